From an optimization exercise on the open Yosys and OpenROAD flow, aimed at a short achievable clock period and few clock cycles; shortcuts taken in it are not production practice. In this exercise RTL edits were held to simulation tests only and were not proved equivalent to the original. Order is by start time. A run may have started before the one above it ended, and the first run may already hold edits. Not every run is shown, and edits may drop behaviour that the tests do not exercise. Power and IR drop assume default switching activity.

--- config.mk ---
export PLATFORM = sky130hd
export DESIGN_NAME = z70_core
export DESIGN_NICKNAME = z70_core
export VERILOG_FILES = /design/flow/design.v
export SDC_FILE = /design/flow/constraint.sdc
export NUM_CORES = 4
export LEC_CHECK = 0
export ABC_CLOCK_PERIOD_IN_PS = 3500
export CAP_MARGIN = 20
export CORE_MARGIN = 2
export CORE_UTILIZATION = 40
export SETUP_SLACK_MARGIN = 3
export SLEW_MARGIN = 20
--- constraint.sdc ---
create_clock -name core_clock -period 8.5 [get_ports {clk}]
set_input_delay 1.7000 -clock core_clock [delete_from_list [all_inputs] [get_ports {clk}]]
set_output_delay 1.7000 -clock core_clock [all_outputs]
set_load 0.01 [all_outputs]
--- design.v ---
module z70_core (
    input  wire       clk,
    input  wire       rst,
    input  wire [8:0] pend,
    output wire [7:0] mem_addr,
    output wire       mem_we,
    output wire [7:0] mem_wdata,
    input  wire [7:0] mem_rdata,
    output wire       halted,
    output wire       faulted,
    output wire [1:0] fault_cause,
    output wire [7:0] fault_pc,
    output wire [8:0] fault_info,
    output wire [7:0] reg_a,
    output wire [7:0] reg_b,
    output wire [7:0] reg_i,
    output wire [8:0] pc,
    output wire [4:0] flags
);
    localparam C_FETCH_PAST_END = 2'd1;
    localparam C_ILLEGAL_OPCODE = 2'd2;
    localparam C_ILLEGAL_MODE   = 2'd3;
    localparam K_A   = 3'd0;
    localparam K_B   = 3'd1;
    localparam K_I   = 3'd2;
    localparam K_IND = 3'd3;
    localparam K_IMM = 3'd4;
    localparam K_DIR = 3'd5;
    localparam T_OP    = 3'd0;   
    localparam T_JCC   = 3'd1;   
    localparam T_HALT  = 3'd2;   
    localparam T_FAULT = 3'd3;   
    localparam T_NOP   = 3'd4;   
    function [255:0] onehot(input [7:0] a);
        onehot = 256'd1 << a;
    endfunction
    function [255:0] rotup(input [255:0] v, input integer k);
        rotup = (v << k) | (v >> (256 - k));
    endfunction
    reg [8:0] pend_r;
    reg [9:0] pend_m1, pend_m2, pend_m3;    
    reg  [2047:0] mir;
    reg  [255:0]  vld;
    reg [7:0]   ra, rb, ri;
    reg [255:0] ri_oh;
    reg         f_of, f_cf, f_zf, f_pf, f_sf;
    reg         st_halt, st_fault;
    reg       pw_q;             
    reg [7:0] pa_q, pd_q;
    reg       fl_v;             
    reg [7:0] fl_a;
    reg [7:0] qa0, qa1, qd0, qd1;
    reg [1:0] qn;
    reg [7:0] sp;               
    assign mem_addr  = pa_q;
    assign mem_we    = pw_q;
    assign mem_wdata = pd_q;
    reg [8:0]   fpc;
    reg [255:0] foh;            
    reg         f_act;
    wire [7:0] fb0, fb1, fb2, fb3;
    wire       fv0, fv1, fv2, fv3;
    z70_ohrd #(.W(8), .ROT(0)) u_rf0 (.d(mir), .oh(foh), .q(fb0));
    z70_ohrd #(.W(8), .ROT(1)) u_rf1 (.d(mir), .oh(foh), .q(fb1));
    z70_ohrd #(.W(8), .ROT(2)) u_rf2 (.d(mir), .oh(foh), .q(fb2));
    z70_ohrd #(.W(8), .ROT(3)) u_rf3 (.d(mir), .oh(foh), .q(fb3));
    z70_ohrd #(.W(1), .ROT(0)) u_vf0 (.d(vld), .oh(foh), .q(fv0));
    z70_ohrd #(.W(1), .ROT(1)) u_vf1 (.d(vld), .oh(foh), .q(fv1));
    z70_ohrd #(.W(1), .ROT(2)) u_vf2 (.d(vld), .oh(foh), .q(fv2));
    z70_ohrd #(.W(1), .ROT(3)) u_vf3 (.d(vld), .oh(foh), .q(fv3));
    wire       fd_nop, fd_jump, fd_binary, fd_unary, fd_ill_op, fd_ill_md;
    wire       fd_extra, fd_dst_mem, fd_src_mem, fd_needs_read, fd_mem_is_ind;
    wire [2:0] fd_dkind, fd_skind;
    z70_decode u_dec_f (
        .ins(fb0), .is_nop(fd_nop), .is_jump(fd_jump), .is_binary(fd_binary),
        .is_unary(fd_unary), .is_ill_op(fd_ill_op), .is_ill_md(fd_ill_md),
        .dkind(fd_dkind), .skind(fd_skind), .has_extra(fd_extra), .dst_mem(fd_dst_mem),
        .src_mem(fd_src_mem), .needs_read(fd_needs_read), .mem_is_ind(fd_mem_is_ind)
    );
    wire [9:0] fpc_s  = {1'b0, fpc};
    wire f_end  = (fpc >= pend_r);
    wire f_last = (fpc_s == pend_m1);    
    wire f_in2  = !pend_m2[9] && (fpc_s < pend_m2);    
    wire f_in3  = !pend_m3[9] && (fpc_s < pend_m3);    
    wire f_fold1 = !fd_extra && fv1 && fv2 && (fb1 == 8'hF0) && f_in2;
    wire f_fold2 =  fd_extra && fv2 && fv3 && (fb2 == 8'hF0) && f_in3;
    reg         r_v;
    reg [2:0]   r_t;
    reg [8:0]   r_pc;
    reg [255:0] r_pcoh;
    reg [7:0]   r_b0, r_b1;
    reg [255:0] r_b1oh;
    reg         r_ind;          
    reg         r_rd;           
    wire         x_ii, x_di;
    wire [7:0]   r_ri   = x_ii ? ri + 8'd1 : x_di ? ri - 8'd1 : ri;
    wire [255:0] r_rioh = x_ii ? rotup(ri_oh, 1) : x_di ? rotup(ri_oh, 255) : ri_oh;
    wire [7:0]   r_addr = r_ind ? r_ri : r_b1;
    wire [255:0] r_aoh  = r_ind ? r_rioh : r_b1oh;
    wire [7:0]   r_mb;
    wire         r_mv;
    z70_ohrd #(.W(8), .ROT(0)) u_rr (.d(mir), .oh(r_aoh), .q(r_mb));
    z70_ohrd #(.W(1), .ROT(0)) u_vr (.d(vld), .oh(r_aoh), .q(r_mv));
    wire       rd_nop, rd_jump, rd_binary, rd_unary, rd_ill_op, rd_ill_md;
    wire       rd_extra, rd_dst_mem, rd_src_mem, rd_needs_read, rd_mem_is_ind;
    wire [2:0] rd_dkind, rd_skind;
    z70_decode u_dec_r (
        .ins(r_b0), .is_nop(rd_nop), .is_jump(rd_jump), .is_binary(rd_binary),
        .is_unary(rd_unary), .is_ill_op(rd_ill_op), .is_ill_md(rd_ill_md),
        .dkind(rd_dkind), .skind(rd_skind), .has_extra(rd_extra), .dst_mem(rd_dst_mem),
        .src_mem(rd_src_mem), .needs_read(rd_needs_read), .mem_is_ind(rd_mem_is_ind)
    );
    wire [3:0] r_op = r_b0[7:4];
    wire r_isop = r_v && (r_t == T_OP);
    wire r_cmp  = (r_op == 4'h3);
    wire r_mov  = (r_op == 4'h6);
    wire r_not  = (r_op == 4'h9);
    wire r_wen  = !r_cmp;
    wire [3:0] r_dsel = {rd_dst_mem, rd_dkind == K_I, rd_dkind == K_B, rd_dkind == K_A};
    wire [4:0] r_ssel = {rd_src_mem, rd_skind == K_IMM, rd_skind == K_I, rd_skind == K_B, rd_skind == K_A};
    wire r_arith = (r_op == 4'h1) || (r_op == 4'h2) || (r_op == 4'h3) || (r_op == 4'h7) || (r_op == 4'h8);
    wire [6:0] r_rsel = {r_op == 4'hB, r_op == 4'hA, r_not, r_mov, r_op == 4'h5, r_op == 4'h4, r_arith};
    reg       x_v;
    reg [2:0] x_t;
    reg [8:0] x_pc;
    reg [7:0] x_b0, x_b1;
    reg [255:0] x_b1oh;
    reg [7:0] x_mv;             
    reg [7:0] x_addr;           
    reg [3:0] x_dsel;
    reg [4:0] x_ssel;
    reg [6:0] x_rsel;
    reg       x_sub;            
    reg       x_inc, x_dec;
    reg       x_add;
    reg       x_wa, x_wb, x_wi, x_st, x_fw, x_logic;
    wire x_op   = x_v && (x_t == T_OP);
    assign x_ii = x_op && x_wi && x_inc;
    assign x_di = x_op && x_wi && x_dec;
    wire x_term = x_v && (x_t == T_HALT || x_t == T_FAULT);
    wire [7:0] dval = ({8{x_dsel[0]}} & ra) | ({8{x_dsel[1]}} & rb) |
                      ({8{x_dsel[2]}} & ri) | ({8{x_dsel[3]}} & x_mv);
    wire [7:0] sval = ({8{x_ssel[0]}} & ra) | ({8{x_ssel[1]}} & rb) |
                      ({8{x_ssel[2]}} & ri) | ({8{x_ssel[3]}} & x_b1) |
                      ({8{x_ssel[4]}} & x_mv);
    wire [7:0] bop = x_sub ? ~sval : x_inc ? 8'h00 : x_dec ? 8'hFF : sval;
    wire       cin = x_sub || x_inc;
    wire [8:0] sum;
    z70_add8 u_add (.a(dval), .b(bop), .ci(cin), .s(sum));
    wire [7:0] res = ({8{x_rsel[0]}} & sum[7:0]) |
                     ({8{x_rsel[1]}} & (dval & sval)) |
                     ({8{x_rsel[2]}} & (dval | sval)) |
                     ({8{x_rsel[3]}} & sval) |
                     ({8{x_rsel[4]}} & ~dval) |
                     ({8{x_rsel[5]}} & {1'b0, dval[7:1]}) |
                     ({8{x_rsel[6]}} & {dval[6:0], 1'b0});
    wire carry = x_add ? sum[8] : x_sub ? !sum[8] : x_rsel[5] ? dval[0] :
                 x_rsel[6] ? dval[7] : f_cf;
    wire ovf   = x_rsel[0] ? ((dval[7] == bop[7]) && (sum[7] != dval[7])) :
                 x_rsel[5] ? dval[7] : (dval[7] ^ dval[6]);
    wire       st_en = x_op && x_st;                
    wire [7:0] st_a  = x_addr;
    wire [7:0] st_d  = res;
    wire       x_wr_i = x_op && x_wi;
    wire x_fwe = x_op && x_fw;
    wire n_zf = x_fwe ? (res == 8'h00) : f_zf;
    wire n_sf = x_fwe ? res[7] : f_sf;
    wire n_pf = x_fwe ? ~^res : f_pf;
    wire n_cf = x_fwe ? (!x_logic && carry) : f_cf;
    wire n_of = x_fwe ? (!x_logic && ovf) : f_of;
    reg x_taken;
    always @(*) begin
        case (x_b0[2:0])
            3'd1: x_taken = f_zf;
            3'd2: x_taken = f_sf;
            3'd3: x_taken = f_cf;
            3'd4: x_taken = f_of;
            default: x_taken = f_pf;
        endcase
    end
    wire jmp_redir = x_v && (x_t == T_JCC) && x_taken;
    reg r_tk;
    always @(*) begin
        case (r_b0[2:0])
            3'd1: r_tk = f_zf;
            3'd2: r_tk = f_sf;
            3'd3: r_tk = f_cf;
            3'd4: r_tk = f_of;
            default: r_tk = f_pf;
        endcase
    end
    wire r_res = r_v && (r_t == T_JCC) && !(x_op && x_fw);
    wire [7:0] st_r0 = st_a - r_pc[7:0];
    wire [7:0] st_f0 = st_a - fpc[7:0];
    wire smc_r = r_v && (st_r0[7:2] == 6'd0);
    wire smc_f = f_act && (st_f0[7:2] == 6'd0);
    wire smc   = st_en && (smc_r || smc_f);
    wire redir = jmp_redir || smc;
    wire r_redir = r_res && r_tk && !redir;
    wire [8:0]   redir_pc = smc ? (r_v ? r_pc : fpc) : {1'b0, x_b1};
    wire [255:0] redir_oh = smc ? (r_v ? r_pcoh : foh) : x_b1oh;
    wire r_need  = r_isop && r_rd;
    wire r_fwd   = st_en && (st_a == r_addr);
    wire r_ihaz  = r_isop && r_ind && x_wr_i && !x_ii && !x_di;
    wire r_stall = r_ihaz || (r_need && !r_fwd && !r_mv);
    wire [7:0] r_opnd = r_fwd ? st_d : r_mb;
    wire f_stall = r_stall;         
    reg        f_emit;
    reg  [2:0] f_t;
    reg        f_stop;
    reg        f_adv;
    reg  [1:0] f_nk;                
    reg  [7:0] f_tgt;
    always @(*) begin
        f_emit = 1'b0;
        f_t    = T_OP;
        f_stop = 1'b0;
        f_adv  = 1'b0;
        f_nk   = 2'd1;
        f_tgt  = fb1;
        if (f_end) begin
            f_emit = 1'b1; f_t = T_HALT; f_stop = 1'b1;
        end else if (fv0) begin
            if (fd_ill_op || fd_ill_md) begin
                f_emit = 1'b1; f_t = T_FAULT; f_stop = 1'b1;
            end else if (fd_extra && f_last) begin
                f_emit = 1'b1; f_t = T_FAULT; f_stop = 1'b1;
            end else if (fd_extra) begin
                if (fv1) begin
                    f_adv  = 1'b1;
                    f_emit = 1'b1;
                    if (fb0 == 8'hF0) begin
                        f_nk  = 2'd3;
                        f_tgt = fb1;
                        f_t   = T_NOP;
                    end else begin
                        f_nk  = f_fold2 ? 2'd3 : 2'd2;
                        f_tgt = fb3;
                        f_t   = fd_jump ? T_JCC : T_OP;
                    end
                end
            end else begin
                f_adv  = 1'b1;
                f_emit = 1'b1;
                f_nk   = f_fold1 ? 2'd3 : 2'd1;
                f_tgt  = fb2;
                f_t    = fd_nop ? T_NOP : T_OP;
            end
        end
    end
    wire [8:0]   f_npc   = (f_nk == 2'd3) ? {1'b0, f_tgt} : (f_nk == 2'd2) ? fpc + 9'd2 : fpc + 9'd1;
    wire [255:0] f_npcoh = (f_nk == 2'd3) ? onehot(f_tgt) : (f_nk == 2'd2) ? rotup(foh, 2) : rotup(foh, 1);
    wire [7:0] pf_1 = fpc[7:0] + 8'd1;
    wire [7:0] pf0  = fpc[7:0] + 8'd2;
    wire [7:0] pf1  = fpc[7:0] + 8'd3;
    wire [7:0] pf2  = ri + 8'd1;
    wire [7:0] pf3  = sp;
    wire [7:0] pf4  = sp + 8'd1;
    wire pv2, pv3, pv4;
    z70_ohrd #(.W(1), .ROT(1)) u_vp2 (.d(vld), .oh(ri_oh), .q(pv2));
    z70_rd1 u_vp3 (.d(vld), .a(pf3), .q(pv3));
    z70_rd1 u_vp4 (.d(vld), .a(pf4), .q(pv4));
    function inflight(input [7:0] a, input pw, input [7:0] pa, input fv, input [7:0] fa);
        inflight = (!pw && pa == a) || (fv && fa == a);
    endfunction
    reg       dem_v;
    reg [7:0] dem_a;
    always @(*) begin
        dem_v = 1'b0;
        dem_a = r_addr;
        if (r_need && !r_mv && !r_fwd && !inflight(r_addr, pw_q, pa_q, fl_v, fl_a)) begin
            dem_v = 1'b1; dem_a = r_addr;
        end else if (f_act && !f_end && !fv0 && !inflight(fpc[7:0], pw_q, pa_q, fl_v, fl_a)) begin
            dem_v = 1'b1; dem_a = fpc[7:0];
        end else if (f_act && !f_end && fv0 && fd_extra && !f_last && !fv1 &&
                     !inflight(pf_1, pw_q, pa_q, fl_v, fl_a)) begin
            dem_v = 1'b1; dem_a = pf_1;
        end
    end
    reg       pfv;
    reg [7:0] pfa;
    reg [7:0] sp_n;
    reg       s0ok, s1ok;
    always @(*) begin
        pfv  = 1'b1;
        pfa  = pf0;
        s0ok = pv3 || inflight(pf3, pw_q, pa_q, fl_v, fl_a);
        s1ok = pv4 || inflight(pf4, pw_q, pa_q, fl_v, fl_a);
        sp_n = sp;
        if (!fv2 && !inflight(pf0, pw_q, pa_q, fl_v, fl_a)) pfa = pf0;
        else if (!fv3 && !inflight(pf1, pw_q, pa_q, fl_v, fl_a)) pfa = pf1;
        else if (!pv2 && !inflight(pf2, pw_q, pa_q, fl_v, fl_a)) pfa = pf2;
        else if (!s0ok) begin pfa = pf3; s0ok = 1'b1; end
        else if (!s1ok) begin pfa = pf4; s1ok = 1'b1; end
        else pfv = 1'b0;
        if (s0ok) sp_n = s1ok ? sp + 8'd2 : sp + 8'd1;
    end
    wire do_w = (qn != 2'd0);
    wire       is_ill_op_x, is_ill_md_x;
    wire       xd_nop, xd_jump, xd_binary, xd_unary, xd_extra, xd_dst_mem, xd_src_mem;
    wire       xd_needs_read, xd_mem_is_ind;
    wire [2:0] xd_dkind, xd_skind;
    z70_decode u_dec_x (
        .ins(x_b0), .is_nop(xd_nop), .is_jump(xd_jump), .is_binary(xd_binary),
        .is_unary(xd_unary), .is_ill_op(is_ill_op_x), .is_ill_md(is_ill_md_x),
        .dkind(xd_dkind), .skind(xd_skind), .has_extra(xd_extra), .dst_mem(xd_dst_mem),
        .src_mem(xd_src_mem), .needs_read(xd_needs_read), .mem_is_ind(xd_mem_is_ind)
    );
    assign reg_a   = ra;
    assign reg_b   = rb;
    assign reg_i   = ri;
    assign pc      = x_pc;
    assign flags   = {f_of, f_cf, f_zf, f_pf, f_sf};
    assign halted  = st_halt;
    assign faulted = st_fault;
    wire   [8:0] x_pc1 = x_pc + 9'd1;
    assign fault_cause = is_ill_op_x ? C_ILLEGAL_OPCODE : is_ill_md_x ? C_ILLEGAL_MODE : C_FETCH_PAST_END;
    assign fault_pc    = x_pc[7:0];
    assign fault_info  = (is_ill_op_x || is_ill_md_x) ? {1'b0, x_b0} : x_pc1;
    wire [255:0] st_oh = onehot(st_a);
    wire [255:0] fl_oh = onehot(fl_a);
    integer k;
    always @(posedge clk) begin
        for (k = 0; k < 256; k = k + 1) begin
            if (st_en && st_oh[k])
                mir[k*8 +: 8] <= st_d;
            else if (fl_v && fl_oh[k] && !vld[k])
                mir[k*8 +: 8] <= mem_rdata;
        end
    end
    always @(posedge clk) begin
        if (rst) begin
            vld <= 256'd0;
        end else begin
            for (k = 0; k < 256; k = k + 1) begin
                if ((st_en && st_oh[k]) || (fl_v && fl_oh[k]))
                    vld[k] <= 1'b1;
            end
        end
    end
    always @(posedge clk) begin
        if (rst) begin
            pend_r   <= pend;
            pend_m1  <= {1'b0, pend} - 10'd1;
            pend_m2  <= {1'b0, pend} - 10'd2;
            pend_m3  <= {1'b0, pend} - 10'd3;
            ra       <= 8'h00;
            rb       <= 8'h00;
            ri       <= 8'h00;
            ri_oh    <= 256'd1;
            f_of     <= 1'b0;
            f_cf     <= 1'b0;
            f_zf     <= 1'b0;
            f_pf     <= 1'b0;
            f_sf     <= 1'b0;
            st_halt  <= 1'b0;
            st_fault <= 1'b0;
            pw_q     <= 1'b0;
            pa_q     <= 8'h00;
            pd_q     <= 8'h00;
            fl_v     <= 1'b0;
            fl_a     <= 8'h00;
            qa0      <= 8'h00;
            qa1      <= 8'h00;
            qd0      <= 8'h00;
            qd1      <= 8'h00;
            qn       <= 2'd0;
            sp       <= 8'h00;
            fpc      <= 9'd0;
            foh      <= 256'd1;
            f_act    <= 1'b1;
            r_v      <= 1'b0;
            r_t      <= T_OP;
            r_pc     <= 9'd0;
            r_pcoh   <= 256'd1;
            r_b0     <= 8'h00;
            r_b1     <= 8'h00;
            r_b1oh   <= 256'd1;
            r_ind    <= 1'b0;
            r_rd     <= 1'b0;
            x_v      <= 1'b0;
            x_t      <= T_OP;
            x_pc     <= 9'd0;
            x_b0     <= 8'h00;
            x_b1     <= 8'h00;
            x_b1oh   <= 256'd1;
            x_mv     <= 8'h00;
            x_addr   <= 8'h00;
            x_dsel   <= 4'd0;
            x_ssel   <= 5'd0;
            x_rsel   <= 7'd0;
            x_sub    <= 1'b0;
            x_inc    <= 1'b0;
            x_dec    <= 1'b0;
            x_add    <= 1'b0;
            x_wa     <= 1'b0;
            x_wb     <= 1'b0;
            x_wi     <= 1'b0;
            x_st     <= 1'b0;
            x_fw     <= 1'b0;
            x_logic  <= 1'b0;
        end else begin
            if (x_op) begin
                if (x_wa) ra <= res;
                if (x_wb) rb <= res;
                if (x_wi) begin
                    ri    <= res;
                    ri_oh <= onehot(res);
                end
            end
            f_zf <= n_zf;
            f_sf <= n_sf;
            f_pf <= n_pf;
            f_cf <= n_cf;
            f_of <= n_of;
            if (x_term && qn == 2'd0) begin
                if (x_t == T_HALT) st_halt  <= 1'b1;
                else               st_fault <= 1'b1;
            end
            if (!x_term) begin
                if (redir || r_stall || !r_v) begin
                    x_v <= 1'b0;
                end else begin
                    x_v     <= 1'b1;
                    x_t     <= r_res ? T_NOP : r_t;
                    x_pc    <= r_pc;
                    x_b0    <= r_b0;
                    x_b1    <= r_b1;
                    x_b1oh  <= r_b1oh;
                    x_mv    <= r_opnd;
                    x_addr  <= r_addr;
                    x_dsel  <= r_dsel;
                    x_ssel  <= r_ssel;
                    x_rsel  <= r_rsel;
                    x_sub   <= (r_op == 4'h2) || r_cmp;
                    x_inc   <= (r_op == 4'h7);
                    x_dec   <= (r_op == 4'h8);
                    x_add   <= (r_op == 4'h1);
                    x_wa    <= r_wen && !rd_dst_mem && (rd_dkind == K_A);
                    x_wb    <= r_wen && !rd_dst_mem && (rd_dkind == K_B);
                    x_wi    <= r_wen && !rd_dst_mem && (rd_dkind == K_I);
                    x_st    <= r_wen && rd_dst_mem;
                    x_fw    <= !r_mov && !r_not;
                    x_logic <= (r_op == 4'h4) || (r_op == 4'h5);
                end
            end
            if (redir || r_redir) begin
                r_v <= 1'b0;
            end else if (!r_stall) begin
                r_v    <= f_act && f_emit;
                r_t    <= f_t;
                r_pc   <= fpc;
                r_pcoh <= foh;
                r_b0   <= fb0;
                r_b1   <= fb1;
                r_b1oh <= onehot(fb1);
                r_ind  <= fd_mem_is_ind;
                r_rd   <= fd_needs_read;
            end
            if (redir) begin
                fpc   <= redir_pc;
                foh   <= redir_oh;
                f_act <= 1'b1;
            end else if (r_redir) begin
                fpc   <= {1'b0, r_b1};
                foh   <= r_b1oh;
                f_act <= 1'b1;
            end else if (f_act && !f_stall) begin
                if (f_stop) f_act <= 1'b0;
                if (f_adv) begin
                    fpc <= f_npc;
                    foh <= f_npcoh;
                end
            end
            fl_v <= !pw_q;
            fl_a <= pa_q;
            if (do_w) begin
                pw_q <= 1'b1;
                pa_q <= qa0;
                pd_q <= qd0;
                if (qn == 2'd2) begin
                    qa0 <= qa1; qd0 <= qd1;
                    qa1 <= st_a; qd1 <= st_d;
                    qn  <= st_en ? 2'd2 : 2'd1;
                end else begin
                    qa0 <= st_a; qd0 <= st_d;
                    qn  <= st_en ? 2'd1 : 2'd0;
                end
            end else begin
                pw_q <= 1'b0;
                pa_q <= dem_v ? dem_a : pfa;
                qa0  <= st_a; qd0 <= st_d;
                qn   <= st_en ? 2'd1 : 2'd0;
            end
            if (!do_w && !dem_v) sp <= sp_n;
            else if (pv3 && pv4) sp <= sp + 8'd2;
        end
    end
endmodule
module z70_ohrd #(parameter integer W = 8, parameter integer ROT = 0) (
    input  wire [256*W-1:0] d,
    input  wire [255:0]     oh,
    output wire [W-1:0]     q
);
    genvar i, b;
    generate
        for (b = 0; b < W; b = b + 1) begin : g_bit
            wire [255:0] t;
            for (i = 0; i < 256; i = i + 1) begin : g_ent
                assign t[i] = oh[i] & d[((i + ROT) % 256)*W + b];
            end
            assign q[b] = |t;
        end
    endgenerate
endmodule
module z70_rd1 (
    input  wire [255:0] d,
    input  wire [7:0]   a,
    output wire         q
);
    assign q = d[a];
endmodule
module z70_decode (
    input  wire [7:0] ins,
    output wire       is_nop,
    output wire       is_jump,
    output wire       is_binary,
    output wire       is_unary,
    output wire       is_ill_op,
    output wire       is_ill_md,
    output reg  [2:0] dkind,
    output reg  [2:0] skind,
    output wire       has_extra,
    output wire       dst_mem,
    output wire       src_mem,
    output wire       needs_read,
    output wire       mem_is_ind
);
    localparam K_A   = 3'd0;
    localparam K_B   = 3'd1;
    localparam K_I   = 3'd2;
    localparam K_IND = 3'd3;
    localparam K_IMM = 3'd4;
    localparam K_DIR = 3'd5;
    wire [3:0] op   = ins[7:4];
    wire [3:0] mode = ins[3:0];
    assign is_nop    = (ins == 8'hFF);
    assign is_jump   = (op == 4'hF) && (mode <= 4'd5);
    assign is_binary = (op >= 4'h1) && (op <= 4'h6);
    wire   is_unop   = (op >= 4'h7) && (op <= 4'hB);
    assign is_unary  = is_unop && (mode <= 4'd3);
    assign is_ill_md = is_unop && (mode > 4'd3);
    assign is_ill_op = !is_nop && !is_jump && !is_binary && !is_unop;
    always @(*) begin
        dkind = K_A;
        skind = K_A;
        if (is_binary) begin
            case (mode)
                4'h0: begin dkind = K_A;   skind = K_B;   end
                4'h1: begin dkind = K_A;   skind = K_I;   end
                4'h2: begin dkind = K_A;   skind = K_IND; end
                4'h3: begin dkind = K_A;   skind = K_IMM; end
                4'h4: begin dkind = K_A;   skind = K_DIR; end
                4'h5: begin dkind = K_B;   skind = K_A;   end
                4'h6: begin dkind = K_B;   skind = K_I;   end
                4'h7: begin dkind = K_B;   skind = K_IND; end
                4'h8: begin dkind = K_B;   skind = K_IMM; end
                4'h9: begin dkind = K_B;   skind = K_DIR; end
                4'hA: begin dkind = K_I;   skind = K_A;   end
                4'hB: begin dkind = K_I;   skind = K_B;   end
                4'hC: begin dkind = K_I;   skind = K_IMM; end
                4'hD: begin dkind = K_IND; skind = K_A;   end
                4'hE: begin dkind = K_IND; skind = K_B;   end
                default: begin dkind = K_DIR; skind = K_A; end
            endcase
        end else begin
            case (mode[1:0])
                2'd0: dkind = K_A;
                2'd1: dkind = K_B;
                2'd2: dkind = K_I;
                default: dkind = K_IND;
            endcase
        end
    end
    wire   is_mov     = (op == 4'h6);
    assign has_extra  = is_jump || (is_binary && (skind == K_IMM || skind == K_DIR || dkind == K_DIR));
    assign dst_mem    = (dkind == K_IND) || (dkind == K_DIR);
    assign src_mem    = is_binary && ((skind == K_IND) || (skind == K_DIR));
    assign needs_read = src_mem || (dst_mem && !is_mov);
    assign mem_is_ind = (dkind == K_IND) || (is_binary && skind == K_IND);
endmodule
module z70_add8 (
    input  wire [7:0] a,
    input  wire [7:0] b,
    input  wire       ci,
    output wire [8:0] s
);
    wire [7:0] p = a ^ b;
    wire [7:0] g0 = {a[7:1] & b[7:1], (a[0] & b[0]) | (p[0] & ci)};
    wire [7:0] p0 = p;
    wire [7:0] g1 = {g0[7:1] | (p0[7:1] & g0[6:0]), g0[0]};
    wire [7:0] p1 = {p0[7:1] & p0[6:0], p0[0]};
    wire [7:0] g2 = {g1[7:2] | (p1[7:2] & g1[5:0]), g1[1:0]};
    wire [7:0] p2 = {p1[7:2] & p1[5:0], p1[1:0]};
    wire [7:0] g3 = {g2[7:4] | (p2[7:4] & g2[3:0]), g2[3:0]};
    wire [7:0] c = {g3[6:0], ci};
    assign s = {g3[7], p ^ c};
endmodule
--- run.sh ---
#!/bin/bash
# synth_recipe.tcl (not shown) runs the flow's synth.tcl, then flattens the netlist and writes it again
# the make line also repeats each setting of config.mk as NAME=value (left out here)
make -C /OpenROAD-flow-scripts/flow DESIGN_CONFIG=/design/flow/config.mk WORK_HOME=/design/flow/orfs CLKGATE_MAP_FILE= SYNTH_SCRIPT=/design/flow/synth_recipe.tcl finish
==> impl_metrics.env, run 1 <==
export IMPL_pre_cts_slack_ns=0.7399
export IMPL_hpwlAfterDp_microns=2869000
export IMPL_error="[ERROR GRT-0116] Global routing finished with congestion. Check the congestion regions in the DRC Viewer."
export IMPL_synth_edf_count=2085
export IMPL_synth_seq_cells=3838
export IMPL_ys_types=102
export IMPL_grt_pass1_vias=382557
export IMPL_syn_inst=27763
export IMPL_synthArstFlopShare_pct=0
export IMPL_initial_core_util_pct=40.20
export IMPL_synth_fa_ha_area_share_pct=0.4152
export IMPL_place_area_sq_um=278700
export IMPL_grt_ovfl_total=143165
export IMPL_grt_max_degree=177
export IMPL_cts_sinks=3838
export IMPL_grt_pass1_wl_microns=5066000
export IMPL_io_pins=95
export IMPL_synth_compound_area_share_pct=37.08
export IMPL_numPortBuffers=94
export IMPL_gp_congestion=1.917
export IMPL_synth_area_per_cell_sq_um=8.793
export IMPL_clockBufferDepth=4
export IMPL_synth_fp_nets=27861
export IMPL_syn_area_sq_um=244100
export IMPL_cts_root_buffer="clkbuf_16"
export IMPL_synthSimpleGateAreaFrac_pct=13.09
export IMPL_yosys_warnings=2
export IMPL_synth_xor_area_share_pct=0.7653
export IMPL_rows=286
export IMPL_synthMuxAreaShare_pct=3.030
export IMPL_die_h_microns=785.2
export IMPL_yosysSeqAreaShare_pct=40.02
export IMPL_synth_ff_type="edfxtp_1"
export IMPL_synth_comb_area_leader="compound AO/OA/AOI/OAI gates"
export IMPL_status="stopped before the end"
export IMPL_haltStage="global routing (5_1_grt)"
export IMPL_grt_usage_pct=126.2
export IMPL_htree_num_levels=5
export IMPL_fp_dieW_microns=785.2
export IMPL_numCtsBuffers=424
[synth_stat cells (81+ instances only)]
| master | count | area [sq um] |
|---|---|---|
| dfxtp_1 | 1753 | 35090 |
| xor2_1 | 81 | 709.4 |
| xnor2_1 | 122 | 1069 |
| nand3_1 | 288 | 1441 |
| nand2_1 | 3732 | 14010 |
| nor4_1 | 341 | 2133 |
| a22oi_1 | 1638 | 12300 |
| inv_1 | 221 | 829.6 |
| a21oi_1 | 1004 | 5025 |
| a211oi_1 | 158 | 1186 |
| a31oi_1 | 399 | 2496 |
| buf_1 | 485 | 1821 |
| nor3_1 | 162 | 810.8 |
| nand4_1 | 1004 | 6281 |
| a311oi_1 | 127 | 1112 |
| mux2i_1 | 310 | 3103 |
| mux2_2 | 98 | 1104 |
| o31ai_1 | 230 | 1727 |
| edfxtp_1 | 2085 | 62610 |
| a22o_1 | 2400 | 21020 |
| a21o_1 | 247 | 1854 |
| a222oi_1 | 116 | 1161 |
| clkbuf_1 | 2779 | 10430 |
| mux4_2 | 140 | 3153 |
| o21ai_0 | 2865 | 14340 |
| a221oi_1 | 2634 | 23070 |
| nor2_1 | 1133 | 4253 |
[power groups by stage]
stage               Combinational (mW)  Sequential (mW)  Clock (mW)
global placement                  50.7             27.7           0
CTS                               53.6             27.0        19.6
detailed placement                50.2             27.6           0
floorplan                         20.6             21.5           0
[cells by family after synthesis]
group | Yosys count
xor+xnor | 207
buf+inv | 3590
mux | 551
compound gates | 12435
flops | 3838
simple gates | 7062
fa+ha+maj | 80
[what timing repair did]
item	in CTS
hold buffers	0
resized for setup	1254
endpoints found under the setup margin	1770
setup buffers	330
pin swaps	305
gates cloned	37
[worst max-delay path by stage]
stage,endpoint,slack [ns],depth (start not counted)
floorplan,foh[108]$_SDFFE_PP0P_,3.02,23
global placement,foh[194]$_SDFFE_PP0P_,-0.45,18
detailed placement,foh[238]$_SDFFE_PP0P_,0.74,17
CTS,foh[121]$_SDFFE_PP0P_,2.49,17
[routing by layer]
layer | GRT usage [%] | overflow
met2 | 165.7 | 86186
met1 | 114.0 | 27688
met4 | 118.2 | 16048
met3 | 102.9 | 12007
met5 | 94.21 | 1236
[per-stage QoR]
stage	std cells	TNS, ns
2_1_floorplan	27763	0
3_3_place_gp	36353	-0.4547
3_5_place_dp	36382	0
4_1_cts	37545	0
Testbench counts, summed over its fixed seeds: cycles 53,104.
==> run 2: changes to the inputs <==
--- a/design.v
+++ b/design.v
@@ -58,32 +58,22 @@
     reg [8:0]   fpc;
     reg [255:0] foh;            
     reg         f_act;
-    wire [7:0] fb0, fb1, fb2, fb3;
-    wire       fv0, fv1, fv2, fv3;
-    z70_ohrd #(.W(8), .ROT(0)) u_rf0 (.d(mir), .oh(foh), .q(fb0));
-    z70_ohrd #(.W(8), .ROT(1)) u_rf1 (.d(mir), .oh(foh), .q(fb1));
-    z70_ohrd #(.W(8), .ROT(2)) u_rf2 (.d(mir), .oh(foh), .q(fb2));
-    z70_ohrd #(.W(8), .ROT(3)) u_rf3 (.d(mir), .oh(foh), .q(fb3));
-    z70_ohrd #(.W(1), .ROT(0)) u_vf0 (.d(vld), .oh(foh), .q(fv0));
-    z70_ohrd #(.W(1), .ROT(1)) u_vf1 (.d(vld), .oh(foh), .q(fv1));
-    z70_ohrd #(.W(1), .ROT(2)) u_vf2 (.d(vld), .oh(foh), .q(fv2));
-    z70_ohrd #(.W(1), .ROT(3)) u_vf3 (.d(vld), .oh(foh), .q(fv3));
-    wire       fd_nop, fd_jump, fd_binary, fd_unary, fd_ill_op, fd_ill_md;
-    wire       fd_extra, fd_dst_mem, fd_src_mem, fd_needs_read, fd_mem_is_ind;
-    wire [2:0] fd_dkind, fd_skind;
-    z70_decode u_dec_f (
-        .ins(fb0), .is_nop(fd_nop), .is_jump(fd_jump), .is_binary(fd_binary),
-        .is_unary(fd_unary), .is_ill_op(fd_ill_op), .is_ill_md(fd_ill_md),
-        .dkind(fd_dkind), .skind(fd_skind), .has_extra(fd_extra), .dst_mem(fd_dst_mem),
-        .src_mem(fd_src_mem), .needs_read(fd_needs_read), .mem_is_ind(fd_mem_is_ind)
+    wire [7:0]   fb0, fb1;
+    wire [255:0] fb1oh;
+    wire         fv0, fv1, fv2, fv3;
+    wire         fd_extra, fd_needs_read, fd_mem_is_ind;
+    wire         f_end, f_last;
+    wire         f_emit, f_stop, f_adv, f_fj;
+    wire [2:0]   f_t;
+    wire [8:0]   f_npc;
+    wire [255:0] f_npcoh;
+    z70_fetch u_f (
+        .pc(fpc), .oh(foh), .mir(mir), .vld(vld),
+        .pend_r(pend_r), .pend_m1(pend_m1), .pend_m2(pend_m2), .pend_m3(pend_m3),
+        .emit(f_emit), .t(f_t), .stop(f_stop), .adv(f_adv), .npc(f_npc), .npcoh(f_npcoh),
+        .b0(fb0), .b1(fb1), .b1oh(fb1oh), .ind(fd_mem_is_ind), .rd(fd_needs_read),
+        .v0(fv0), .v1(fv1), .v2(fv2), .v3(fv3), .extra(fd_extra), .endp(f_end), .last(f_last), .fj(f_fj)
     );
-    wire [9:0] fpc_s  = {1'b0, fpc};
-    wire f_end  = (fpc >= pend_r);
-    wire f_last = (fpc_s == pend_m1);    
-    wire f_in2  = !pend_m2[9] && (fpc_s < pend_m2);    
-    wire f_in3  = !pend_m3[9] && (fpc_s < pend_m3);    
-    wire f_fold1 = !fd_extra && fv1 && fv2 && (fb1 == 8'hF0) && f_in2;
-    wire f_fold2 =  fd_extra && fv2 && fv3 && (fb2 == 8'hF0) && f_in3;
     reg         r_v;
     reg [2:0]   r_t;
     reg [8:0]   r_pc;
@@ -92,6 +82,7 @@
     reg [255:0] r_b1oh;
     reg         r_ind;          
     reg         r_rd;           
+    reg         r_fj;           
     wire         x_ii, x_di;
     wire [7:0]   r_ri   = x_ii ? ri + 8'd1 : x_di ? ri - 8'd1 : ri;
     wire [255:0] r_rioh = x_ii ? rotup(ri_oh, 1) : x_di ? rotup(ri_oh, 255) : ri_oh;
@@ -101,6 +92,29 @@
     wire         r_mv;
     z70_ohrd #(.W(8), .ROT(0)) u_rr (.d(mir), .oh(r_aoh), .q(r_mb));
     z70_ohrd #(.W(1), .ROT(0)) u_vr (.d(vld), .oh(r_aoh), .q(r_mv));
+    wire [7:0]   tb0, tb1;
+    wire [255:0] tb1oh;
+    wire         tv0, tv1, tv2, tv3;
+    wire         td_extra, td_needs_read, td_mem_is_ind;
+    wire         t_end, t_last;
+    wire         t_emit, t_stop, t_adv, t_fj;
+    wire [2:0]   t_t;
+    wire [8:0]   t_npc;
+    wire [255:0] t_npcoh;
+    z70_fetch u_ft (
+        .pc({1'b0, r_b1}), .oh(r_b1oh), .mir(mir), .vld(vld),
+        .pend_r(pend_r), .pend_m1(pend_m1), .pend_m2(pend_m2), .pend_m3(pend_m3),
+        .emit(t_emit), .t(t_t), .stop(t_stop), .adv(t_adv), .npc(t_npc), .npcoh(t_npcoh),
+        .b0(tb0), .b1(tb1), .b1oh(tb1oh), .ind(td_mem_is_ind), .rd(td_needs_read),
+        .v0(tv0), .v1(tv1), .v2(tv2), .v3(tv3), .extra(td_extra), .endp(t_end), .last(t_last), .fj(t_fj)
+    );
+    reg         rt_v, rt_stop;
+    reg [2:0]   rt_t;
+    reg [8:0]   rt_npc;
+    reg [255:0] rt_npcoh;
+    reg [7:0]   rt_b0, rt_b1;
+    reg [255:0] rt_b1oh;
+    reg         rt_ind, rt_rd, rt_fj;
     wire       rd_nop, rd_jump, rd_binary, rd_unary, rd_ill_op, rd_ill_md;
     wire       rd_extra, rd_dst_mem, rd_src_mem, rd_needs_read, rd_mem_is_ind;
     wire [2:0] rd_dkind, rd_skind;
@@ -134,6 +148,17 @@
     reg       x_inc, x_dec;
     reg       x_add;
     reg       x_wa, x_wb, x_wi, x_st, x_fw, x_logic;
+    reg       x_fj;
+    wire       is_ill_op_x, is_ill_md_x;
+    wire       xd_nop, xd_jump, xd_binary, xd_unary, xd_extra, xd_dst_mem, xd_src_mem;
+    wire       xd_needs_read, xd_mem_is_ind;
+    wire [2:0] xd_dkind, xd_skind;
+    z70_decode u_dec_x (
+        .ins(x_b0), .is_nop(xd_nop), .is_jump(xd_jump), .is_binary(xd_binary),
+        .is_unary(xd_unary), .is_ill_op(is_ill_op_x), .is_ill_md(is_ill_md_x),
+        .dkind(xd_dkind), .skind(xd_skind), .has_extra(xd_extra), .dst_mem(xd_dst_mem),
+        .src_mem(xd_src_mem), .needs_read(xd_needs_read), .mem_is_ind(xd_mem_is_ind)
+    );
     wire x_op   = x_v && (x_t == T_OP);
     assign x_ii = x_op && x_wi && x_inc;
     assign x_di = x_op && x_wi && x_dec;
@@ -194,62 +219,23 @@
     wire [7:0] st_f0 = st_a - fpc[7:0];
     wire smc_r = r_v && (st_r0[7:2] == 6'd0);
     wire smc_f = f_act && (st_f0[7:2] == 6'd0);
-    wire smc   = st_en && (smc_r || smc_f);
+    wire [7:0] st_x0 = st_a - x_pc[7:0];
+    wire smc_x = x_fj && (st_x0[7:2] == 6'd0);
+    wire [8:0] x_hn = x_pc + (xd_extra ? 9'd2 : 9'd1);
+    wire smc   = st_en && (smc_r || smc_f || smc_x);
     wire redir = jmp_redir || smc;
     wire r_redir = r_res && r_tk && !redir;
-    wire [8:0]   redir_pc = smc ? (r_v ? r_pc : fpc) : {1'b0, x_b1};
-    wire [255:0] redir_oh = smc ? (r_v ? r_pcoh : foh) : x_b1oh;
+    wire [7:0] st_t0 = st_a - r_b1;
+    wire t_ok = t_emit && !(st_en && (st_t0[7:2] == 6'd0));
+    wire use_rt = jmp_redir && rt_v;
+    wire [8:0]   redir_pc = (smc && smc_x) ? x_hn : smc ? (r_v ? r_pc : fpc) : {1'b0, x_b1};
+    wire [255:0] redir_oh = (smc && smc_x) ? (256'd1 << x_hn[7:0]) : smc ? (r_v ? r_pcoh : foh) : x_b1oh;
     wire r_need  = r_isop && r_rd;
     wire r_fwd   = st_en && (st_a == r_addr);
     wire r_ihaz  = r_isop && r_ind && x_wr_i && !x_ii && !x_di;
     wire r_stall = r_ihaz || (r_need && !r_fwd && !r_mv);
     wire [7:0] r_opnd = r_fwd ? st_d : r_mb;
     wire f_stall = r_stall;         
-    reg        f_emit;
-    reg  [2:0] f_t;
-    reg        f_stop;
-    reg        f_adv;
-    reg  [1:0] f_nk;                
-    reg  [7:0] f_tgt;
-    always @(*) begin
-        f_emit = 1'b0;
-        f_t    = T_OP;
-        f_stop = 1'b0;
-        f_adv  = 1'b0;
-        f_nk   = 2'd1;
-        f_tgt  = fb1;
-        if (f_end) begin
-            f_emit = 1'b1; f_t = T_HALT; f_stop = 1'b1;
-        end else if (fv0) begin
-            if (fd_ill_op || fd_ill_md) begin
-                f_emit = 1'b1; f_t = T_FAULT; f_stop = 1'b1;
-            end else if (fd_extra && f_last) begin
-                f_emit = 1'b1; f_t = T_FAULT; f_stop = 1'b1;
-            end else if (fd_extra) begin
-                if (fv1) begin
-                    f_adv  = 1'b1;
-                    f_emit = 1'b1;
-                    if (fb0 == 8'hF0) begin
-                        f_nk  = 2'd3;
-                        f_tgt = fb1;
-                        f_t   = T_NOP;
-                    end else begin
-                        f_nk  = f_fold2 ? 2'd3 : 2'd2;
-                        f_tgt = fb3;
-                        f_t   = fd_jump ? T_JCC : T_OP;
-                    end
-                end
-            end else begin
-                f_adv  = 1'b1;
-                f_emit = 1'b1;
-                f_nk   = f_fold1 ? 2'd3 : 2'd1;
-                f_tgt  = fb2;
-                f_t    = fd_nop ? T_NOP : T_OP;
-            end
-        end
-    end
-    wire [8:0]   f_npc   = (f_nk == 2'd3) ? {1'b0, f_tgt} : (f_nk == 2'd2) ? fpc + 9'd2 : fpc + 9'd1;
-    wire [255:0] f_npcoh = (f_nk == 2'd3) ? onehot(f_tgt) : (f_nk == 2'd2) ? rotup(foh, 2) : rotup(foh, 1);
     wire [7:0] pf_1 = fpc[7:0] + 8'd1;
     wire [7:0] pf0  = fpc[7:0] + 8'd2;
     wire [7:0] pf1  = fpc[7:0] + 8'd3;
@@ -296,16 +282,6 @@
         if (s0ok) sp_n = s1ok ? sp + 8'd2 : sp + 8'd1;
     end
     wire do_w = (qn != 2'd0);
-    wire       is_ill_op_x, is_ill_md_x;
-    wire       xd_nop, xd_jump, xd_binary, xd_unary, xd_extra, xd_dst_mem, xd_src_mem;
-    wire       xd_needs_read, xd_mem_is_ind;
-    wire [2:0] xd_dkind, xd_skind;
-    z70_decode u_dec_x (
-        .ins(x_b0), .is_nop(xd_nop), .is_jump(xd_jump), .is_binary(xd_binary),
-        .is_unary(xd_unary), .is_ill_op(is_ill_op_x), .is_ill_md(is_ill_md_x),
-        .dkind(xd_dkind), .skind(xd_skind), .has_extra(xd_extra), .dst_mem(xd_dst_mem),
-        .src_mem(xd_src_mem), .needs_read(xd_needs_read), .mem_is_ind(xd_mem_is_ind)
-    );
     assign reg_a   = ra;
     assign reg_b   = rb;
     assign reg_i   = ri;
@@ -378,6 +354,18 @@
             r_b1oh   <= 256'd1;
             r_ind    <= 1'b0;
             r_rd     <= 1'b0;
+            r_fj     <= 1'b0;
+            rt_v     <= 1'b0;
+            rt_t     <= T_OP;
+            rt_stop  <= 1'b0;
+            rt_npc   <= 9'd0;
+            rt_npcoh <= 256'd1;
+            rt_b0    <= 8'h00;
+            rt_b1    <= 8'h00;
+            rt_b1oh  <= 256'd1;
+            rt_ind   <= 1'b0;
+            rt_rd    <= 1'b0;
+            rt_fj    <= 1'b0;
             x_v      <= 1'b0;
             x_t      <= T_OP;
             x_pc     <= 9'd0;
@@ -399,6 +387,7 @@
             x_st     <= 1'b0;
             x_fw     <= 1'b0;
             x_logic  <= 1'b0;
+            x_fj     <= 1'b0;
         end else begin
             if (x_op) begin
                 if (x_wa) ra <= res;
@@ -442,9 +431,45 @@
                     x_st    <= r_wen && rd_dst_mem;
                     x_fw    <= !r_mov && !r_not;
                     x_logic <= (r_op == 4'h4) || (r_op == 4'h5);
+                    x_fj    <= r_fj;
                 end
             end
-            if (redir || r_redir) begin
+            rt_v     <= r_v && (r_t == T_JCC) && !r_res && t_ok;
+            rt_t     <= t_t;
+            rt_stop  <= t_stop;
+            rt_npc   <= t_npc;
+            rt_npcoh <= t_npcoh;
+            rt_b0    <= tb0;
+            rt_b1    <= tb1;
+            rt_b1oh  <= tb1oh;
+            rt_ind   <= td_mem_is_ind;
+            rt_rd    <= td_needs_read;
+            rt_fj    <= t_fj;
+            if (use_rt) begin
+                r_v    <= 1'b1;
+                r_t    <= rt_t;
+                r_pc   <= {1'b0, x_b1};
+                r_pcoh <= x_b1oh;
+                r_b0   <= rt_b0;
+                r_b1   <= rt_b1;
+                r_b1oh <= rt_b1oh;
+                r_ind  <= rt_ind;
+                r_rd   <= rt_rd;
+                r_fj   <= rt_fj;
+            end else if (redir) begin
+                r_v <= 1'b0;
+            end else if (r_redir && t_ok) begin
+                r_v    <= 1'b1;
+                r_t    <= t_t;
+                r_pc   <= {1'b0, r_b1};
+                r_pcoh <= r_b1oh;
+                r_b0   <= tb0;
+                r_b1   <= tb1;
+                r_b1oh <= tb1oh;
+                r_ind  <= td_mem_is_ind;
+                r_rd   <= td_needs_read;
+                r_fj   <= t_fj;
+            end else if (r_redir) begin
                 r_v <= 1'b0;
             end else if (!r_stall) begin
                 r_v    <= f_act && f_emit;
@@ -453,14 +478,23 @@
                 r_pcoh <= foh;
                 r_b0   <= fb0;
                 r_b1   <= fb1;
-                r_b1oh <= onehot(fb1);
+                r_b1oh <= fb1oh;
                 r_ind  <= fd_mem_is_ind;
                 r_rd   <= fd_needs_read;
+                r_fj   <= f_fj;
             end
-            if (redir) begin
+            if (use_rt) begin
+                fpc   <= rt_npc;
+                foh   <= rt_npcoh;
+                f_act <= !rt_stop;
+            end else if (redir) begin
                 fpc   <= redir_pc;
                 foh   <= redir_oh;
                 f_act <= 1'b1;
+            end else if (r_redir && t_ok) begin
+                fpc   <= t_npc;
+                foh   <= t_npcoh;
+                f_act <= !t_stop;
             end else if (r_redir) begin
                 fpc   <= {1'b0, r_b1};
                 foh   <= r_b1oh;
@@ -606,3 +640,107 @@
     wire [7:0] c = {g3[6:0], ci};
     assign s = {g3[7], p ^ c};
 endmodule
+module z70_fetch (
+    input  wire [8:0]    pc,
+    input  wire [255:0]  oh,
+    input  wire [2047:0] mir,
+    input  wire [255:0]  vld,
+    input  wire [8:0]    pend_r,
+    input  wire [9:0]    pend_m1,
+    input  wire [9:0]    pend_m2,
+    input  wire [9:0]    pend_m3,
+    output reg           emit,      
+    output reg  [2:0]    t,
+    output reg           stop,      
+    output reg           adv,       
+    output wire [8:0]    npc,
+    output wire [255:0]  npcoh,
+    output wire [7:0]    b0,
+    output wire [7:0]    b1,
+    output wire [255:0]  b1oh,
+    output wire          ind,
+    output wire          rd,
+    output wire          v0,
+    output wire          v1,
+    output wire          v2,
+    output wire          v3,
+    output wire          extra,
+    output wire          endp,
+    output wire          last,
+    output wire          fj         
+);
+    localparam T_OP    = 3'd0;
+    localparam T_JCC   = 3'd1;
+    localparam T_HALT  = 3'd2;
+    localparam T_FAULT = 3'd3;
+    localparam T_NOP   = 3'd4;
+    wire [7:0] b2, b3;
+    z70_ohrd #(.W(8), .ROT(0)) u_r0 (.d(mir), .oh(oh), .q(b0));
+    z70_ohrd #(.W(8), .ROT(1)) u_r1 (.d(mir), .oh(oh), .q(b1));
+    z70_ohrd #(.W(8), .ROT(2)) u_r2 (.d(mir), .oh(oh), .q(b2));
+    z70_ohrd #(.W(8), .ROT(3)) u_r3 (.d(mir), .oh(oh), .q(b3));
+    z70_ohrd #(.W(1), .ROT(0)) u_v0 (.d(vld), .oh(oh), .q(v0));
+    z70_ohrd #(.W(1), .ROT(1)) u_v1 (.d(vld), .oh(oh), .q(v1));
+    z70_ohrd #(.W(1), .ROT(2)) u_v2 (.d(vld), .oh(oh), .q(v2));
+    z70_ohrd #(.W(1), .ROT(3)) u_v3 (.d(vld), .oh(oh), .q(v3));
+    assign b1oh = 256'd1 << b1;
+    wire       d_nop, d_jump, d_binary, d_unary, d_ill_op, d_ill_md;
+    wire       d_dst_mem, d_src_mem;
+    wire [2:0] d_dkind, d_skind;
+    z70_decode u_dec (
+        .ins(b0), .is_nop(d_nop), .is_jump(d_jump), .is_binary(d_binary),
+        .is_unary(d_unary), .is_ill_op(d_ill_op), .is_ill_md(d_ill_md),
+        .dkind(d_dkind), .skind(d_skind), .has_extra(extra), .dst_mem(d_dst_mem),
+        .src_mem(d_src_mem), .needs_read(rd), .mem_is_ind(ind)
+    );
+    wire [9:0] pc_s = {1'b0, pc};
+    assign endp = (pc >= pend_r);
+    assign last = (pc_s == pend_m1);                   
+    wire   in2  = !pend_m2[9] && (pc_s < pend_m2);     
+    wire   in3  = !pend_m3[9] && (pc_s < pend_m3);     
+    wire fold1 = !extra && v1 && v2 && (b1 == 8'hF0) && in2;
+    wire fold2 =  extra && v2 && v3 && (b2 == 8'hF0) && in3;
+    reg  [1:0] nk;              
+    reg  [7:0] tgt;
+    always @(*) begin
+        emit = 1'b0;
+        t    = T_OP;
+        stop = 1'b0;
+        adv  = 1'b0;
+        nk   = 2'd1;
+        tgt  = b1;
+        if (endp) begin
+            emit = 1'b1; t = T_HALT; stop = 1'b1;
+        end else if (v0) begin
+            if (d_ill_op || d_ill_md) begin
+                emit = 1'b1; t = T_FAULT; stop = 1'b1;
+            end else if (extra && last) begin
+                emit = 1'b1; t = T_FAULT; stop = 1'b1;
+            end else if (extra) begin
+                if (v1) begin
+                    adv  = 1'b1;
+                    emit = 1'b1;
+                    if (b0 == 8'hF0) begin
+                        nk  = 2'd3;
+                        tgt = b1;
+                        t   = T_NOP;
+                    end else begin
+                        nk  = fold2 ? 2'd3 : 2'd2;
+                        tgt = b3;
+                        t   = d_jump ? T_JCC : T_OP;
+                    end
+                end
+            end else begin
+                adv  = 1'b1;
+                emit = 1'b1;
+                nk   = fold1 ? 2'd3 : 2'd1;
+                tgt  = b2;
+                t    = d_nop ? T_NOP : T_OP;
+            end
+        end
+    end
+    assign fj    = adv && (b0 != 8'hF0) && (nk == 2'd3);
+    assign npc   = (nk == 2'd3) ? {1'b0, tgt} : (nk == 2'd2) ? pc + 9'd2 : pc + 9'd1;
+    assign npcoh = (nk == 2'd3) ? (256'd1 << tgt) :
+                   (nk == 2'd2) ? {oh[253:0], oh[255:254]} : {oh[254:0], oh[255]};
+endmodule
--- a/config.mk
+++ b/config.mk
@@ -7,7 +7,10 @@
 export LEC_CHECK = 0
 export ABC_CLOCK_PERIOD_IN_PS = 3500
 export CAP_MARGIN = 20
+export CELL_PAD_IN_SITES_DETAIL_PLACEMENT = 1
+export CELL_PAD_IN_SITES_GLOBAL_PLACEMENT = 1
 export CORE_MARGIN = 2
 export CORE_UTILIZATION = 40
+export PLACE_DENSITY = 0.42
 export SETUP_SLACK_MARGIN = 3
 export SLEW_MARGIN = 20
==> run 2 against run 1 <==
Net effect: the run again fails in global routing (5_1_grt); synthesized cell count up 53%; area after synthesis rose by 39%.
==> impl_metrics.env, run 2 <==
export IMPL_rows=337
export IMPL_cts_hold_buf=0
export IMPL_cts_sinks=4390
export IMPL_die_h_microns=923.9
export IMPL_grt_usage_pct=129.7
export IMPL_ys_types=115
export IMPL_haltStage="global routing (5_1_grt)"
export IMPL_synth_seq_cells=4390
export IMPL_initial_core_util_pct=40.16
export IMPL_grt_pass1_wl_microns=7116000
export IMPL_synth_edf_count=2085
export IMPL_hpwlAfterDp_microns=3968000
export IMPL_gp_congestion=2.340
export IMPL_yosysTopAreaCell="edfxtp_1"
export IMPL_io_pins=95
export IMPL_fp_dieW_microns=923.9
export IMPL_yosysMostFrequentCell="clkbuf_1"
export IMPL_syn_area_sq_um=338500
export IMPL_yosysTopAreaCellShare_pct=18.50
export IMPL_grt_max_degree=195
export IMPL_syn_inst=42586
export IMPL_synth_area_per_cell_sq_um=7.948
export IMPL_yosys_warnings=3
export IMPL_grt_pass1_vias=551516
export IMPL_synth_area_leaders="edfxtp_1 (18%), dfxtp_1 (14%), a22o_1 (12%)"
export IMPL_synth_common_cells="clkbuf_1 (5,658), nand2_1 (4,692), a22o_1 (4,597), a221oi_1 (4,554), nor2_1 (2,904)"
export IMPL_synth_fp_nets=42734
export IMPL_cts_root_buffer="clkbuf_16"
export IMPL_synthArstFlopShare_pct=0
export IMPL_status="stopped before the end"
export IMPL_numCtsBuffers=547
export IMPL_synth_ff_type="dfxtp_1"
export IMPL_error="[ERROR GRT-0116] Global routing finished with congestion. Check the congestion regions in the DRC Viewer."
export IMPL_clockBufferDepth=4
export IMPL_numPortBuffers=94
export IMPL_htree_num_levels=6
export IMPL_grt_ovfl_total=250424
export IMPL_yosysSeqAreaShare_pct=32.13
[run 2: cell types whose count changed after synthesis, moves of 960 or more]
cell,previous run,this run
clkbuf_1,2779,5658
a22o_1,2400,4597
a221oi_1,2634,4554
nor2_1,1133,2904
a21oi_1,1004,2551
nand2_1,3732,4692
[run 2: kinds of logic after synthesis]
| group | count (synthesis) | synth area share [%] |
|---|---|---|
| xor gates and xnor gates | 240 | 0.6414 |
| and+or+nand+nor | 11050 | 14.62 |
| adders and majority gates | 130 | 0.4865 |
| buffers and inverters | 7415 | 8.365 |
| muxes | 338 | 1.563 |
| DFF | 4390 | 32.13 |
| AOI/OAI and AO/OA | 19023 | 42.20 |
[run 2: timing repair]
item	4_1_cts
cloned	8
setup buffers	1276
gates resized for setup	646
pin swaps	77
endpoints found under the setup margin	2775
endpoints found under the hold margin	0
[run 2: routing by layer]
| metal | overflow | GRT usage (%) |
|---|---|---|
| met2 | 121788 | 165.4 |
| met5 | 3637 | 91.99 |
| met4 | 21856 | 111.7 |
| met3 | 29600 | 103.0 |
| met1 | 73543 | 127.1 |
[run 2: stage by stage]
stage | utilization [%] | cells | setup slack, ns | area [sq um] | TNS (ns)
after CTS | 49.59 | 55185 | 1.974 | 418000 | 0
after global placement | 45.39 | 52869 | -2.899 | 382600 | -620.16
after floorplan | - | 42586 | 3.007 | 338600 | 0
after detailed placement | 45.48 | 52901 | -0.7404 | 383400 | -5.747
[run 2: power by group through the flow]
stage	Sequential (mW)	Combinational, mW	Clock, mW
after global placement	29.5	32.8	0
after floorplan	23.6	16.1	0
after detailed placement	29.5	33.0	0
after CTS	27.5	37.4	24.5
[run 2: worst max path at each step]
stage	from	to	slack, ns	cells past startpoint
2_1_floorplan	x_inc$_SDFFE_PP0P_	f_pf$_SDFFE_PP0P_	3.01	28
3_3_place_gp	mir[1311]$_DFFE_PP_	foh[191]$_SDFFE_PP0P_	-2.90	18
3_5_place_dp	mir[844]$_DFFE_PP_	foh[228]$_SDFFE_PP0P_	-0.74	18
4_1_cts	mir[1182]$_DFFE_PP_	foh[128]$_SDFFE_PP0P_	1.97	21
Testbench counts for the RTL of run 2, summed over its fixed seeds: cycles 49,982.
==> run 3: changes to the inputs <==
--- a/design.v
+++ b/design.v
@@ -92,29 +92,6 @@
     wire         r_mv;
     z70_ohrd #(.W(8), .ROT(0)) u_rr (.d(mir), .oh(r_aoh), .q(r_mb));
     z70_ohrd #(.W(1), .ROT(0)) u_vr (.d(vld), .oh(r_aoh), .q(r_mv));
-    wire [7:0]   tb0, tb1;
-    wire [255:0] tb1oh;
-    wire         tv0, tv1, tv2, tv3;
-    wire         td_extra, td_needs_read, td_mem_is_ind;
-    wire         t_end, t_last;
-    wire         t_emit, t_stop, t_adv, t_fj;
-    wire [2:0]   t_t;
-    wire [8:0]   t_npc;
-    wire [255:0] t_npcoh;
-    z70_fetch u_ft (
-        .pc({1'b0, r_b1}), .oh(r_b1oh), .mir(mir), .vld(vld),
-        .pend_r(pend_r), .pend_m1(pend_m1), .pend_m2(pend_m2), .pend_m3(pend_m3),
-        .emit(t_emit), .t(t_t), .stop(t_stop), .adv(t_adv), .npc(t_npc), .npcoh(t_npcoh),
-        .b0(tb0), .b1(tb1), .b1oh(tb1oh), .ind(td_mem_is_ind), .rd(td_needs_read),
-        .v0(tv0), .v1(tv1), .v2(tv2), .v3(tv3), .extra(td_extra), .endp(t_end), .last(t_last), .fj(t_fj)
-    );
-    reg         rt_v, rt_stop;
-    reg [2:0]   rt_t;
-    reg [8:0]   rt_npc;
-    reg [255:0] rt_npcoh;
-    reg [7:0]   rt_b0, rt_b1;
-    reg [255:0] rt_b1oh;
-    reg         rt_ind, rt_rd, rt_fj;
     wire       rd_nop, rd_jump, rd_binary, rd_unary, rd_ill_op, rd_ill_md;
     wire       rd_extra, rd_dst_mem, rd_src_mem, rd_needs_read, rd_mem_is_ind;
     wire [2:0] rd_dkind, rd_skind;
@@ -225,9 +202,6 @@
     wire smc   = st_en && (smc_r || smc_f || smc_x);
     wire redir = jmp_redir || smc;
     wire r_redir = r_res && r_tk && !redir;
-    wire [7:0] st_t0 = st_a - r_b1;
-    wire t_ok = t_emit && !(st_en && (st_t0[7:2] == 6'd0));
-    wire use_rt = jmp_redir && rt_v;
     wire [8:0]   redir_pc = (smc && smc_x) ? x_hn : smc ? (r_v ? r_pc : fpc) : {1'b0, x_b1};
     wire [255:0] redir_oh = (smc && smc_x) ? (256'd1 << x_hn[7:0]) : smc ? (r_v ? r_pcoh : foh) : x_b1oh;
     wire r_need  = r_isop && r_rd;
@@ -355,17 +329,6 @@
             r_ind    <= 1'b0;
             r_rd     <= 1'b0;
             r_fj     <= 1'b0;
-            rt_v     <= 1'b0;
-            rt_t     <= T_OP;
-            rt_stop  <= 1'b0;
-            rt_npc   <= 9'd0;
-            rt_npcoh <= 256'd1;
-            rt_b0    <= 8'h00;
-            rt_b1    <= 8'h00;
-            rt_b1oh  <= 256'd1;
-            rt_ind   <= 1'b0;
-            rt_rd    <= 1'b0;
-            rt_fj    <= 1'b0;
             x_v      <= 1'b0;
             x_t      <= T_OP;
             x_pc     <= 9'd0;
@@ -434,41 +397,8 @@
                     x_fj    <= r_fj;
                 end
             end
-            rt_v     <= r_v && (r_t == T_JCC) && !r_res && t_ok;
-            rt_t     <= t_t;
-            rt_stop  <= t_stop;
-            rt_npc   <= t_npc;
-            rt_npcoh <= t_npcoh;
-            rt_b0    <= tb0;
-            rt_b1    <= tb1;
-            rt_b1oh  <= tb1oh;
-            rt_ind   <= td_mem_is_ind;
-            rt_rd    <= td_needs_read;
-            rt_fj    <= t_fj;
-            if (use_rt) begin
-                r_v    <= 1'b1;
-                r_t    <= rt_t;
-                r_pc   <= {1'b0, x_b1};
-                r_pcoh <= x_b1oh;
-                r_b0   <= rt_b0;
-                r_b1   <= rt_b1;
-                r_b1oh <= rt_b1oh;
-                r_ind  <= rt_ind;
-                r_rd   <= rt_rd;
-                r_fj   <= rt_fj;
-            end else if (redir) begin
+            if (redir) begin
                 r_v <= 1'b0;
-            end else if (r_redir && t_ok) begin
-                r_v    <= 1'b1;
-                r_t    <= t_t;
-                r_pc   <= {1'b0, r_b1};
-                r_pcoh <= r_b1oh;
-                r_b0   <= tb0;
-                r_b1   <= tb1;
-                r_b1oh <= tb1oh;
-                r_ind  <= td_mem_is_ind;
-                r_rd   <= td_needs_read;
-                r_fj   <= t_fj;
             end else if (r_redir) begin
                 r_v <= 1'b0;
             end else if (!r_stall) begin
@@ -483,18 +413,10 @@
                 r_rd   <= fd_needs_read;
                 r_fj   <= f_fj;
             end
-            if (use_rt) begin
-                fpc   <= rt_npc;
-                foh   <= rt_npcoh;
-                f_act <= !rt_stop;
-            end else if (redir) begin
+            if (redir) begin
                 fpc   <= redir_pc;
                 foh   <= redir_oh;
                 f_act <= 1'b1;
-            end else if (r_redir && t_ok) begin
-                fpc   <= t_npc;
-                foh   <= t_npcoh;
-                f_act <= !t_stop;
             end else if (r_redir) begin
                 fpc   <= {1'b0, r_b1};
                 foh   <= r_b1oh;
==> run 3 against run 2 <==
Net effect: area after synthesis fell by 26%; synthesized cell count fell by 32%; the run again fails in global routing (5_1_grt).
==> impl_metrics.env, run 3 <==
export IMPL_hpwlAfterDp_microns=2628000
export IMPL_rows=290
export IMPL_grt_ovfl_total=146595
export IMPL_clockBufferDepth=4
export IMPL_grt_usage_pct=126.3
export IMPL_cts_sinks=3845
export IMPL_fp_dieW_microns=795.6
export IMPL_initial_core_util_pct=40.16
export IMPL_synth_ff_type="edfxtp_1"
export IMPL_yosysTopAreaCell="edfxtp_1"
export IMPL_numPortBuffers=94
export IMPL_dpl_cell_count=37183
export IMPL_cts_hold_buf=0
export IMPL_synth_edf_count=2085
export IMPL_syn_inst=29069
export IMPL_place_area_sq_um=278900
export IMPL_htree_num_levels=5
export IMPL_gp_congestion=2.112
export IMPL_synth_common_cells="nand2_1 (3,610), a221oi_1 (2,514), clkbuf_1 (2,507), a22o_1 (2,431), o21ai_0 (2,250)"
export IMPL_ys_types=122
export IMPL_synth_fp_nets=29180
export IMPL_grt_pass1_wl_microns=5256000
export IMPL_yosysSeqAreaShare_pct=39.04
export IMPL_synth_area_per_cell_sq_um=8.622
export IMPL_synth_seq_cells=3845
export IMPL_syn_area_sq_um=250600
export IMPL_synthArstFlopShare_pct=0
export IMPL_yosysTopAreaCellShare_pct=24.98
export IMPL_haltStage="global routing (5_1_grt)"
export IMPL_cts_root_buffer="clkbuf_16"
export IMPL_yosys_warnings=3
export IMPL_numCtsBuffers=442
export IMPL_grt_max_degree=205
export IMPL_synth_area_leaders="edfxtp_1 (25%), dfxtp_1 (14%), a221oi_1 (8.8%)"
export IMPL_die_h_microns=795.6
export IMPL_io_pins=95
export IMPL_status="stopped before the end"
export IMPL_grt_pass1_vias=404483
export IMPL_yosysMostFrequentCell="nand2_1"
export IMPL_error="[ERROR GRT-0116] Global routing finished with congestion. Check the congestion regions in the DRC Viewer."
run 3: changes by cell type after synthesis, moves of 229 or more:
cell / delta
clkbuf_1: -3151
nand2_1: -1082
o221ai_1: -229
a21oi_1: -810
buf_1: -583
mux2i_1: +332
nand4_1: -512
o211ai_1: -323
o21ai_0: -427
nor2_1: -789
a22oi_1: -448
a22o_1: -2166
a221oi_1: -2040
dfxtp_1: -545
run 3: cells by family after synthesis:
logic type | synth area share [%]
AOI/OAI and AO/OA | 35.45
adders and majority gates | 0.4723
buffers and inverters | 5.647
xor gates and xnor gates | 0.7753
DFF | 39.04
muxes | 3.481
and+or+nand+nor | 15.14
run 3: worst min-delay path by stage:
stage                       from                   end  slack [ns]
4_1_cts        qd0[7]$_SDFF_PP0_  pd_q[7]$_SDFFE_PP0N_        0.45
2_1_floorplan  qa0[0]$_SDFF_PP0_    pa_q[0]$_SDFF_PP0_        0.42
3_5_place_dp   qd0[0]$_SDFF_PP0_  pd_q[0]$_SDFFE_PP0N_        0.44
3_3_place_gp   qd0[0]$_SDFF_PP0_  pd_q[0]$_SDFFE_PP0N_        0.43
run 3: power groups by stage:
stage,combinational (mW),clock (mW),sequential [mW]
CTS,45.5,20.4,28.3
detailed placement,38.9,0,29.8
global placement,39.0,0,29.7
floorplan,19.2,0,21.4
run 3: stage by stage:
step	power (mW)	worst slack [ns]	setup TNS, ns
3_3_place_gp	68.71	-0.8635	-0.8635
2_1_floorplan	40.59	3.036	0
4_1_cts	94.23	2.279	0
3_5_place_dp	68.65	0.3765	0
run 3: metal layers:
metal	GRT overflow	GRT usage [%]
met2	77850	157.7
met4	14618	115.7
met5	1997	97.72
met3	15848	106.5
met1	36282	119.2
run 3: what timing repair did:
item | in CTS
endpoints found under the hold margin | 0
setup endpoints to repair | 1854
cloned | 115
gates resized for setup | 1212
pin swaps | 331
setup buffers | 657
Testbench counts for the RTL of run 3, summed over its fixed seeds: cycles 53,104.
==> run 4: changes to the inputs <==
==> design.v (replaced) <==
module z70_core (
    input  wire       clk,
    input  wire       rst,
    input  wire [8:0] pend,
    output wire [7:0] mem_addr,
    output wire       mem_we,
    output wire [7:0] mem_wdata,
    input  wire [7:0] mem_rdata,
    output wire       halted,
    output wire       faulted,
    output wire [1:0] fault_cause,
    output wire [7:0] fault_pc,
    output wire [8:0] fault_info,
    output wire [7:0] reg_a,
    output wire [7:0] reg_b,
    output wire [7:0] reg_i,
    output wire [8:0] pc,
    output wire [4:0] flags
);
    localparam C_FETCH_PAST_END = 2'd1;
    localparam C_ILLEGAL_OPCODE = 2'd2;
    localparam C_ILLEGAL_MODE   = 2'd3;
    localparam K_A   = 3'd0;
    localparam K_B   = 3'd1;
    localparam K_I   = 3'd2;
    localparam K_IND = 3'd3;
    localparam K_IMM = 3'd4;
    localparam K_DIR = 3'd5;
    localparam T_OP    = 3'd0;   
    localparam T_JCC   = 3'd1;   
    localparam T_HALT  = 3'd2;   
    localparam T_FAULT = 3'd3;   
    localparam T_NOP   = 3'd4;   
    reg [8:0] pend_r;
    reg  [2047:0] mir;
    reg  [255:0]  vld;
    reg [7:0] ra, rb, ri;
    reg       f_of, f_cf, f_zf, f_pf, f_sf;
    reg       st_halt, st_fault;
    reg       pw_q;             
    reg [7:0] pa_q, pd_q;
    reg       fl_v;             
    reg [7:0] fl_a;
    reg [7:0] qa0, qa1, qa2, qa3;
    reg [7:0] qd0, qd1, qd2, qd3;
    reg [2:0] qn;
    reg [7:0] sp;               
    assign mem_addr  = pa_q;
    assign mem_we    = pw_q;
    assign mem_wdata = pd_q;
    reg [8:0] fpc, fpc1;        
    reg       f_act;
    wire [7:0] fb0, fb1;
    wire       fv0, fv1;
    z70_rd8 u_rf0 (.d(mir), .a(fpc[7:0]),  .q(fb0));
    z70_rd8 u_rf1 (.d(mir), .a(fpc1[7:0]), .q(fb1));
    z70_rd1 u_vf0 (.d(vld), .a(fpc[7:0]),  .q(fv0));
    z70_rd1 u_vf1 (.d(vld), .a(fpc1[7:0]), .q(fv1));
    wire       fd_nop, fd_jump, fd_binary, fd_unary, fd_ill_op, fd_ill_md;
    wire       fd_extra, fd_dst_mem, fd_src_mem, fd_needs_read, fd_mem_is_ind;
    wire [2:0] fd_dkind, fd_skind;
    z70_decode u_dec_f (
        .ins(fb0), .is_nop(fd_nop), .is_jump(fd_jump), .is_binary(fd_binary),
        .is_unary(fd_unary), .is_ill_op(fd_ill_op), .is_ill_md(fd_ill_md),
        .dkind(fd_dkind), .skind(fd_skind), .has_extra(fd_extra), .dst_mem(fd_dst_mem),
        .src_mem(fd_src_mem), .needs_read(fd_needs_read), .mem_is_ind(fd_mem_is_ind)
    );
    wire f_end  = (fpc >= pend_r);
    wire f_last = (fpc1 == pend_r);      
    reg       r_v;
    reg [2:0] r_t;
    reg [8:0] r_pc;
    reg [7:0] r_b0, r_b1;
    wire       rd_nop, rd_jump, rd_binary, rd_unary, rd_ill_op, rd_ill_md;
    wire       rd_extra, rd_dst_mem, rd_src_mem, rd_needs_read, rd_mem_is_ind;
    wire [2:0] rd_dkind, rd_skind;
    z70_decode u_dec_r (
        .ins(r_b0), .is_nop(rd_nop), .is_jump(rd_jump), .is_binary(rd_binary),
        .is_unary(rd_unary), .is_ill_op(rd_ill_op), .is_ill_md(rd_ill_md),
        .dkind(rd_dkind), .skind(rd_skind), .has_extra(rd_extra), .dst_mem(rd_dst_mem),
        .src_mem(rd_src_mem), .needs_read(rd_needs_read), .mem_is_ind(rd_mem_is_ind)
    );
    wire [7:0] r_addr = rd_mem_is_ind ? ri : r_b1;
    wire [7:0] r_mb;
    wire       r_mv;
    z70_rd8 u_rr (.d(mir), .a(r_addr), .q(r_mb));
    z70_rd1 u_vr (.d(vld), .a(r_addr), .q(r_mv));
    reg       x_v;
    reg [2:0] x_t;
    reg [8:0] x_pc;
    reg [7:0] x_b0, x_b1;
    reg [7:0] x_mv;             
    reg [7:0] x_addr;           
    wire       is_nop, is_jump, is_binary, is_unary, is_ill_op, is_ill_md;
    wire       has_extra, dst_mem, src_mem, needs_read, mem_is_ind;
    wire [2:0] dkind, skind;
    z70_decode u_dec_x (
        .ins(x_b0), .is_nop(is_nop), .is_jump(is_jump), .is_binary(is_binary),
        .is_unary(is_unary), .is_ill_op(is_ill_op), .is_ill_md(is_ill_md),
        .dkind(dkind), .skind(skind), .has_extra(has_extra), .dst_mem(dst_mem),
        .src_mem(src_mem), .needs_read(needs_read), .mem_is_ind(mem_is_ind)
    );
    wire [3:0] op   = x_b0[7:4];
    wire [3:0] mode = x_b0[3:0];
    reg taken;
    always @(*) begin
        case (mode[2:0])
            3'd0: taken = 1'b1;
            3'd1: taken = f_zf;
            3'd2: taken = f_sf;
            3'd3: taken = f_cf;
            3'd4: taken = f_of;
            default: taken = f_pf;
        endcase
    end
    reg [7:0] dval, sval;
    always @(*) begin
        case (dkind)
            K_A: dval = ra;
            K_B: dval = rb;
            K_I: dval = ri;
            default: dval = x_mv;
        endcase
        case (skind)
            K_A: sval = ra;
            K_B: sval = rb;
            K_I: sval = ri;
            K_IMM: sval = x_b1;
            default: sval = x_mv;
        endcase
    end
    reg [7:0] res;
    reg       wen, fwen, logical, carry, ovf;
    reg [8:0] sum;
    always @(*) begin
        res     = 8'h00;
        wen     = 1'b1;
        fwen    = 1'b1;
        logical = 1'b0;
        carry   = 1'b0;
        ovf     = 1'b0;
        sum     = 9'd0;
        case (op)
            4'h1: begin  
                sum   = {1'b0, dval} + {1'b0, sval};
                res   = sum[7:0];
                carry = sum[8];
                ovf   = (dval[7] == sval[7]) && (res[7] != dval[7]);
            end
            4'h2, 4'h3: begin  
                sum   = {1'b0, dval} - {1'b0, sval};
                res   = sum[7:0];
                carry = sum[8];
                ovf   = (dval[7] != sval[7]) && (res[7] != dval[7]);
                wen   = (op == 4'h2);
            end
            4'h4: begin  
                res     = dval & sval;
                logical = 1'b1;
            end
            4'h5: begin  
                res     = dval | sval;
                logical = 1'b1;
            end
            4'h6: begin  
                res  = sval;
                fwen = 1'b0;
            end
            4'h7: begin  
                res   = dval + 8'd1;
                carry = f_cf;
                ovf   = (dval == 8'h7F);
            end
            4'h8: begin  
                res   = dval - 8'd1;
                carry = f_cf;
                ovf   = (dval == 8'h80);
            end
            4'h9: begin  
                res  = ~dval;
                fwen = 1'b0;
            end
            4'hA: begin  
                res   = {1'b0, dval[7:1]};
                carry = dval[0];
                ovf   = dval[7];
            end
            4'hB: begin  
                res   = {dval[6:0], 1'b0};
                carry = dval[7];
                ovf   = dval[7] ^ dval[6];
            end
            default: begin
                wen  = 1'b0;
                fwen = 1'b0;
            end
        endcase
    end
    wire x_op   = x_v && (x_t == T_OP);
    wire x_jcc  = x_v && (x_t == T_JCC);
    wire x_term = x_v && (x_t == T_HALT || x_t == T_FAULT);
    wire st_en   = x_op && dst_mem && wen;           
    wire [7:0] st_a = x_addr;
    wire [7:0] st_d = res;
    wire x_wr_i  = x_op && wen && (dkind == K_I);
    wire jmp_redir = x_jcc && taken;
    wire [7:0] st_r0 = st_a - r_pc[7:0];
    wire [7:0] st_f0 = st_a - fpc[7:0];
    wire smc_r = r_v && (st_r0[7:1] == 7'd0);
    wire smc_f = f_act && (st_f0[7:1] == 7'd0);
    wire smc   = st_en && (smc_r || smc_f);
    wire redir = jmp_redir || smc;
    wire [8:0] redir_pc = jmp_redir ? {1'b0, x_b1} : (r_v ? r_pc : fpc);
    wire r_isop  = r_v && (r_t == T_OP);
    wire r_need  = r_isop && rd_needs_read;
    wire r_fwd   = st_en && (st_a == r_addr);
    wire r_ihaz  = r_isop && rd_mem_is_ind && x_wr_i;
    wire r_stall = r_ihaz || (r_need && !r_fwd && !r_mv);
    wire [7:0] r_opnd = r_fwd ? st_d : r_mb;
    wire f_stall = r_stall;         
    reg        f_emit;
    reg  [2:0] f_t;
    reg        f_stop;
    reg        f_adv;
    reg  [8:0] f_npc;
    always @(*) begin
        f_emit = 1'b0;
        f_t    = T_OP;
        f_stop = 1'b0;
        f_adv  = 1'b0;
        f_npc  = fpc1;
        if (f_end) begin
            f_emit = 1'b1; f_t = T_HALT; f_stop = 1'b1;
        end else if (fv0) begin
            if (fd_ill_op || fd_ill_md) begin
                f_emit = 1'b1; f_t = T_FAULT; f_stop = 1'b1;
            end else if (fd_extra && f_last) begin
                f_emit = 1'b1; f_t = T_FAULT; f_stop = 1'b1;
            end else if (fd_extra) begin
                if (fv1) begin
                    f_adv = 1'b1;
                    f_emit = 1'b1;
                    if (fb0 == 8'hF0) begin
                        f_npc = {1'b0, fb1};
                        f_t   = T_NOP;
                    end else begin
                        f_npc  = fpc + 9'd2;
                        f_t    = fd_jump ? T_JCC : T_OP;
                    end
                end
            end else begin
                f_adv = 1'b1;
                f_npc = fpc1;
                f_emit = 1'b1;
                f_t    = fd_nop ? T_NOP : T_OP;
            end
        end
    end
    wire [7:0] pf0 = fpc[7:0] + 8'd2;
    wire [7:0] pf1 = fpc[7:0] + 8'd3;
    wire [7:0] pf2 = ri + 8'd1;
    wire [7:0] pf3 = sp;
    wire [7:0] pf4 = sp + 8'd1;
    wire pv0, pv1, pv2, pv3, pv4;
    z70_rd1 u_vp0 (.d(vld), .a(pf0), .q(pv0));
    z70_rd1 u_vp1 (.d(vld), .a(pf1), .q(pv1));
    z70_rd1 u_vp2 (.d(vld), .a(pf2), .q(pv2));
    z70_rd1 u_vp3 (.d(vld), .a(pf3), .q(pv3));
    z70_rd1 u_vp4 (.d(vld), .a(pf4), .q(pv4));
    function inflight(input [7:0] a, input pw, input [7:0] pa, input fv, input [7:0] fa);
        inflight = (!pw && pa == a) || (fv && fa == a);
    endfunction
    reg       dem_v;
    reg [7:0] dem_a;
    always @(*) begin
        dem_v = 1'b0;
        dem_a = 8'h00;
        if (r_need && !r_mv && !r_fwd && !inflight(r_addr, pw_q, pa_q, fl_v, fl_a)) begin
            dem_v = 1'b1; dem_a = r_addr;
        end else if (f_act && !f_end && !fv0 && !inflight(fpc[7:0], pw_q, pa_q, fl_v, fl_a)) begin
            dem_v = 1'b1; dem_a = fpc[7:0];
        end else if (f_act && !f_end && fv0 && fd_extra && !f_last && !fv1 &&
                     !inflight(fpc1[7:0], pw_q, pa_q, fl_v, fl_a)) begin
            dem_v = 1'b1; dem_a = fpc1[7:0];
        end
    end
    reg       pfv;
    reg [7:0] pfa;
    reg [7:0] sp_n;
    reg       s0ok, s1ok;
    always @(*) begin
        pfv  = 1'b1;
        pfa  = pf0;
        s0ok = pv3 || inflight(pf3, pw_q, pa_q, fl_v, fl_a);
        s1ok = pv4 || inflight(pf4, pw_q, pa_q, fl_v, fl_a);
        sp_n = sp;
        if (!pv0 && !inflight(pf0, pw_q, pa_q, fl_v, fl_a)) pfa = pf0;
        else if (!pv1 && !inflight(pf1, pw_q, pa_q, fl_v, fl_a)) pfa = pf1;
        else if (!pv2 && !inflight(pf2, pw_q, pa_q, fl_v, fl_a)) pfa = pf2;
        else if (!s0ok) begin pfa = pf3; s0ok = 1'b1; end
        else if (!s1ok) begin pfa = pf4; s1ok = 1'b1; end
        else pfv = 1'b0;
        if (s0ok) sp_n = s1ok ? sp + 8'd2 : sp + 8'd1;
    end
    wire [2:0] q_tot = qn + {2'b0, st_en};
    wire       do_w  = (q_tot != 3'd0) && (!dem_v || q_tot >= 3'd3);
    reg  [7:0] la [0:4];
    reg  [7:0] ld [0:4];
    integer j;
    always @(*) begin
        la[0] = qa0; la[1] = qa1; la[2] = qa2; la[3] = qa3; la[4] = st_a;
        ld[0] = qd0; ld[1] = qd1; ld[2] = qd2; ld[3] = qd3; ld[4] = st_d;
        for (j = 0; j < 4; j = j + 1) begin
            if (qn == j[2:0]) begin la[j] = st_a; ld[j] = st_d; end
        end
    end
    assign reg_a   = ra;
    assign reg_b   = rb;
    assign reg_i   = ri;
    assign pc      = x_pc;
    assign flags   = {f_of, f_cf, f_zf, f_pf, f_sf};
    assign halted  = st_halt;
    assign faulted = st_fault;
    wire   [8:0] x_pc1 = x_pc + 9'd1;
    assign fault_cause = is_ill_op ? C_ILLEGAL_OPCODE : is_ill_md ? C_ILLEGAL_MODE : C_FETCH_PAST_END;
    assign fault_pc    = x_pc[7:0];
    assign fault_info  = (is_ill_op || is_ill_md) ? {1'b0, x_b0} : x_pc1;
    integer k;
    always @(posedge clk) begin
        for (k = 0; k < 256; k = k + 1) begin
            if (st_en && st_a == k[7:0])
                mir[k*8 +: 8] <= st_d;
            else if (fl_v && fl_a == k[7:0] && !vld[k])
                mir[k*8 +: 8] <= mem_rdata;
        end
    end
    always @(posedge clk) begin
        if (rst) begin
            vld <= 256'd0;
        end else begin
            for (k = 0; k < 256; k = k + 1) begin
                if ((st_en && st_a == k[7:0]) || (fl_v && fl_a == k[7:0]))
                    vld[k] <= 1'b1;
            end
        end
    end
    always @(posedge clk) begin
        if (rst) begin
            pend_r   <= pend;
            ra       <= 8'h00;
            rb       <= 8'h00;
            ri       <= 8'h00;
            f_of     <= 1'b0;
            f_cf     <= 1'b0;
            f_zf     <= 1'b0;
            f_pf     <= 1'b0;
            f_sf     <= 1'b0;
            st_halt  <= 1'b0;
            st_fault <= 1'b0;
            pw_q     <= 1'b0;
            pa_q     <= 8'h00;
            pd_q     <= 8'h00;
            fl_v     <= 1'b0;
            fl_a     <= 8'h00;
            qn       <= 3'd0;
            sp       <= 8'h00;
            fpc      <= 9'd0;
            fpc1     <= 9'd1;
            f_act    <= 1'b1;
            r_v      <= 1'b0;
            r_t      <= T_OP;
            r_pc     <= 9'd0;
            r_b0     <= 8'h00;
            r_b1     <= 8'h00;
            x_v      <= 1'b0;
            x_t      <= T_OP;
            x_pc     <= 9'd0;
            x_b0     <= 8'h00;
            x_b1     <= 8'h00;
            x_mv     <= 8'h00;
            x_addr   <= 8'h00;
        end else begin
            if (x_op) begin
                if (wen && !dst_mem) begin
                    case (dkind)
                        K_A: ra <= res;
                        K_B: rb <= res;
                        default: ri <= res;
                    endcase
                end
                if (fwen) begin
                    f_zf <= (res == 8'h00);
                    f_sf <= res[7];
                    f_pf <= ~^res;
                    f_cf <= logical ? 1'b0 : carry;
                    f_of <= logical ? 1'b0 : ovf;
                end
            end
            if (x_term && qn == 3'd0) begin
                if (x_t == T_HALT) st_halt  <= 1'b1;
                else               st_fault <= 1'b1;
            end
            if (!x_term) begin
                if (redir || r_stall || !r_v) begin
                    x_v <= 1'b0;
                end else begin
                    x_v    <= 1'b1;
                    x_t    <= r_t;
                    x_pc   <= r_pc;
                    x_b0   <= r_b0;
                    x_b1   <= r_b1;
                    x_mv   <= r_opnd;
                    x_addr <= r_addr;
                end
            end
            if (redir) begin
                r_v <= 1'b0;
            end else if (!(r_v && r_stall)) begin
                r_v  <= f_act && f_emit;
                r_t  <= f_t;
                r_pc <= fpc;
                r_b0 <= fb0;
                r_b1 <= (f_t == T_FAULT || f_t == T_HALT) ? fb0 : fb1;
            end
            if (redir) begin
                fpc   <= redir_pc;
                fpc1  <= redir_pc + 9'd1;
                f_act <= 1'b1;
            end else if (f_act && !f_stall) begin
                if (f_stop) f_act <= 1'b0;
                if (f_adv) begin
                    fpc  <= f_npc;
                    fpc1 <= f_npc + 9'd1;
                end
            end
            fl_v <= !pw_q;
            fl_a <= pa_q;
            if (do_w) begin
                pw_q <= 1'b1;
                pa_q <= la[0];
                pd_q <= ld[0];
                qa0 <= la[1]; qd0 <= ld[1];
                qa1 <= la[2]; qd1 <= ld[2];
                qa2 <= la[3]; qd2 <= ld[3];
                qa3 <= la[4]; qd3 <= ld[4];
                qn  <= q_tot - 3'd1;
            end else begin
                pw_q <= 1'b0;
                pa_q <= dem_v ? dem_a : pfa;
                qa0 <= la[0]; qd0 <= ld[0];
                qa1 <= la[1]; qd1 <= ld[1];
                qa2 <= la[2]; qd2 <= ld[2];
                qa3 <= la[3]; qd3 <= ld[3];
                qn  <= q_tot;
            end
            if (!do_w && !dem_v) sp <= sp_n;
            else if (pv3 && pv4) sp <= sp + 8'd2;
        end
    end
endmodule
module z70_rd8 (
    input  wire [2047:0] d,
    input  wire [7:0]    a,
    output wire [7:0]    q
);
    wire [8*511-1:0] n;
    genvar i;
    generate
        for (i = 0; i < 256; i = i + 1) begin : g_leaf
            assign n[(255 + i)*8 +: 8] = d[i*8 +: 8];
        end
        for (i = 0; i < 255; i = i + 1) begin : g_node
            localparam integer DEP = (i < 1) ? 0 : (i < 3) ? 1 : (i < 7) ? 2 : (i < 15) ? 3 :
                                     (i < 31) ? 4 : (i < 63) ? 5 : (i < 127) ? 6 : 7;
            assign n[i*8 +: 8] = a[7 - DEP] ? n[(2*i + 2)*8 +: 8] : n[(2*i + 1)*8 +: 8];
        end
    endgenerate
    assign q = n[7:0];
endmodule
module z70_rd1 (
    input  wire [255:0] d,
    input  wire [7:0]   a,
    output wire         q
);
    assign q = d[a];
endmodule
module z70_decode (
    input  wire [7:0] ins,
    output wire       is_nop,
    output wire       is_jump,
    output wire       is_binary,
    output wire       is_unary,
    output wire       is_ill_op,
    output wire       is_ill_md,
    output reg  [2:0] dkind,
    output reg  [2:0] skind,
    output wire       has_extra,
    output wire       dst_mem,
    output wire       src_mem,
    output wire       needs_read,
    output wire       mem_is_ind
);
    localparam K_A   = 3'd0;
    localparam K_B   = 3'd1;
    localparam K_I   = 3'd2;
    localparam K_IND = 3'd3;
    localparam K_IMM = 3'd4;
    localparam K_DIR = 3'd5;
    wire [3:0] op   = ins[7:4];
    wire [3:0] mode = ins[3:0];
    assign is_nop    = (ins == 8'hFF);
    assign is_jump   = (op == 4'hF) && (mode <= 4'd5);
    assign is_binary = (op >= 4'h1) && (op <= 4'h6);
    wire   is_unop   = (op >= 4'h7) && (op <= 4'hB);
    assign is_unary  = is_unop && (mode <= 4'd3);
    assign is_ill_md = is_unop && (mode > 4'd3);
    assign is_ill_op = !is_nop && !is_jump && !is_binary && !is_unop;
    always @(*) begin
        dkind = K_A;
        skind = K_A;
        if (is_binary) begin
            case (mode)
                4'h0: begin dkind = K_A;   skind = K_B;   end
                4'h1: begin dkind = K_A;   skind = K_I;   end
                4'h2: begin dkind = K_A;   skind = K_IND; end
                4'h3: begin dkind = K_A;   skind = K_IMM; end
                4'h4: begin dkind = K_A;   skind = K_DIR; end
                4'h5: begin dkind = K_B;   skind = K_A;   end
                4'h6: begin dkind = K_B;   skind = K_I;   end
                4'h7: begin dkind = K_B;   skind = K_IND; end
                4'h8: begin dkind = K_B;   skind = K_IMM; end
                4'h9: begin dkind = K_B;   skind = K_DIR; end
                4'hA: begin dkind = K_I;   skind = K_A;   end
                4'hB: begin dkind = K_I;   skind = K_B;   end
                4'hC: begin dkind = K_I;   skind = K_IMM; end
                4'hD: begin dkind = K_IND; skind = K_A;   end
                4'hE: begin dkind = K_IND; skind = K_B;   end
                default: begin dkind = K_DIR; skind = K_A; end
            endcase
        end else begin
            case (mode[1:0])
                2'd0: dkind = K_A;
                2'd1: dkind = K_B;
                2'd2: dkind = K_I;
                default: dkind = K_IND;
            endcase
        end
    end
    wire   is_mov     = (op == 4'h6);
    assign has_extra  = is_jump || (is_binary && (skind == K_IMM || skind == K_DIR || dkind == K_DIR));
    assign dst_mem    = (dkind == K_IND) || (dkind == K_DIR);
    assign src_mem    = is_binary && ((skind == K_IND) || (skind == K_DIR));
    assign needs_read = src_mem || (dst_mem && !is_mov);
    assign mem_is_ind = (dkind == K_IND) || (is_binary && skind == K_IND);
endmodule
--- a/config.mk
+++ b/config.mk
@@ -7,10 +7,7 @@
 export LEC_CHECK = 0
 export ABC_CLOCK_PERIOD_IN_PS = 3500
 export CAP_MARGIN = 20
-export CELL_PAD_IN_SITES_DETAIL_PLACEMENT = 1
-export CELL_PAD_IN_SITES_GLOBAL_PLACEMENT = 1
 export CORE_MARGIN = 2
 export CORE_UTILIZATION = 40
-export PLACE_DENSITY = 0.42
 export SETUP_SLACK_MARGIN = 3
 export SLEW_MARGIN = 20
==> run 4 against run 3 <==
Net effect: area after synthesis fell by 27%; synthesized cell count fell by 38%; the run now finishes clean.
==> impl_metrics.env, run 4 <==
export IMPL_reg2reg_slack_ns=1.60
export IMPL_viasPerCell=7.389
export IMPL_ant_nets=0
export IMPL_worst_hold_slack_ns=0.4562
export IMPL_r2r_start="fpc[5]$_SDFFE_PP0P_"
export IMPL_mostFrequentLayoutCells="nand2_1 (4,181), edfxtp_1 (2,121), o21ai_0 (2,076)"
export IMPL_place_area_sq_um=191800
export IMPL_numPortBuffers=94
export IMPL_hold_path_depth=2
export IMPL_yosysTopAreaCell="edfxtp_1"
export IMPL_num_fill_cells=41368
export IMPL_crit_path_start_kind="flop"
export IMPL_crit_arrival_ns=7.69
export IMPL_io_pins=95
export IMPL_vias=180420
export IMPL_cp_common_cell="buf_4"
export IMPL_clk_latency_ns=1.09
export IMPL_slew_headroom_pct=7.787
export IMPL_register_area_sq_um=72360
export IMPL_ys_types=141
export IMPL_final_cell_area_sq_um=215200
export IMPL_synth_common_cells="nand2_1 (4,209), o21ai_0 (2,396), edfxtp_1 (2,121), mux4_2 (1,618), clkbuf_1 (1,600)"
export IMPL_hp_class="flop to flop"
export IMPL_synthArstFlopShare_pct=0
export IMPL_yosysSeqAreaShare_pct=39.39
export IMPL_coreArea_sq_um=456400
export IMPL_drv_cap=0
export IMPL_status="timing/DRC/antenna clean"
export IMPL_synth_fp_nets=18255
export IMPL_max_stage_delay_ns=0.99
export IMPL_fin_setup_tns_ns=0
export IMPL_yosys_warnings=4
export IMPL_grt_pass1_wl_microns=1330000
export IMPL_synth_edf_count=2121
export IMPL_clock_skew_ns=0.08706
export IMPL_min_to="pd_q[5]$_SDFFE_PP0P_"
export IMPL_cts_root_buffer="clkbuf_16"
export IMPL_crit_required_ns=9.29
export IMPL_firstDrtPassIters=10
export IMPL_rows=248
export IMPL_syn_inst=18148
export IMPL_grt_usage_pct=40.83
export IMPL_clockBufferDepth=4
export IMPL_largest_reg_flops=2048
export IMPL_grt_ovfl_total=0
export IMPL_ir_drop_mv=0.3116
export IMPL_power_leakage_nw=75.00
export IMPL_power_density_nw_per_um2=330.5
export IMPL_layout_commonest_cell="nand2_1"
export IMPL_timing_rr_end="qd3[1]$_DFFE_PN_"
export IMPL_multiInputGateArea_sq_um=106000
export IMPL_final_min_clock_period_ns=6.904
export IMPL_critPathMaxFanout=18
export IMPL_fp_dieW_microns=681.3
export IMPL_synth_area_per_cell_sq_um=10.11
export IMPL_cpMaxStageDelayCell="a31oi_2"
export IMPL_htree_num_levels=5
export IMPL_path_cells="buf_4 > buf_4 > o21ai_0 > a31oi_2 > or3_1 > a32o_1 > nand4_1 > nor4b_2 > a31oi_2 > buf_4 > buf_12 > nor4_4 > or2_4 > a211oi_4 > or2_4 > buf_6 > a21oi_4 > buf_6 > mux2_4"
export IMPL_cts_sinks=2550
export IMPL_gp_congestion=1.092
export IMPL_numCtsBuffers=306
export IMPL_die_area_sq_um=464200
export IMPL_worstSetupPathType="flop to flop"
export IMPL_drtIter0Drc=33992
export IMPL_timing_final_crit_share_pct=81.22
export IMPL_min_from="pd_q[5]$_SDFFE_PP0P_"
export IMPL_hold_viol=0
export IMPL_yosysMostFrequentCell="nand2_1"
export IMPL_yosysTopAreaCellShare_pct=34.71
export IMPL_fin_nets=18046
export IMPL_top_regs="mir x2048, vld x256"
export IMPL_setup_viol=0
export IMPL_path_clk_slew_ns=0.06
export IMPL_drv_slew=0
export IMPL_synth_seq_cells=2550
export IMPL_cts_tree="done"
export IMPL_synth_ff_type="edfxtp_1"
export IMPL_syn_area_sq_um=183500
export IMPL_hpwlAfterDp_microns=642300
export IMPL_rr_worst_depth=19
export IMPL_drc=0
export IMPL_wl_microns=1029000
export IMPL_end_kind="flop"
export IMPL_rsz0062_at_grt="true"
export IMPL_area_delta_synth_final_pct=17.26
export IMPL_cts_hold_buf=0
export IMPL_fmax_mhz=144.9
export IMPL_max_slew_worst_pin_slew_ns=1.383
export IMPL_synth_area_leaders="edfxtp_1 (35%), mux4_2 (20%), nand2_1 (8.6%)"
export IMPL_grt_pass1_vias=157718
export IMPL_die_h_microns=681.3
export IMPL_top_register="mir"
export IMPL_wl_per_cell_microns=42.15
export IMPL_initial_core_util_pct=40.20
export IMPL_grt_max_degree=143
export IMPL_grt_antenna_before_repair=117
export IMPL_drive_above_1_share_pct=24.47
==> run 4: final cells by class <==
type                       instances  share of cell area [%]
sequential                      2550                   33.63
tap                             6125                   3.562
clock buffer                     408                   3.908
timing repair buffer            1541                   8.334
antenna                          109                  0.1268
clock inverter                   144                  0.7077
timing repair inverter             9                 0.08955
multi-input combinational      13333                   49.24
inverter                         198                  0.4012
==> run 4: layer usage <==
metal / GRT usage (%) / vias up / wire length [microns]
met4: 28.18 / 60 / 101900
met3: 18.44 / 4500 / 181700
li1: - / 69214 / -
met1: 50.72 / 88106 / 339700
met5: 0.6665 / - / 1001
met2: 56.26 / 18540 / 405100
==> run 4: repair_timing <==
action,in CTS,in global routing
setup buffers,214,232
setup endpoints to repair,2426,1828
gates resized for setup,477,1013
pin swaps,100,307
cloned,57,99
==> run 4: metrics by stage <==
step,setup slack (ns),total power [mW],cells,util [%]
after detailed placement,0.4460,46.66,23151,42.02
final,1.596,71.12,24417,47.14
after CTS,2.060,64.14,23974,45.43
after floorplan,1.314,33.81,18148,-
after global routing,1.766,70.92,24333,47.09
after global placement,0.4224,46.54,23149,42.00
==> run 4: cells by family after synthesis <==
logic type | synth area share [%]
AO/OA/AOI/OAI | 16.35
XOR/XNOR | 0.9642
adder cells (fa/ha/maj) | 0.6260
buffers and inverters | 5.463
flip-flops | 39.39
multiplexers | 23.48
AND/OR/NAND/NOR | 13.73
==> run 4: worst max-delay path by stage <==
stage / start / end / depth (start not counted)
after floorplan: fpc[0]$_SDFFE_PP0P_ / fpc1[6]$_SDFFE_PP0P_ / 34
after global placement: fpc[0]$_SDFFE_PP0P_ / qa1[0]$_DFFE_PN_ / 23
after detailed placement: fpc[0]$_SDFFE_PP0P_ / qd1[6]$_DFFE_PN_ / 23
after CTS: fpc[0]$_SDFFE_PP0P_ / qa2[6]$_DFFE_PN_ / 28
after global routing: fpc[5]$_SDFFE_PP0P_ / fpc1[6]$_SDFFE_PP0P_ / 17
final: fpc[5]$_SDFFE_PP0P_ / qd3[1]$_DFFE_PN_ / 19
==> run 4: critical path: cells and delay by family (launching register included) <==
kind	cells	cell delay (ns)
flip-flops	1	0.74
AND/OR/NAND/NOR	6	1.65
AO/OA/AOI/OAI	6	2.01
multiplexers	1	0.31
buffers and inverters	6	1.83
==> run 4: where the power goes <==
group          total, mW  internal [mW]  leakage (nW)  switching (mW)
registers           14.8           14.0          22.6           0.720
clock network       13.7           7.68          4.82            6.06
logic               42.6           14.9          47.6            27.7
total               71.1           36.6          75.0            34.5
Testbench counts for the RTL of run 4, summed over its fixed seeds: cycles 60,674.
==> run 5: changes to the inputs <==
==> design.v (replaced) <==
module z70_core (
    input  wire       clk,
    input  wire       rst,
    input  wire [8:0] pend,
    output wire [7:0] mem_addr,
    output wire       mem_we,
    output wire [7:0] mem_wdata,
    input  wire [7:0] mem_rdata,
    output wire       halted,
    output wire       faulted,
    output wire [1:0] fault_cause,
    output wire [7:0] fault_pc,
    output wire [8:0] fault_info,
    output wire [7:0] reg_a,
    output wire [7:0] reg_b,
    output wire [7:0] reg_i,
    output wire [8:0] pc,
    output wire [4:0] flags
);
    localparam C_FETCH_PAST_END = 2'd1;
    localparam C_ILLEGAL_OPCODE = 2'd2;
    localparam C_ILLEGAL_MODE   = 2'd3;
    localparam K_A   = 3'd0;
    localparam K_B   = 3'd1;
    localparam K_I   = 3'd2;
    localparam K_IND = 3'd3;
    localparam K_IMM = 3'd4;
    localparam K_DIR = 3'd5;
    localparam T_OP    = 3'd0;   
    localparam T_JCC   = 3'd1;   
    localparam T_HALT  = 3'd2;   
    localparam T_FAULT = 3'd3;   
    localparam T_NOP   = 3'd4;   
    function [255:0] onehot(input [7:0] a);
        onehot = 256'd1 << a;
    endfunction
    function cond(input [2:0] c, input zf, input sf, input cf, input of, input pf);
        case (c)
            3'd1: cond = zf;
            3'd2: cond = sf;
            3'd3: cond = cf;
            3'd4: cond = of;
            default: cond = pf;
        endcase
    endfunction
    reg [8:0] pend_r;
    reg [9:0] pend_m1, pend_m2, pend_m3, pend_m4, pend_m5;    
    reg  [2047:0] mir;
    reg  [255:0]  vld;
    reg [7:0]   ra, rb, ri;
    reg         f_of, f_cf, f_zf, f_pf, f_sf;
    reg         st_halt, st_fault;
    reg       pw_q;             
    reg [7:0] pa_q, pd_q;
    reg       fl_v;             
    reg [7:0] fl_a;
    reg [7:0] qa0, qa1, qd0, qd1;
    reg [1:0] qn;
    reg [7:0] sp;               
    assign mem_addr  = pa_q;
    assign mem_we    = pw_q;
    assign mem_wdata = pd_q;
    reg [8:0]   fpc;
    reg         f_act;
    wire [7:0]   fb0, fb1, f_jt;
    wire [2:0]   f_jc;
    wire         fv0, fv1, fv2, fv3;
    wire         fd_extra, fd_needs_read, fd_mem_is_ind;
    wire         f_end, f_last;
    wire         f_emit, f_stop, f_adv, f_fj, f_jf;
    wire [2:0]   f_t;
    wire [8:0]   f_npc;
    z70_fetch #(.FOLD(1)) u_f (
        .pc(fpc), .mir(mir), .vld(vld),
        .pend_r(pend_r), .pend_m1(pend_m1), .pend_m2(pend_m2), .pend_m3(pend_m3),
        .pend_m4(pend_m4), .pend_m5(pend_m5),
        .emit(f_emit), .t(f_t), .stop(f_stop), .adv(f_adv), .npc(f_npc),
        .b0(fb0), .b1(fb1), .ind(fd_mem_is_ind), .rd(fd_needs_read),
        .v0(fv0), .v1(fv1), .v2(fv2), .v3(fv3), .extra(fd_extra), .endp(f_end), .last(f_last),
        .fj(f_fj), .jf(f_jf), .jc(f_jc), .jt(f_jt)
    );
    reg         r_v;
    reg [2:0]   r_t;
    reg [8:0]   r_pc;
    reg [7:0]   r_b0, r_b1;
    reg         r_ind;          
    reg         r_rd;           
    reg         r_fj;           
    reg         r_jf;           
    reg [2:0]   r_jc;           
    reg [7:0]   r_jt;           
    wire         x_ii, x_di;
    wire [7:0]   r_ri   = x_ii ? ri + 8'd1 : x_di ? ri - 8'd1 : ri;
    wire [7:0]   r_addr = r_ind ? r_ri : r_b1;
    wire [7:0]   r_mb;
    wire         r_mv;
    z70_rd8 u_rr (.d(mir), .a(r_addr), .q(r_mb));
    z70_rd1 u_vr (.d(vld), .a(r_addr), .q(r_mv));
    wire [7:0]   tb0, tb1, t_jt;
    wire [2:0]   t_jc;
    wire         tv0, tv1, tv2, tv3;
    wire         td_extra, td_needs_read, td_mem_is_ind;
    wire         t_end, t_last;
    wire         t_emit, t_stop, t_adv, t_fj, t_jf;
    wire [2:0]   t_t;
    wire [8:0]   t_npc;
    z70_fetch #(.FOLD(0)) u_ft (
        .pc({1'b0, r_jt}), .mir(mir), .vld(vld),
        .pend_r(pend_r), .pend_m1(pend_m1), .pend_m2(pend_m2), .pend_m3(pend_m3),
        .pend_m4(pend_m4), .pend_m5(pend_m5),
        .emit(t_emit), .t(t_t), .stop(t_stop), .adv(t_adv), .npc(t_npc),
        .b0(tb0), .b1(tb1), .ind(td_mem_is_ind), .rd(td_needs_read),
        .v0(tv0), .v1(tv1), .v2(tv2), .v3(tv3), .extra(td_extra), .endp(t_end), .last(t_last),
        .fj(t_fj), .jf(t_jf), .jc(t_jc), .jt(t_jt)
    );
    wire       rd_nop, rd_jump, rd_binary, rd_unary, rd_ill_op, rd_ill_md;
    wire       rd_extra, rd_dst_mem, rd_src_mem, rd_needs_read, rd_mem_is_ind;
    wire [2:0] rd_dkind, rd_skind;
    z70_decode u_dec_r (
        .ins(r_b0), .is_nop(rd_nop), .is_jump(rd_jump), .is_binary(rd_binary),
        .is_unary(rd_unary), .is_ill_op(rd_ill_op), .is_ill_md(rd_ill_md),
        .dkind(rd_dkind), .skind(rd_skind), .has_extra(rd_extra), .dst_mem(rd_dst_mem),
        .src_mem(rd_src_mem), .needs_read(rd_needs_read), .mem_is_ind(rd_mem_is_ind)
    );
    wire [3:0] r_op = r_b0[7:4];
    wire r_isop = r_v && (r_t == T_OP);
    wire r_cmp  = (r_op == 4'h3);
    wire r_mov  = (r_op == 4'h6);
    wire r_not  = (r_op == 4'h9);
    wire r_wen  = !r_cmp;
    wire [3:0] r_dsel = {rd_dst_mem, rd_dkind == K_I, rd_dkind == K_B, rd_dkind == K_A};
    wire [4:0] r_ssel = {rd_src_mem, rd_skind == K_IMM, rd_skind == K_I, rd_skind == K_B, rd_skind == K_A};
    wire r_arith = (r_op == 4'h1) || (r_op == 4'h2) || (r_op == 4'h3) || (r_op == 4'h7) || (r_op == 4'h8);
    wire [6:0] r_rsel = {r_op == 4'hB, r_op == 4'hA, r_not, r_mov, r_op == 4'h5, r_op == 4'h4, r_arith};
    reg       x_v;
    reg [2:0] x_t;
    reg [8:0] x_pc;
    reg [7:0] x_b0, x_b1;
    reg [7:0] x_mv;             
    reg [7:0] x_addr;           
    reg [3:0] x_dsel;
    reg [4:0] x_ssel;
    reg [6:0] x_rsel;
    reg       x_sub;            
    reg       x_inc, x_dec;
    reg       x_add;
    reg       x_wa, x_wb, x_wi, x_st, x_fw, x_logic;
    reg       x_fj, x_jf;
    reg [2:0] x_jc;
    reg [7:0] x_jt;
    reg       xt_v, xt_stop;    
    reg [2:0] xt_t;
    reg [8:0] xt_npc;
    reg [7:0] xt_b0, xt_b1;
    reg       xt_ind, xt_rd;
    reg       p_v;
    reg [2:0] p_jc;
    reg [7:0] p_jt;
    reg       pt_v, pt_stop;    
    reg [2:0] pt_t;
    reg [8:0] pt_npc;
    reg [7:0] pt_b0, pt_b1;
    reg       pt_ind, pt_rd;
    wire squash = p_v && cond(p_jc, f_zf, f_sf, f_cf, f_of, f_pf);
    wire x_live = x_v && !squash;
    wire       is_ill_op_x, is_ill_md_x;
    wire       xd_nop, xd_jump, xd_binary, xd_unary, xd_extra, xd_dst_mem, xd_src_mem;
    wire       xd_needs_read, xd_mem_is_ind;
    wire [2:0] xd_dkind, xd_skind;
    z70_decode u_dec_x (
        .ins(x_b0), .is_nop(xd_nop), .is_jump(xd_jump), .is_binary(xd_binary),
        .is_unary(xd_unary), .is_ill_op(is_ill_op_x), .is_ill_md(is_ill_md_x),
        .dkind(xd_dkind), .skind(xd_skind), .has_extra(xd_extra), .dst_mem(xd_dst_mem),
        .src_mem(xd_src_mem), .needs_read(xd_needs_read), .mem_is_ind(xd_mem_is_ind)
    );
    wire x_op   = x_live && (x_t == T_OP);
    assign x_ii = x_op && x_wi && x_inc;
    assign x_di = x_op && x_wi && x_dec;
    wire x_term = x_live && (x_t == T_HALT || x_t == T_FAULT);
    wire [7:0] dval = ({8{x_dsel[0]}} & ra) | ({8{x_dsel[1]}} & rb) |
                      ({8{x_dsel[2]}} & ri) | ({8{x_dsel[3]}} & x_mv);
    wire [7:0] sval = ({8{x_ssel[0]}} & ra) | ({8{x_ssel[1]}} & rb) |
                      ({8{x_ssel[2]}} & ri) | ({8{x_ssel[3]}} & x_b1) |
                      ({8{x_ssel[4]}} & x_mv);
    wire [7:0] bop = x_sub ? ~sval : x_inc ? 8'h00 : x_dec ? 8'hFF : sval;
    wire       cin = x_sub || x_inc;
    wire [8:0] sum;
    z70_add8 u_add (.a(dval), .b(bop), .ci(cin), .s(sum));
    wire [7:0] res = ({8{x_rsel[0]}} & sum[7:0]) |
                     ({8{x_rsel[1]}} & (dval & sval)) |
                     ({8{x_rsel[2]}} & (dval | sval)) |
                     ({8{x_rsel[3]}} & sval) |
                     ({8{x_rsel[4]}} & ~dval) |
                     ({8{x_rsel[5]}} & {1'b0, dval[7:1]}) |
                     ({8{x_rsel[6]}} & {dval[6:0], 1'b0});
    wire carry = x_add ? sum[8] : x_sub ? !sum[8] : x_rsel[5] ? dval[0] :
                 x_rsel[6] ? dval[7] : f_cf;
    wire ovf   = x_rsel[0] ? ((dval[7] == bop[7]) && (sum[7] != dval[7])) :
                 x_rsel[5] ? dval[7] : (dval[7] ^ dval[6]);
    wire       st_en = x_op && x_st;                
    wire [7:0] st_a  = x_addr;
    wire [7:0] st_d  = res;
    wire       x_wr_i = x_op && x_wi;
    wire x_fwe = x_op && x_fw;
    wire n_zf = x_fwe ? (res == 8'h00) : f_zf;
    wire n_sf = x_fwe ? res[7] : f_sf;
    wire n_pf = x_fwe ? ~^res : f_pf;
    wire n_cf = x_fwe ? (!x_logic && carry) : f_cf;
    wire n_of = x_fwe ? (!x_logic && ovf) : f_of;
    wire jmp_redir = x_live && (x_t == T_JCC) && cond(x_jc, f_zf, f_sf, f_cf, f_of, f_pf);
    wire r_res = r_v && (r_t == T_JCC) && !(x_op && x_fw);
    wire r_tk  = cond(r_jc, f_zf, f_sf, f_cf, f_of, f_pf);
    wire [7:0] st_r0 = st_a - r_pc[7:0];
    wire [7:0] st_f0 = st_a - fpc[7:0];
    wire [7:0] st_x0 = st_a - x_pc[7:0];
    wire smc_r = r_v && (st_r0[7:3] == 5'd0);
    wire smc_f = f_act && (st_f0[7:3] == 5'd0);
    wire smc_x = (x_fj || x_jf) && (st_x0[7:3] == 5'd0);
    wire [8:0] x_hn = x_pc + (xd_extra ? 9'd2 : 9'd1);
    wire smc   = st_en && (smc_r || smc_f || smc_x);
    wire redir = squash || jmp_redir || smc;
    wire r_redir = r_res && r_tk && !redir;
    wire [7:0] st_t0 = st_a - r_jt;
    wire t_ok = t_emit && !(st_en && (st_t0[7:2] == 6'd0));
    wire [7:0] st_xt = st_a - x_jt;
    wire xt_hit = st_en && (st_xt[7:2] == 6'd0);
    wire         use_pt = squash && pt_v;
    wire         use_xt = !squash && jmp_redir && xt_v;
    wire [8:0]   redir_pc = squash ? (pt_v ? pt_npc : {1'b0, p_jt}) :
                            jmp_redir ? (xt_v ? xt_npc : {1'b0, x_jt}) :
                            smc_x ? x_hn : r_v ? r_pc : fpc;
    wire         redir_act = squash ? !(pt_v && pt_stop) : jmp_redir ? !(xt_v && xt_stop) : 1'b1;
    wire r_need  = r_isop && r_rd;
    wire r_fwd   = st_en && (st_a == r_addr);
    wire r_ihaz  = r_isop && r_ind && x_wr_i && !x_ii && !x_di;
    wire r_stall = r_ihaz || (r_need && !r_fwd && !r_mv);
    wire [7:0] r_opnd = r_fwd ? st_d : r_mb;
    wire f_stall = r_stall;         
    wire [7:0] pf_1 = fpc[7:0] + 8'd1;
    wire [7:0] pf0  = fpc[7:0] + 8'd2;
    wire [7:0] pf1  = fpc[7:0] + 8'd3;
    wire [7:0] pf2  = ri + 8'd1;
    wire [7:0] pf3  = sp;
    wire [7:0] pf4  = sp + 8'd1;
    wire pv2, pv3, pv4;
    z70_rd1 u_vp2 (.d(vld), .a(pf2), .q(pv2));
    z70_rd1 u_vp3 (.d(vld), .a(pf3), .q(pv3));
    z70_rd1 u_vp4 (.d(vld), .a(pf4), .q(pv4));
    function inflight(input [7:0] a, input pw, input [7:0] pa, input fv, input [7:0] fa);
        inflight = (!pw && pa == a) || (fv && fa == a);
    endfunction
    reg       dem_v;
    reg [7:0] dem_a;
    always @(*) begin
        dem_v = 1'b0;
        dem_a = r_addr;
        if (r_need && !r_mv && !r_fwd && !inflight(r_addr, pw_q, pa_q, fl_v, fl_a)) begin
            dem_v = 1'b1; dem_a = r_addr;
        end else if (f_act && !f_end && !fv0 && !inflight(fpc[7:0], pw_q, pa_q, fl_v, fl_a)) begin
            dem_v = 1'b1; dem_a = fpc[7:0];
        end else if (f_act && !f_end && fv0 && fd_extra && !f_last && !fv1 &&
                     !inflight(pf_1, pw_q, pa_q, fl_v, fl_a)) begin
            dem_v = 1'b1; dem_a = pf_1;
        end
    end
    reg       pfv;
    reg [7:0] pfa;
    reg [7:0] sp_n;
    reg       s0ok, s1ok;
    always @(*) begin
        pfv  = 1'b1;
        pfa  = pf0;
        s0ok = pv3 || inflight(pf3, pw_q, pa_q, fl_v, fl_a);
        s1ok = pv4 || inflight(pf4, pw_q, pa_q, fl_v, fl_a);
        sp_n = sp;
        if (!fv2 && !inflight(pf0, pw_q, pa_q, fl_v, fl_a)) pfa = pf0;
        else if (!fv3 && !inflight(pf1, pw_q, pa_q, fl_v, fl_a)) pfa = pf1;
        else if (!pv2 && !inflight(pf2, pw_q, pa_q, fl_v, fl_a)) pfa = pf2;
        else if (!s0ok) begin pfa = pf3; s0ok = 1'b1; end
        else if (!s1ok) begin pfa = pf4; s1ok = 1'b1; end
        else pfv = 1'b0;
        if (s0ok) sp_n = s1ok ? sp + 8'd2 : sp + 8'd1;
    end
    wire do_w = (qn != 2'd0);
    assign reg_a   = ra;
    assign reg_b   = rb;
    assign reg_i   = ri;
    assign pc      = x_pc;
    assign flags   = {f_of, f_cf, f_zf, f_pf, f_sf};
    assign halted  = st_halt;
    assign faulted = st_fault;
    wire   [8:0] x_pc1 = x_pc + 9'd1;
    assign fault_cause = is_ill_op_x ? C_ILLEGAL_OPCODE : is_ill_md_x ? C_ILLEGAL_MODE : C_FETCH_PAST_END;
    assign fault_pc    = x_pc[7:0];
    assign fault_info  = (is_ill_op_x || is_ill_md_x) ? {1'b0, x_b0} : x_pc1;
    wire [255:0] st_oh = onehot(st_a);
    wire [255:0] fl_oh = onehot(fl_a);
    integer k;
    always @(posedge clk) begin
        for (k = 0; k < 256; k = k + 1) begin
            if (st_en && st_oh[k])
                mir[k*8 +: 8] <= st_d;
            else if (fl_v && fl_oh[k] && !vld[k])
                mir[k*8 +: 8] <= mem_rdata;
        end
    end
    always @(posedge clk) begin
        if (rst) begin
            vld <= 256'd0;
        end else begin
            for (k = 0; k < 256; k = k + 1) begin
                if ((st_en && st_oh[k]) || (fl_v && fl_oh[k]))
                    vld[k] <= 1'b1;
            end
        end
    end
    always @(posedge clk) begin
        if (rst) begin
            pend_r   <= pend;
            pend_m1  <= {1'b0, pend} - 10'd1;
            pend_m2  <= {1'b0, pend} - 10'd2;
            pend_m3  <= {1'b0, pend} - 10'd3;
            pend_m4  <= {1'b0, pend} - 10'd4;
            pend_m5  <= {1'b0, pend} - 10'd5;
            ra       <= 8'h00;
            rb       <= 8'h00;
            ri       <= 8'h00;
            f_of     <= 1'b0;
            f_cf     <= 1'b0;
            f_zf     <= 1'b0;
            f_pf     <= 1'b0;
            f_sf     <= 1'b0;
            st_halt  <= 1'b0;
            st_fault <= 1'b0;
            pw_q     <= 1'b0;
            pa_q     <= 8'h00;
            pd_q     <= 8'h00;
            fl_v     <= 1'b0;
            fl_a     <= 8'h00;
            qa0      <= 8'h00;
            qa1      <= 8'h00;
            qd0      <= 8'h00;
            qd1      <= 8'h00;
            qn       <= 2'd0;
            sp       <= 8'h00;
            fpc      <= 9'd0;
            f_act    <= 1'b1;
            r_v      <= 1'b0;
            r_t      <= T_OP;
            r_pc     <= 9'd0;
            r_b0     <= 8'h00;
            r_b1     <= 8'h00;
            r_ind    <= 1'b0;
            r_rd     <= 1'b0;
            r_fj     <= 1'b0;
            r_jf     <= 1'b0;
            r_jc     <= 3'd0;
            r_jt     <= 8'h00;
            x_v      <= 1'b0;
            x_t      <= T_OP;
            x_pc     <= 9'd0;
            x_b0     <= 8'h00;
            x_b1     <= 8'h00;
            x_mv     <= 8'h00;
            x_addr   <= 8'h00;
            x_dsel   <= 4'd0;
            x_ssel   <= 5'd0;
            x_rsel   <= 7'd0;
            x_sub    <= 1'b0;
            x_inc    <= 1'b0;
            x_dec    <= 1'b0;
            x_add    <= 1'b0;
            x_wa     <= 1'b0;
            x_wb     <= 1'b0;
            x_wi     <= 1'b0;
            x_st     <= 1'b0;
            x_fw     <= 1'b0;
            x_logic  <= 1'b0;
            x_fj     <= 1'b0;
            x_jf     <= 1'b0;
            x_jc     <= 3'd0;
            x_jt     <= 8'h00;
            xt_v     <= 1'b0;
            xt_stop  <= 1'b0;
            xt_t     <= T_OP;
            xt_npc   <= 9'd0;
            xt_b0    <= 8'h00;
            xt_b1    <= 8'h00;
            xt_ind   <= 1'b0;
            xt_rd    <= 1'b0;
            p_v      <= 1'b0;
            p_jc     <= 3'd0;
            p_jt     <= 8'h00;
            pt_v     <= 1'b0;
            pt_stop  <= 1'b0;
            pt_t     <= T_OP;
            pt_npc   <= 9'd0;
            pt_b0    <= 8'h00;
            pt_b1    <= 8'h00;
            pt_ind   <= 1'b0;
            pt_rd    <= 1'b0;
        end else begin
            if (x_op) begin
                if (x_wa) ra <= res;
                if (x_wb) rb <= res;
                if (x_wi) begin
                    ri    <= res;
                end
            end
            f_zf <= n_zf;
            f_sf <= n_sf;
            f_pf <= n_pf;
            f_cf <= n_cf;
            f_of <= n_of;
            if (x_term && qn == 2'd0) begin
                if (x_t == T_HALT) st_halt  <= 1'b1;
                else               st_fault <= 1'b1;
            end
            p_v     <= x_live && x_jf && !(st_en && smc_x);
            p_jc    <= x_jc;
            p_jt    <= x_jt;
            pt_v    <= xt_v && !xt_hit;
            pt_stop <= xt_stop;
            pt_t    <= xt_t;
            pt_npc  <= xt_npc;
            pt_b0   <= xt_b0;
            pt_b1   <= xt_b1;
            pt_ind  <= xt_ind;
            pt_rd   <= xt_rd;
            if (!x_term) begin
                if (redir || r_stall || !r_v) begin
                    x_v <= 1'b0;
                end else begin
                    x_v     <= 1'b1;
                    x_t     <= r_res ? T_NOP : r_t;
                    x_pc    <= r_pc;
                    x_b0    <= r_b0;
                    x_b1    <= r_b1;
                    x_mv    <= r_opnd;
                    x_addr  <= r_addr;
                    x_dsel  <= r_dsel;
                    x_ssel  <= r_ssel;
                    x_rsel  <= r_rsel;
                    x_sub   <= (r_op == 4'h2) || r_cmp;
                    x_inc   <= (r_op == 4'h7);
                    x_dec   <= (r_op == 4'h8);
                    x_add   <= (r_op == 4'h1);
                    x_wa    <= r_wen && !rd_dst_mem && (rd_dkind == K_A);
                    x_wb    <= r_wen && !rd_dst_mem && (rd_dkind == K_B);
                    x_wi    <= r_wen && !rd_dst_mem && (rd_dkind == K_I);
                    x_st    <= r_wen && rd_dst_mem;
                    x_fw    <= !r_mov && !r_not;
                    x_logic <= (r_op == 4'h4) || (r_op == 4'h5);
                    x_fj    <= r_fj;
                    x_jf    <= r_jf;
                    x_jc    <= r_jc;
                    x_jt    <= r_jt;
                    xt_v    <= r_v && ((r_t == T_JCC && !r_res) || r_jf) && t_ok;
                    xt_stop <= t_stop;
                    xt_t    <= t_t;
                    xt_npc  <= t_npc;
                    xt_b0   <= tb0;
                    xt_b1   <= tb1;
                    xt_ind  <= td_mem_is_ind;
                    xt_rd   <= td_needs_read;
                end
            end
            if (use_pt) begin
                r_v    <= 1'b1;
                r_t    <= pt_t;
                r_pc   <= {1'b0, p_jt};
                r_b0   <= pt_b0;
                r_b1   <= pt_b1;
                r_ind  <= pt_ind;
                r_rd   <= pt_rd;
                r_fj   <= 1'b0;
                r_jf   <= 1'b0;
                r_jc   <= pt_b0[2:0];
                r_jt   <= pt_b1;
            end else if (use_xt) begin
                r_v    <= 1'b1;
                r_t    <= xt_t;
                r_pc   <= {1'b0, x_jt};
                r_b0   <= xt_b0;
                r_b1   <= xt_b1;
                r_ind  <= xt_ind;
                r_rd   <= xt_rd;
                r_fj   <= 1'b0;
                r_jf   <= 1'b0;
                r_jc   <= xt_b0[2:0];
                r_jt   <= xt_b1;
            end else if (redir) begin
                r_v <= 1'b0;
            end else if (r_redir && t_ok) begin
                r_v    <= 1'b1;
                r_t    <= t_t;
                r_pc   <= {1'b0, r_jt};
                r_b0   <= tb0;
                r_b1   <= tb1;
                r_ind  <= td_mem_is_ind;
                r_rd   <= td_needs_read;
                r_fj   <= 1'b0;
                r_jf   <= 1'b0;
                r_jc   <= t_jc;
                r_jt   <= t_jt;
            end else if (r_redir) begin
                r_v <= 1'b0;
            end else if (!r_stall) begin
                r_v    <= f_act && f_emit;
                r_t    <= f_t;
                r_pc   <= fpc;
                r_b0   <= fb0;
                r_b1   <= fb1;
                r_ind  <= fd_mem_is_ind;
                r_rd   <= fd_needs_read;
                r_fj   <= f_fj;
                r_jf   <= f_jf;
                r_jc   <= f_jc;
                r_jt   <= f_jt;
            end
            if (redir) begin
                fpc   <= redir_pc;
                f_act <= redir_act;
            end else if (r_redir && t_ok) begin
                fpc   <= t_npc;
                f_act <= !t_stop;
            end else if (r_redir) begin
                fpc   <= {1'b0, r_jt};
                f_act <= 1'b1;
            end else if (f_act && !f_stall) begin
                if (f_stop) f_act <= 1'b0;
                if (f_adv) begin
                    fpc <= f_npc;
                end
            end
            fl_v <= !pw_q;
            fl_a <= pa_q;
            if (do_w) begin
                pw_q <= 1'b1;
                pa_q <= qa0;
                pd_q <= qd0;
                if (qn == 2'd2) begin
                    qa0 <= qa1; qd0 <= qd1;
                    qa1 <= st_a; qd1 <= st_d;
                    qn  <= st_en ? 2'd2 : 2'd1;
                end else begin
                    qa0 <= st_a; qd0 <= st_d;
                    qn  <= st_en ? 2'd1 : 2'd0;
                end
            end else begin
                pw_q <= 1'b0;
                pa_q <= dem_v ? dem_a : pfa;
                qa0  <= st_a; qd0 <= st_d;
                qn   <= st_en ? 2'd1 : 2'd0;
            end
            if (!do_w && !dem_v) sp <= sp_n;
            else if (pv3 && pv4) sp <= sp + 8'd2;
        end
    end
endmodule
module z70_rd1 (
    input  wire [255:0] d,
    input  wire [7:0]   a,
    output wire         q
);
    assign q = d[a];
endmodule
module z70_decode (
    input  wire [7:0] ins,
    output wire       is_nop,
    output wire       is_jump,
    output wire       is_binary,
    output wire       is_unary,
    output wire       is_ill_op,
    output wire       is_ill_md,
    output reg  [2:0] dkind,
    output reg  [2:0] skind,
    output wire       has_extra,
    output wire       dst_mem,
    output wire       src_mem,
    output wire       needs_read,
    output wire       mem_is_ind
);
    localparam K_A   = 3'd0;
    localparam K_B   = 3'd1;
    localparam K_I   = 3'd2;
    localparam K_IND = 3'd3;
    localparam K_IMM = 3'd4;
    localparam K_DIR = 3'd5;
    wire [3:0] op   = ins[7:4];
    wire [3:0] mode = ins[3:0];
    assign is_nop    = (ins == 8'hFF);
    assign is_jump   = (op == 4'hF) && (mode <= 4'd5);
    assign is_binary = (op >= 4'h1) && (op <= 4'h6);
    wire   is_unop   = (op >= 4'h7) && (op <= 4'hB);
    assign is_unary  = is_unop && (mode <= 4'd3);
    assign is_ill_md = is_unop && (mode > 4'd3);
    assign is_ill_op = !is_nop && !is_jump && !is_binary && !is_unop;
    always @(*) begin
        dkind = K_A;
        skind = K_A;
        if (is_binary) begin
            case (mode)
                4'h0: begin dkind = K_A;   skind = K_B;   end
                4'h1: begin dkind = K_A;   skind = K_I;   end
                4'h2: begin dkind = K_A;   skind = K_IND; end
                4'h3: begin dkind = K_A;   skind = K_IMM; end
                4'h4: begin dkind = K_A;   skind = K_DIR; end
                4'h5: begin dkind = K_B;   skind = K_A;   end
                4'h6: begin dkind = K_B;   skind = K_I;   end
                4'h7: begin dkind = K_B;   skind = K_IND; end
                4'h8: begin dkind = K_B;   skind = K_IMM; end
                4'h9: begin dkind = K_B;   skind = K_DIR; end
                4'hA: begin dkind = K_I;   skind = K_A;   end
                4'hB: begin dkind = K_I;   skind = K_B;   end
                4'hC: begin dkind = K_I;   skind = K_IMM; end
                4'hD: begin dkind = K_IND; skind = K_A;   end
                4'hE: begin dkind = K_IND; skind = K_B;   end
                default: begin dkind = K_DIR; skind = K_A; end
            endcase
        end else begin
            case (mode[1:0])
                2'd0: dkind = K_A;
                2'd1: dkind = K_B;
                2'd2: dkind = K_I;
                default: dkind = K_IND;
            endcase
        end
    end
    wire   is_mov     = (op == 4'h6);
    assign has_extra  = is_jump || (is_binary && (skind == K_IMM || skind == K_DIR || dkind == K_DIR));
    assign dst_mem    = (dkind == K_IND) || (dkind == K_DIR);
    assign src_mem    = is_binary && ((skind == K_IND) || (skind == K_DIR));
    assign needs_read = src_mem || (dst_mem && !is_mov);
    assign mem_is_ind = (dkind == K_IND) || (is_binary && skind == K_IND);
endmodule
module z70_add8 (
    input  wire [7:0] a,
    input  wire [7:0] b,
    input  wire       ci,
    output wire [8:0] s
);
    wire [7:0] p = a ^ b;
    wire [7:0] g0 = {a[7:1] & b[7:1], (a[0] & b[0]) | (p[0] & ci)};
    wire [7:0] p0 = p;
    wire [7:0] g1 = {g0[7:1] | (p0[7:1] & g0[6:0]), g0[0]};
    wire [7:0] p1 = {p0[7:1] & p0[6:0], p0[0]};
    wire [7:0] g2 = {g1[7:2] | (p1[7:2] & g1[5:0]), g1[1:0]};
    wire [7:0] p2 = {p1[7:2] & p1[5:0], p1[1:0]};
    wire [7:0] g3 = {g2[7:4] | (p2[7:4] & g2[3:0]), g2[3:0]};
    wire [7:0] c = {g3[6:0], ci};
    assign s = {g3[7], p ^ c};
endmodule
module z70_fetch #(parameter integer FOLD = 1) (
    input  wire [8:0]    pc,
    input  wire [2047:0] mir,
    input  wire [255:0]  vld,
    input  wire [8:0]    pend_r,
    input  wire [9:0]    pend_m1,
    input  wire [9:0]    pend_m2,
    input  wire [9:0]    pend_m3,
    input  wire [9:0]    pend_m4,
    input  wire [9:0]    pend_m5,
    output reg           emit,      
    output reg  [2:0]    t,
    output reg           stop,      
    output reg           adv,       
    output wire [8:0]    npc,
    output wire [7:0]    b0,
    output wire [7:0]    b1,
    output wire          ind,
    output wire          rd,
    output wire          v0,
    output wire          v1,
    output wire          v2,
    output wire          v3,
    output wire          extra,
    output wire          endp,
    output wire          last,
    output reg           fj,        
    output reg           jf,        
    output wire [2:0]    jc,        
    output wire [7:0]    jt         
);
    localparam T_OP    = 3'd0;
    localparam T_JCC   = 3'd1;
    localparam T_HALT  = 3'd2;
    localparam T_FAULT = 3'd3;
    localparam T_NOP   = 3'd4;
    wire [36*64-1:0] wv;
    genvar gi;
    generate
        for (gi = 0; gi < 64; gi = gi + 1) begin : g_w
            assign wv[gi*36 +: 36] = {vld[gi*4 +: 4], mir[gi*32 +: 32]};
        end
    endgenerate
    wire [35:0] w0, w1;
    z70_mux #(.W(36), .N(6), .ROT(0)) u_w0 (.d(wv), .a(pc[7:2]), .q(w0));
    z70_mux #(.W(36), .N(6), .ROT(1)) u_w1 (.d(wv), .a(pc[7:2]), .q(w1));
    wire [63:0] win  = {w1[31:0], w0[31:0]} >> {pc[1:0], 3'b000};
    wire [7:0]  winv = {w1[35:32], w0[35:32]} >> pc[1:0];
    wire [7:0] b2, b3, b4, b5;
    wire       v4, v5;
    assign b0 = win[7:0];
    assign b1 = win[15:8];
    assign v0 = winv[0];
    assign v1 = winv[1];
    generate
        if (FOLD != 0) begin : g_fold
            assign b2 = win[23:16];
            assign b3 = win[31:24];
            assign b4 = win[39:32];
            assign b5 = win[47:40];
            assign v2 = winv[2];
            assign v3 = winv[3];
            assign v4 = winv[4];
            assign v5 = winv[5];
        end else begin : g_nofold
            assign b2 = 8'h00;
            assign b3 = 8'h00;
            assign b4 = 8'h00;
            assign b5 = 8'h00;
            assign v2 = 1'b0;
            assign v3 = 1'b0;
            assign v4 = 1'b0;
            assign v5 = 1'b0;
        end
    endgenerate
    wire       d_nop, d_jump, d_binary, d_unary, d_ill_op, d_ill_md;
    wire       d_dst_mem, d_src_mem;
    wire [2:0] d_dkind, d_skind;
    z70_decode u_dec (
        .ins(b0), .is_nop(d_nop), .is_jump(d_jump), .is_binary(d_binary),
        .is_unary(d_unary), .is_ill_op(d_ill_op), .is_ill_md(d_ill_md),
        .dkind(d_dkind), .skind(d_skind), .has_extra(extra), .dst_mem(d_dst_mem),
        .src_mem(d_src_mem), .needs_read(rd), .mem_is_ind(ind)
    );
    wire [9:0] pc_s = {1'b0, pc};
    assign endp = (pc >= pend_r);
    assign last = (pc_s == pend_m1);                   
    wire   in2  = !pend_m2[9] && (pc_s < pend_m2);     
    wire   in3  = !pend_m3[9] && (pc_s < pend_m3);     
    wire   in4  = !pend_m4[9] && (pc_s < pend_m4);     
    wire   in5  = !pend_m5[9] && (pc_s < pend_m5);     
    wire [7:0] c0  = extra ? b2 : b1;
    wire [7:0] c1  = extra ? b3 : b2;
    wire       cok = extra ? (v2 && v3 && in3) : (v1 && v2 && in2);
    wire [7:0] d0  = extra ? b4 : b3;
    wire [7:0] d1  = extra ? b5 : b4;
    wire       dok = extra ? (v4 && v5 && in5) : (v3 && v4 && in4);
    wire c_jcc = (c0[7:4] == 4'hF) && (c0[3:0] >= 4'd1) && (c0[3:0] <= 4'd5);
    wire c_jmp = (c0 == 8'hF0);
    wire d_jmp = (d0 == 8'hF0);
    wire jj = v2 && v3 && in3 && (b2 == 8'hF0);
    reg  [2:0] nk;              
    reg  [7:0] tgt;
    always @(*) begin
        emit = 1'b0;
        t    = T_OP;
        stop = 1'b0;
        adv  = 1'b0;
        nk   = 3'd1;
        tgt  = b1;
        fj   = 1'b0;
        jf   = 1'b0;
        if (endp) begin
            emit = 1'b1; t = T_HALT; stop = 1'b1;
        end else if (v0) begin
            if (d_ill_op || d_ill_md) begin
                emit = 1'b1; t = T_FAULT; stop = 1'b1;
            end else if (extra && last) begin
                emit = 1'b1; t = T_FAULT; stop = 1'b1;
            end else if (!extra || v1) begin
                adv  = 1'b1;
                emit = 1'b1;
                if (b0 == 8'hF0) begin
                    t   = T_NOP;
                    nk  = 3'd0;
                    tgt = b1;
                end else if (d_jump) begin
                    t = T_JCC;
                    if (FOLD != 0 && jj) begin
                        nk  = 3'd0;
                        tgt = b3;
                        fj  = 1'b1;
                    end else begin
                        nk  = 3'd2;
                    end
                end else begin
                    t = d_nop ? T_NOP : T_OP;
                    if (FOLD != 0 && cok && c_jcc) begin
                        jf = 1'b1;
                        if (dok && d_jmp) begin
                            nk  = 3'd0;
                            tgt = d1;
                            fj  = 1'b1;
                        end else begin
                            nk  = extra ? 3'd4 : 3'd3;
                        end
                    end else if (FOLD != 0 && cok && c_jmp) begin
                        nk  = 3'd0;
                        tgt = c1;
                        fj  = 1'b1;
                    end else begin
                        nk  = extra ? 3'd2 : 3'd1;
                    end
                end
            end
        end
    end
    assign jc = jf ? c0[2:0] : b0[2:0];
    assign jt = jf ? c1 : b1;
    assign npc = (nk == 3'd0) ? {1'b0, tgt} : pc + {6'd0, nk};
endmodule
module z70_mux #(parameter integer W = 8, parameter integer N = 8, parameter integer ROT = 0) (
    input  wire [(1<<N)*W-1:0] d,
    input  wire [N-1:0]        a,
    output wire [W-1:0]        q
);
    localparam integer E = 1 << N;
    wire [(2*E-1)*W-1:0] n;
    genvar i;
    generate
        for (i = 0; i < E; i = i + 1) begin : g_leaf
            assign n[(E - 1 + i)*W +: W] = d[((i + ROT) % E)*W +: W];
        end
        for (i = 0; i < E - 1; i = i + 1) begin : g_node
            localparam integer DEP = (i < 1) ? 0 : (i < 3) ? 1 : (i < 7) ? 2 : (i < 15) ? 3 :
                                     (i < 31) ? 4 : (i < 63) ? 5 : (i < 127) ? 6 : 7;
            assign n[i*W +: W] = a[N - 1 - DEP] ? n[(2*i + 2)*W +: W] : n[(2*i + 1)*W +: W];
        end
    endgenerate
    assign q = n[W-1:0];
endmodule
module z70_rd8 (
    input  wire [2047:0] d,
    input  wire [7:0]    a,
    output wire [7:0]    q
);
    z70_mux #(.W(8), .N(8), .ROT(0)) u_m (.d(d), .a(a), .q(q));
endmodule
==> run 5 against run 4 <==
Net effect: the run now fails in global routing (5_1_grt); synthesized cell count is 22% higher; area after synthesis is 15% higher.
==> impl_metrics.env, run 5 <==
export IMPL_yosysSeqAreaShare_pct=35.40
export IMPL_htree_num_levels=5
export IMPL_synthArstFlopShare_pct=0
export IMPL_ys_types=123
export IMPL_clockBufferDepth=4
export IMPL_fp_dieW_microns=730.3
export IMPL_status="stopped before the end"
export IMPL_grt_ovfl_total=17
export IMPL_synth_area_leaders="edfxtp_1 (30%), mux4_2 (19%), nand2_1 (9.6%)"
export IMPL_die_h_microns=730.3
export IMPL_grt_pass1_wl_microns=2564000
export IMPL_error="[ERROR GRT-0116] Global routing finished with congestion. Check the congestion regions in the DRC Viewer."
export IMPL_syn_inst=22051
export IMPL_numPortBuffers=94
export IMPL_cts_root_buffer="clkbuf_16"
export IMPL_synth_common_cells="nand2_1 (5,383), o21ai_0 (2,553), edfxtp_1 (2,101), mux4_2 (1,792), clkbuf_1 (1,548)"
export IMPL_yosys_warnings=4
export IMPL_grt_max_degree=133
export IMPL_yosysMostFrequentCell="nand2_1"
export IMPL_synth_fp_nets=22210
export IMPL_synth_ff_type="edfxtp_1"
export IMPL_synth_seq_cells=2681
export IMPL_io_pins=95
export IMPL_cts_sinks=2681
export IMPL_grt_usage_pct=74.05
export IMPL_synth_area_per_cell_sq_um=9.570
export IMPL_rows=266
export IMPL_grt_pass1_vias=232419
export IMPL_numCtsBuffers=326
export IMPL_hpwlAfterDp_microns=1441000
export IMPL_cts_hold_buf=0
export IMPL_gp_congestion=1.267
export IMPL_yosysTopAreaCell="edfxtp_1"
export IMPL_synth_edf_count=2101
export IMPL_haltStage="global routing (5_1_grt)"
export IMPL_initial_core_util_pct=40.18
export IMPL_syn_area_sq_um=211000
export IMPL_yosysTopAreaCellShare_pct=29.90
## run 5: changes by cell type after synthesis, moves of 239 or more
| cell | previous run | this run |
|---|---|---|
| nand2_1 | 4209 | 5383 |
| mux2i_1 | 467 | 935 |
| nand3_1 | 354 | 754 |
| a22oi_1 | 57 | 380 |
| a211oi_1 | 480 | 165 |
| a21oi_1 | 688 | 927 |
## run 5: per-stage QoR
stage | setup slack (ns) | instance area [sq um] | hold WS [ns] | instances | utilization, %
after CTS | 1.862 | 248300 | 0.4419 | 29623 | 47.27
after floorplan | 1.966 | 211500 | 0.4218 | 22051 | -
after detailed placement | 0.4373 | 228400 | 0.4315 | 28646 | 43.49
after global placement | -0.9502 | 228000 | 0.4330 | 28631 | 43.42
## run 5: cell families after synthesis
group,Yosys count,share of synthesized area (%)
flops,2681,35.40
mux,2868,24.51
buf+inv,2609,5.760
simple gates,7873,15.89
compound gates,5642,16.57
xor+xnor,237,1.010
fa+ha+maj,141,0.8526
## run 5: worst max-delay path by stage
stage	from	end	depth (start not counted)	slack (ns)
CTS	fpc[3]$_SDFFE_PP0P_	fpc[3]$_SDFFE_PP0P_	29	1.86
detailed placement	r_jt[3]$_SDFFE_PP0P_	fpc[7]$_SDFFE_PP0P_	27	0.44
global placement	r_jt[3]$_SDFFE_PP0P_	fpc[7]$_SDFFE_PP0P_	25	-0.95
floorplan	fpc[3]$_SDFFE_PP0P_	fpc[7]$_SDFFE_PP0P_	34	1.97
## run 5: layer usage
metal | GRT usage, % | overflow
met5 | 30.69 | 0
met4 | 73.28 | 9
met3 | 59.67 | 1
met2 | 88.34 | 7
met1 | 75.30 | 0
## run 5: power groups by stage
stage | Sequential [mW] | Clock [mW] | Combinational (mW)
floorplan | 14.8 | 0 | 21.3
global placement | 15.6 | 0 | 45.9
detailed placement | 15.6 | 0 | 45.9
CTS | 15.0 | 15.1 | 50.6
## run 5: what timing repair did
| item | 4_1_cts |
|---|---|
| pin swaps | 187 |
| setup buffers | 307 |
| gates cloned | 65 |
| setup endpoints to repair | 429 |
| gates resized for setup | 786 |
Testbench counts for the RTL of run 5, summed over its fixed seeds: cycles 43,910.

==> what the ideal ports hide <==
The flow's constraints put no driver on any port. The routed layout listed below was extracted and timed again, unchanged, in two steps. Step 1 sets driving cells, clkbuf_16 on the clock port and buf_2 on the other inputs (assumed; they add their load-dependent delay and slew). Step 2, shift: input delay + t, output delay - t, t = (earliest + latest rising clock arrival at the registers) / 2. This alone moves slack from input paths to output paths. Slacks: ideal / step 1 / step 2; pairs: ideal / step 1.
run: run 4
t, ns: 1.172
setup slack, ns: 1.596 / 1.596 / 1.596
pins driven straight from the clock port: 1
After both steps run 4 still meets setup and hold. For run 4, drivers alone change the setup slack by 0.000 ns; drivers and shift together by 0.000 ns.
